What follows belongs to an exercise in optimizing a design on an open flow for small area, a short achievable clock period and few clock cycles; a production flow would make more cautious choices.
At most, simulation tests tie the RTL to the original design; equivalence was not proved.
The runs stand in the order in which they began. Some may have run side by side, so a run need not build on the results above it, and the first need not be the original design.
The series may have gaps, and a smaller design here may also do less where the tests do not look.
For runs 1 to 3, 6, 7, 10 and 11, only the layout was checked, not whether the RTL still works.
Power figures rest on the tool's default switching activity, not on a simulated workload.

==> design/flow/design.v <==
module retro24_cpu (
    input  wire        clk,
    input  wire        rst,
    output reg         mem_valid,
    output reg         mem_we,
    output reg  [15:0] mem_addr,
    output reg  [7:0]  mem_wdata,
    input  wire        mem_ready,
    input  wire [7:0]  mem_rdata,
    output wire        halted,
    output wire        fault,
    output wire [7:0]  r0,
    output wire [7:0]  r1,
    output wire [7:0]  r2,
    output wire [7:0]  r3,
    output wire [15:0] ic,
    output wire [15:0] ar,
    output wire [7:0]  tick,
    output wire [7:0]  tock
);
    localparam [15:0] ADDR_TICK = 16'h0001;
    localparam [15:0] ADDR_TOCK = 16'h0002;
    localparam [7:0] OP_NUL = 8'h00, OP_MAR = 8'h01, OP_SIC = 8'h02, OP_RAR = 8'h03,
                     OP_AAR = 8'h04, OP_IR0 = 8'h05, OP_A01 = 8'h06, OP_DR0 = 8'h07,
                     OP_S01 = 8'h08, OP_X12 = 8'h09, OP_X01 = 8'h10, OP_JMP = 8'h11,
                     OP_SR0 = 8'h12, OP_SRW = 8'h13, OP_LR0 = 8'h14, OP_LRW = 8'h15,
                     OP_TAW = 8'h16, OP_MR0 = 8'h17, OP_MRW = 8'h18, OP_JZ0 = 8'h19,
                     OP_JGW = 8'h20, OP_JEW = 8'h21, OP_OR0 = 8'h22, OP_AN0 = 8'h23,
                     OP_JE0 = 8'h24, OP_C01 = 8'h25, OP_C02 = 8'h26, OP_IRW = 8'h27,
                     OP_DRW = 8'h28, OP_X03 = 8'h29, OP_C03 = 8'h2A, OP_C30 = 8'h2B,
                     OP_PL0 = 8'h2C, OP_PR0 = 8'h2D, OP_HLT = 8'hFF;
    localparam [3:0] S_FETCH  = 4'd0,
                     S_DECODE = 4'd1,
                     S_OP1    = 4'd2,
                     S_OP2    = 4'd3,
                     S_EXEC   = 4'd4,
                     S_MEM0   = 4'd5,
                     S_MEM1   = 4'd6,
                     S_COMMIT = 4'd7,
                     S_HALT   = 4'd8,
                     S_FAULT  = 4'd9;
    reg [3:0]  state;
    reg [7:0]  R0, R1, R2, R3;
    reg [15:0] IC, AR;
    reg [7:0]  TICK, TOCK;
    reg [7:0]  opcode, op1, op2;
    assign r0 = R0;
    assign r1 = R1;
    assign r2 = R2;
    assign r3 = R3;
    assign ic = IC;
    assign ar = AR;
    assign tick = TICK;
    assign tock = TOCK;
    assign halted = (state == S_HALT);
    assign fault  = (state == S_FAULT);
    function [1:0] op_len;           
        input [7:0] op;
        begin
            case (op)
                OP_MAR, OP_MRW:                         op_len = 2'd3;
                OP_MR0, OP_OR0, OP_AN0, OP_JE0:         op_len = 2'd2;
                OP_NUL, OP_SIC, OP_RAR, OP_AAR, OP_IR0, OP_A01, OP_DR0, OP_S01,
                OP_X12, OP_X01, OP_JMP, OP_SR0, OP_SRW, OP_LR0, OP_LRW, OP_TAW,
                OP_JZ0, OP_JGW, OP_JEW, OP_C01, OP_C02, OP_IRW, OP_DRW, OP_X03,
                OP_C03, OP_C30, OP_PL0, OP_PR0, OP_HLT:  op_len = 2'd1;
                default:                                op_len = 2'd0;
            endcase
        end
    endfunction
    wire [1:0] len = op_len(opcode);
    wire is_store = (opcode == OP_SIC) || (opcode == OP_SR0) || (opcode == OP_SRW);
    wire is_load  = (opcode == OP_LR0) || (opcode == OP_LRW);
    wire is_two   = (opcode == OP_SIC) || (opcode == OP_SRW) || (opcode == OP_LRW);
    wire [15:0] ar_plus1 = AR + 16'd1;
    wire [15:0] mem_ptr  = (state == S_MEM1) ? ar_plus1 : AR;
    wire        ptr_mirror = (mem_ptr == ADDR_TICK) || (mem_ptr == ADDR_TOCK);
    always @(*) begin
        mem_valid = 1'b0;
        mem_we    = 1'b0;
        mem_addr  = IC;
        mem_wdata = 8'h00;
        case (state)
            S_FETCH: begin
                mem_valid = 1'b1;
                mem_addr  = IC;
            end
            S_OP1: begin
                mem_valid = 1'b1;
                mem_addr  = IC + 16'd1;
            end
            S_OP2: begin
                mem_valid = 1'b1;
                mem_addr  = IC + 16'd2;
            end
            S_MEM0, S_MEM1: begin
                mem_valid = !(is_store && ptr_mirror);
                mem_we    = is_store;
                mem_addr  = mem_ptr;
                case (opcode)
                    OP_SR0: mem_wdata = R0;
                    OP_SRW: mem_wdata = (state == S_MEM0) ? R1 : R2;
                    OP_SIC: mem_wdata = (state == S_MEM0) ? IC[7:0] : IC[15:8];
                    default: mem_wdata = 8'h00;
                endcase
            end
            default: ;
        endcase
    end
    wire [7:0] rdata = (mem_addr == ADDR_TICK) ? TICK :
                       (mem_addr == ADDR_TOCK) ? TOCK : mem_rdata;
    wire bus_done = mem_valid && mem_ready;
    wire [8:0] add_sum  = {1'b0, R1} + {1'b0, (opcode == OP_IRW) ? 8'd1 : R0};
    wire [7:0] sub_rhs  = (opcode == OP_DRW) ? 8'd1 : R0;
    wire       sub_neg  = R1 < sub_rhs;
    wire take_jump = (opcode == OP_JMP) ||
                     (opcode == OP_JZ0 && R0 == 8'h00) ||
                     (opcode == OP_JGW && R1 > R2) ||
                     (opcode == OP_JEW && R1 == R2) ||
                     (opcode == OP_JE0 && R0 == op1);
    always @(posedge clk) begin
        if (rst) begin
            state  <= S_FETCH;
            R0     <= 8'h00;
            R1     <= 8'h00;
            R2     <= 8'h00;
            R3     <= 8'h00;
            IC     <= 16'h0100;
            AR     <= 16'h0000;
            TICK   <= 8'h00;
            TOCK   <= 8'hFF;
            opcode <= 8'h00;
            op1    <= 8'h00;
            op2    <= 8'h00;
        end else begin
            case (state)
                S_FETCH: if (bus_done) begin
                    opcode <= rdata;
                    state  <= S_DECODE;
                end
                S_DECODE: begin
                    if (len == 2'd0)
                        state <= S_FAULT;
                    else if (len == 2'd1)
                        state <= S_EXEC;
                    else
                        state <= S_OP1;
                end
                S_OP1: if (bus_done) begin
                    op1   <= rdata;
                    state <= (len == 2'd3) ? S_OP2 : S_EXEC;
                end
                S_OP2: if (bus_done) begin
                    op2   <= rdata;
                    state <= S_EXEC;
                end
                S_EXEC: begin
                    state <= S_COMMIT;
                    case (opcode)
                        OP_MAR: AR <= {op2, op1};
                        OP_RAR: AR <= {R1, R2};
                        OP_AAR: AR <= AR + {8'h00, R0};
                        OP_TAW: begin R1 <= AR[15:8]; R2 <= AR[7:0]; end
                        OP_IR0: if (R0 != 8'hFF) R0 <= R0 + 8'd1;
                        OP_DR0: if (R0 != 8'h00) R0 <= R0 - 8'd1;
                        OP_A01, OP_IRW: begin
                            if (!add_sum[8])
                                R1 <= add_sum[7:0];
                            else if (R2 != 8'hFF) begin
                                R1 <= add_sum[7:0];
                                R2 <= R2 + 8'd1;
                            end else begin
                                R1 <= 8'hFF;
                                R2 <= 8'hFF;
                            end
                        end
                        OP_S01, OP_DRW: begin
                            if (!sub_neg)
                                R1 <= R1 - sub_rhs;
                            else if (R2 != 8'h00) begin
                                R1 <= sub_rhs - R1;
                                R2 <= R2 - 8'd1;
                            end else begin
                                R1 <= 8'h00;
                                R2 <= 8'h00;
                            end
                        end
                        OP_OR0: R0 <= R0 | op1;
                        OP_AN0: R0 <= R0 & op1;
                        OP_PL0: R0 <= {R0[6:0], 1'b0};
                        OP_PR0: R0 <= {1'b0, R0[7:1]};
                        OP_MR0: R0 <= op1;
                        OP_MRW: begin R1 <= op1; R2 <= op2; end
                        OP_X12: begin R1 <= R2; R2 <= R1; end
                        OP_X01: begin R0 <= R1; R1 <= R0; end
                        OP_X03: begin R0 <= R3; R3 <= R0; end
                        OP_C01: R1 <= R0;
                        OP_C02: R2 <= R0;
                        OP_C03: R3 <= R0;
                        OP_C30: R0 <= R3;
                        default: ;
                    endcase
                    if (is_store || is_load)
                        state <= S_MEM0;
                end
                S_MEM0: if (bus_done || !mem_valid) begin
                    if (opcode == OP_LR0) R0 <= rdata;
                    if (opcode == OP_LRW) R1 <= rdata;
                    state <= is_two ? S_MEM1 : S_COMMIT;
                end
                S_MEM1: if (bus_done || !mem_valid) begin
                    if (opcode == OP_LRW) R2 <= rdata;
                    state <= S_COMMIT;
                end
                S_COMMIT: begin
                    if (opcode == OP_HLT)
                        state <= S_HALT;
                    else begin
                        state <= S_FETCH;
                        if (take_jump)
                            IC <= AR;
                        else
                            IC <= IC + {14'd0, len};
                    end
                    TICK <= TICK + 8'd1;
                    if (TOCK != 8'h00)
                        TOCK <= TOCK - 8'd1;
                end
                S_HALT:  ;
                S_FAULT: ;
                default: state <= S_FAULT;
            endcase
        end
    end
endmodule
==> design/flow/run.sh <==
#!/bin/bash
# synth_recipe.tcl (not shown) runs the flow's synth.tcl, then flattens the netlist and writes it again
# the make line also repeats each setting of config.mk as NAME=value (left out here)
make -C /OpenROAD-flow-scripts/flow DESIGN_CONFIG=/design/flow/config.mk WORK_HOME=/design/flow/orfs CLKGATE_MAP_FILE= SYNTH_SCRIPT=/design/flow/synth_recipe.tcl finish
==> design/flow/config.mk <==
export PLATFORM = sky130hd
export DESIGN_NAME = retro24_cpu
export DESIGN_NICKNAME = retro24_cpu
export VERILOG_FILES = /design/flow/design.v
export SDC_FILE = /design/flow/constraint.sdc
export NUM_CORES = 4
export LEC_CHECK = 0
export CAP_MARGIN = 20
export CORE_MARGIN = 2
export CORE_UTILIZATION = 30
export SLEW_MARGIN = 20
==> design/flow/constraint.sdc <==
create_clock -name core_clock -period 7.0 [get_ports {clk}]
set_input_delay 1.4000 -clock core_clock [delete_from_list [all_inputs] [get_ports {clk}]]
set_output_delay 1.4000 -clock core_clock [all_outputs]
set_load 0.01 [all_outputs]
==> results.tsv, run 1 <==
metric	value	unit
tritoncts	done	
drtIter0Drc	1740	
cts_hold_buf	0	
grt_start_max_net_pins	61	
hold_path_class	reg -> reg	
numCtsBuffers	9	
synth_edf_count	0	
path_class	reg -> out	
rsz0062_at_grt	no	
leakage	4.56	nW
insertion_delay	370	ps
max_freq	179	MHz
ys_warn_count	1	
holdCritStartpoint	R3[6]$_SDFFE_PP0P_	
finalCriticalPeriod	5580	ps
clkSinkCount	108	
coreArea	38500	um^2
die_y	201	um
maxCapViolCount	0	
synthCells	1652	
io_buffers	118	
dr.pass1.iters	5	
ctsLongestPathBuffers	2	
dieArea	40500	um^2
antenna_found_initial	0	
num_antenna_cells	0	
postRouteAntennaNets	0	
switching_share	48.7	%
setup_tns	0	ps
postSynthAreaPerCell	7.06	um^2
ys.flop_type	dfxtp_1	
crit_fanout	29	
std_cell_rows	72	
critPathArrivalTime	4180	ps
die_x	201	um
slew_viol_final	0	
clkPwrFrac	20.0	%
r2r_setup_slack	2120	ps
pwr-share-comb	49.4	%
root_buffer	clkbuf_16	
grt-ovfl-total	0	
ff2ff_path_depth	16	
worstMarginPinSlew	1190	ps
initial_core_util	30.3	%
seqPwrFrac	30.6	%
drive_above_1_share	5.02	%
internal_power	1.38	mW
min_to	R3[6]$_SDFFE_PP0P_	
power_density	200	nW/um^2
grt_pass1_wl	80.2	mm
finalHoldViolCount	0	
ys_seq_area_share	18.5	%
endpoint_kind	output pin	
ys_types	97	
h-tree-depth	3	
total_power	2.69	mW
n_fill_cell	4186	
clk_pin_slew	80	ps
period_share	79.7	%
wirelength	53.0	mm
wl_per_cell	24.2	um
cts_setup_buffers	0	
globalplace.congestion	0.962	
synth.net_count	1741	
drc	0	
grt_pass1_vias	12600	
hold_depth	2	
rr_startpoint	opcode[3]$_SDFFE_PP0P_	
vias_per_cell	6.21	
finalSetupViolations	0	
status	finished clean	
final_nets	1757	
dp_hpwl	38.8	mm
start_kind	flip-flop	
synth_area	11700	um^2
regToRegEndpoint	IC[12]$_SDFFE_PP0P_	
grt_usage	25.5	%
io_pins	119	
synthArstFlopShare	0	%
fin_skew	13.9	ps
cts-resized-gates	0	
vdd_ir_drop_max	0.132	mV
via_count	13600	
area_growth	15.1	%
critPathRequiredTime	5600	ps
p_switching	1.31	mW
relSlewSlack	20.3	%
ys_ff_latch	108	
-- routing by layer --
metal | vias to the layer above | wire [um] | global-route usage [%]
li1 | 6153 | - | -
met5 | - | 0 | 0
met2 | 773 | 23200 | 39.0
met3 | 116 | 5430 | 4.39
met1 | 6572 | 22700 | 36.1
met4 | 0 | 1680 | 8.23
-- critical path: stages (launching register included) --
cell and delay [ps]:
dfxtp_1 930, nand4bb_1 610, nor4_2 540, xnor2_1 190
or4b_2 600, a22oi_1 260, a21oi_1 160, clkdlybuf4s50_1 510
-- power by group through the flow --
stage	sequential, mW	clock (mW)	combinational [mW]
final	0.823	0.537	1.33
after global routing	0.835	0.568	1.42
after CTS	0.816	0.545	1.29
after detailed placement	0.829	0	1.29
after global placement	0.826	0	1.28
after floorplan	0.708	0	0.969
-- flip-flops by register name, summed over array words and instances (netlist names) --
signal,cells
state,4
IC,16
op1,8
R0,8
R1,8
op2,8
opcode,8
TICK,8
R2,8
R3,8
AR,16
TOCK,8
-- cell families after synthesis --
family,synth area share [%]
xor+xnor,4.28
flops,18.5
mux,2.36
simple gates,28.3
buf+inv,7.74
compound gates,29.9
fa+ha+maj,8.84
-- cells in the mapped netlist (all sizes together), types with 10 or more instances --
master,n,area [um^2]
nor2,193,724
o21bai,10,75.1
o22ai,17,106
mux2i,23,230
and3,21,131
xnor2,41,359
nor4,33,219
a221oi,23,201
a21o,17,128
ha,72,901
nor2b,19,119
nand3b,12,90.1
a211o,10,87.6
a211oi,37,288
a31oi,15,93.8
or3,15,93.8
nor3,50,265
xor2,16,140
clkbuf,113,425
a221o,14,140
nand4,46,288
buf,27,161
inv,83,312
a21oi,134,678
nand2,126,475
a22oi,24,180
and2,18,113
nand3,50,250
o21ai,86,430
dfxtp,108,2160
o31ai,11,87.6
nand2b,16,100
o211ai,19,143
o21a,10,75.1
-- layout by cell type (no fill, tap or decap), types with 17 or more instances in the layout --
cell type / synthesis / layout
nor2b_1: 19 / 19
dfxtp_1: 108 / 108
ha_1: 72 / 72
nor2_1: 193 / 192
nand4_1: 46 / 46
nand3_1: 50 / 50
a21o_1: 17 / 17
o22ai_1: 17 / 17
nand2_1: 125 / 125
and3_1: 21 / 21
clkdlybuf4s50_1: 0 / 117
o21ai_0: 83 / 83
a21oi_1: 132 / 132
nor4_1: 31 / 30
a221oi_1: 23 / 23
inv_1: 83 / 83
a22oi_1: 24 / 24
buf_4: 3 / 28
nor3_1: 47 / 46
a211oi_1: 35 / 35
o211ai_1: 19 / 19
mux2i_1: 23 / 23
xnor2_1: 41 / 41
-- metrics by stage --
step	worst slack (ps)	hold slack, ps	instances	instance area [um^2]	util [%]
6_report	1420	535	2191	13400	34.9
5_1_grt	1240	555	2191	13400	34.9
4_1_cts	1490	535	2191	13400	34.9
3_5_place_dp	1910	513	2175	13100	34.1
3_3_place_gp	1970	503	2175	13100	34.1
2_1_floorplan	3170	484	1652	11700	-
-- area by class of cell --
class / count / area (um^2) / share of cell area, %
Multi-Input combinational cell: 1320 / 8620 / 64.2
Sequential cell: 108 / 2160 / 16.1
Timing Repair Buffer: 145 / 1380 / 10.3
Tap cell: 518 / 648 / 4.83
Inverter: 84 / 315 / 2.35
Clock buffer: 11 / 253 / 1.88
Clock inverter: 5 / 42.5 / 0.317
-- worst max path at each step --
stage | startpoint | to | slack (ps) | cells past startpoint
floorplan | opcode[4]$_SDFFE_PP0P_ | R1[7]$_SDFFE_PP0P_ | 3170 | 16
global placement | state[2]$_SDFFE_PP0P_ | mem_valid | 1970 | 7
detailed placement | state[2]$_SDFFE_PP0P_ | mem_valid | 1910 | 7
CTS | state[2]$_SDFFE_PP0P_ | mem_valid | 1490 | 7
global route | state[2]$_SDFFE_PP0P_ | mem_valid | 1240 | 7
finish | state[2]$_SDFFE_PP0P_ | mem_valid | 1420 | 7
==> run 2: changes to the inputs <==
==> design/flow/design.v (replaced) <==
module retro24_cpu (
    input  wire        clk,
    input  wire        rst,
    output reg         mem_valid,
    output reg         mem_we,
    output reg  [15:0] mem_addr,
    output reg  [7:0]  mem_wdata,
    input  wire        mem_ready,
    input  wire [7:0]  mem_rdata,
    output wire        halted,
    output wire        fault,
    output wire [7:0]  r0,
    output wire [7:0]  r1,
    output wire [7:0]  r2,
    output wire [7:0]  r3,
    output wire [15:0] ic,
    output wire [15:0] ar,
    output wire [7:0]  tick,
    output wire [7:0]  tock
);
    localparam [7:0] OP_NUL = 8'h00, OP_MAR = 8'h01, OP_SIC = 8'h02, OP_RAR = 8'h03,
                     OP_AAR = 8'h04, OP_IR0 = 8'h05, OP_A01 = 8'h06, OP_DR0 = 8'h07,
                     OP_S01 = 8'h08, OP_X12 = 8'h09, OP_X01 = 8'h10, OP_JMP = 8'h11,
                     OP_SR0 = 8'h12, OP_SRW = 8'h13, OP_LR0 = 8'h14, OP_LRW = 8'h15,
                     OP_TAW = 8'h16, OP_MR0 = 8'h17, OP_MRW = 8'h18, OP_JZ0 = 8'h19,
                     OP_JGW = 8'h20, OP_JEW = 8'h21, OP_OR0 = 8'h22, OP_AN0 = 8'h23,
                     OP_JE0 = 8'h24, OP_C01 = 8'h25, OP_C02 = 8'h26, OP_IRW = 8'h27,
                     OP_DRW = 8'h28, OP_X03 = 8'h29, OP_C03 = 8'h2A, OP_C30 = 8'h2B,
                     OP_PL0 = 8'h2C, OP_PR0 = 8'h2D, OP_HLT = 8'hFF;
    localparam [4:0] S_F    = 5'd0,
                     S_MR0  = 5'd1,  S_OR0  = 5'd2,  S_AN0  = 5'd3,  S_JE0 = 5'd4,
                     S_MAR1 = 5'd5,  S_MAR2 = 5'd6,  S_MRW1 = 5'd7,  S_MRW2 = 5'd8,
                     S_SR0  = 5'd9,  S_SRW1 = 5'd10, S_SRW2 = 5'd11,
                     S_SIC1 = 5'd12, S_SIC2 = 5'd13,
                     S_LR0  = 5'd14, S_LRW1 = 5'd15, S_LRW2 = 5'd16,
                     S_HALT = 5'd17, S_FAULT = 5'd18;
    reg [4:0]  state;
    reg [7:0]  R0, R1, R2, R3;
    reg [15:0] PC, AR;
    reg [7:0]  TICK, TOCK;
    assign r0 = R0;
    assign r1 = R1;
    assign r2 = R2;
    assign r3 = R3;
    assign ic = PC;
    assign ar = AR;
    assign tick = TICK;
    assign tock = TOCK;
    assign halted = (state == S_HALT);
    assign fault  = (state == S_FAULT);
    wire [15:0] pc_inc = PC + 16'd1;
    wire [15:0] ar_inc = AR + 16'd1;
    wire use_ar  = (state == S_SR0) || (state == S_SRW1) || (state == S_SIC1) ||
                   (state == S_LR0) || (state == S_LRW1);
    wire use_ar1 = (state == S_SRW2) || (state == S_SIC2) || (state == S_LRW2);
    wire is_wr   = (state == S_SR0) || (state == S_SRW1) || (state == S_SRW2) ||
                   (state == S_SIC1) || (state == S_SIC2);
    wire pc_m1  = (PC == 16'h0001), pc_m2 = (PC == 16'h0002);
    wire ar_m1  = (AR == 16'h0001), ar_m2 = (AR == 16'h0002);
    wire ar1_m1 = (AR == 16'h0000), ar1_m2 = (AR == 16'h0001);
    wire a_m1 = use_ar ? ar_m1 : use_ar1 ? ar1_m1 : pc_m1;
    wire a_m2 = use_ar ? ar_m2 : use_ar1 ? ar1_m2 : pc_m2;
    always @(*) begin
        mem_addr  = use_ar ? AR : use_ar1 ? ar_inc : PC;
        mem_we    = is_wr;
        mem_valid = (state != S_HALT) && (state != S_FAULT) && !(is_wr && (a_m1 || a_m2));
        case (state)
            S_SR0:  mem_wdata = R0;
            S_SRW1: mem_wdata = R1;
            S_SRW2: mem_wdata = R2;
            S_SIC1: mem_wdata = PC[7:0];
            S_SIC2: mem_wdata = PC[15:8];
            default: mem_wdata = 8'h00;
        endcase
    end
    wire [7:0] rd = a_m1 ? TICK : a_m2 ? TOCK : mem_rdata;
    wire go = mem_ready || !mem_valid;
    wire [8:0] add_r = {1'b0, R1} + {1'b0, R0};
    wire [8:0] inc_r = {1'b0, R1} + 9'd1;
    wire [8:0] sub_r = {1'b0, R1} - {1'b0, R0};
    wire [7:0] nsub  = R0 - R1;
    wire r2_ff = (R2 == 8'hFF);
    wire r2_00 = (R2 == 8'h00);
    wire [7:0] r2_inc = R2 + 8'd1;
    wire [7:0] r2_dec = R2 - 8'd1;
    wire c_z0 = (R0 == 8'h00);
    wire c_gt = (R1 > R2);
    wire c_eq = (R1 == R2);
    always @(posedge clk) begin
        if (rst) begin
            state <= S_F;
            R0 <= 8'h00; R1 <= 8'h00; R2 <= 8'h00; R3 <= 8'h00;
            PC <= 16'h0100;
            AR <= 16'h0000;
            TICK <= 8'h00;
            TOCK <= 8'hFF;
        end else if (go) begin : step
            reg done;
            done = 1'b0;
            case (state)
                S_F: begin
                    done = 1'b1;
                    PC <= pc_inc;
                    case (rd)
                        OP_NUL: ;
                        OP_RAR: AR <= {R1, R2};
                        OP_AAR: AR <= AR + {8'h00, R0};
                        OP_IR0: if (R0 != 8'hFF) R0 <= R0 + 8'd1;
                        OP_DR0: if (R0 != 8'h00) R0 <= R0 - 8'd1;
                        OP_A01: begin
                            R1 <= (add_r[8] && r2_ff) ? 8'hFF : add_r[7:0];
                            if (add_r[8] && !r2_ff) R2 <= r2_inc;
                        end
                        OP_IRW: begin
                            R1 <= (inc_r[8] && r2_ff) ? 8'hFF : inc_r[7:0];
                            if (inc_r[8] && !r2_ff) R2 <= r2_inc;
                        end
                        OP_S01: begin
                            if (!sub_r[8]) R1 <= sub_r[7:0];
                            else if (!r2_00) begin R1 <= nsub; R2 <= r2_dec; end
                            else R1 <= 8'h00;
                        end
                        OP_DRW: begin
                            if (R1 != 8'h00) R1 <= R1 - 8'd1;
                            else if (!r2_00) begin R1 <= 8'h01; R2 <= r2_dec; end
                        end
                        OP_X12: begin R1 <= R2; R2 <= R1; end
                        OP_X01: begin R0 <= R1; R1 <= R0; end
                        OP_X03: begin R0 <= R3; R3 <= R0; end
                        OP_TAW: begin R1 <= AR[15:8]; R2 <= AR[7:0]; end
                        OP_C01: R1 <= R0;
                        OP_C02: R2 <= R0;
                        OP_C03: R3 <= R0;
                        OP_C30: R0 <= R3;
                        OP_PL0: R0 <= {R0[6:0], 1'b0};
                        OP_PR0: R0 <= {1'b0, R0[7:1]};
                        OP_JMP: PC <= AR;
                        OP_JZ0: if (c_z0) PC <= AR;
                        OP_JGW: if (c_gt) PC <= AR;
                        OP_JEW: if (c_eq) PC <= AR;
                        OP_HLT: begin PC <= PC; state <= S_HALT; end
                        OP_MR0: begin done = 1'b0; state <= S_MR0; end
                        OP_OR0: begin done = 1'b0; state <= S_OR0; end
                        OP_AN0: begin done = 1'b0; state <= S_AN0; end
                        OP_JE0: begin done = 1'b0; state <= S_JE0; end
                        OP_MAR: begin done = 1'b0; state <= S_MAR1; end
                        OP_MRW: begin done = 1'b0; state <= S_MRW1; end
                        OP_SR0: begin done = 1'b0; state <= S_SR0; end
                        OP_SRW: begin done = 1'b0; state <= S_SRW1; end
                        OP_SIC: begin done = 1'b0; PC <= PC; state <= S_SIC1; end
                        OP_LR0: begin done = 1'b0; state <= S_LR0; end
                        OP_LRW: begin done = 1'b0; state <= S_LRW1; end
                        default: begin done = 1'b0; PC <= PC; state <= S_FAULT; end
                    endcase
                end
                S_MR0: begin R0 <= rd;      PC <= pc_inc; done = 1'b1; state <= S_F; end
                S_OR0: begin R0 <= R0 | rd; PC <= pc_inc; done = 1'b1; state <= S_F; end
                S_AN0: begin R0 <= R0 & rd; PC <= pc_inc; done = 1'b1; state <= S_F; end
                S_JE0: begin PC <= (R0 == rd) ? AR : pc_inc; done = 1'b1; state <= S_F; end
                S_MAR1: begin AR[7:0]  <= rd; PC <= pc_inc; state <= S_MAR2; end
                S_MAR2: begin AR[15:8] <= rd; PC <= pc_inc; done = 1'b1; state <= S_F; end
                S_MRW1: begin R1 <= rd; PC <= pc_inc; state <= S_MRW2; end
                S_MRW2: begin R2 <= rd; PC <= pc_inc; done = 1'b1; state <= S_F; end
                S_SR0:  begin done = 1'b1; state <= S_F; end
                S_SRW1: state <= S_SRW2;
                S_SRW2: begin done = 1'b1; state <= S_F; end
                S_SIC1: state <= S_SIC2;
                S_SIC2: begin PC <= pc_inc; done = 1'b1; state <= S_F; end
                S_LR0:  begin R0 <= rd; done = 1'b1; state <= S_F; end
                S_LRW1: begin R1 <= rd; state <= S_LRW2; end
                S_LRW2: begin R2 <= rd; done = 1'b1; state <= S_F; end
                default: ;
            endcase
            if (done) begin
                TICK <= TICK + 8'd1;
                if (TOCK != 8'h00) TOCK <= TOCK - 8'd1;
            end
        end
    end
endmodule
==> results.tsv, run 2 <==
metric	value	unit
rr_startpoint	state[1]$_SDFFE_PP0P_	
crit_buf_inv	0	
critical_path_cell_count	14	
critPathArrivalTime	6350	ps
slew_viol_final	0	
leakage	4.49	nW
drc	0	
io_buffers	118	
numCtsBuffers	9	
std_cell_rows	68	
synth_area	10500	um^2
path_class	reg -> reg	
synthCells	1501	
postRouteAntennaNets	0	
cp_cell_sequence	xor2_1 -> o211a_4 -> a22oi_2 -> a2bb2oi_1 -> or2_1 -> o211ai_2 -> nor4_4 -> o21bai_1 -> nor3_1 -> nand3b_1 -> a21oi_1 -> a2111oi_0 -> a221o_1 -> a21oi_1	
die_y	191	um
yosys-top-cells-area	dfxtp_1, ha_1, a21oi_1, nor2_1, nand2_1	
final_util	35.7	%
finalHoldViolCount	0	
critPathRequiredTime	7210	ps
start_kind	flip-flop	
final_common_cell	nor2_1	
endpoint_kind	flip-flop	
n_fill_cell	3721	
ys_types	105	
total_power	4.63	mW
insertion_delay	390	ps
rsz0062_at_grt	no	
wl_per_cell	22.5	um
holdCritStartpoint	R3[0]$_SDFFE_PP0P_	
via_count	12100	
slowest_delay	910	ps
io_pins	119	
area_growth	17.5	%
grt_pass1_vias	11300	
initial_core_util	30.4	%
cts_hold_buf	0	
final_cells	2015	
mostFrequentLayoutCells	nor2_1, nand2_1, a21oi_1, clkdlybuf4s50_1, dfxtp_1	
status	finished clean	
h-tree-depth	3	
relSlewSlack	22.6	%
synth_edf_count	0	
worstMarginPinSlew	1160	ps
hold_path_class	reg -> reg	
synth.top_cells.by_count	nor2_1, nand2_1, a21oi_1, clkbuf_1, dfxtp_1	
maxCapViolCount	0	
setup_tns	0	ps
ff2ff_path_depth	14	
clkSinkCount	85	
root_buffer	clkbuf_16	
drtIter0Drc	1429	
finalCriticalPeriod	6130	ps
grt_usage	24.5	%
worst_path_dominant_cell_family	compound AO/OA/AOI/OAI gates	
grt_pass1_wl	69.2	mm
ys_seq_area_share	16.2	%
grt-ovfl-total	0	
ctsLongestPathBuffers	2	
fin_skew	17.8	ps
drive_above_1_share	6.60	%
globalplace.congestion	0.978	
final_nets	1640	
dr.pass1.iters	8	
cts_setup_buffers	0	
wirelength	45.4	mm
hold_depth	2	
vdd_ir_drop_max	0.158	mV
finalSetupViolations	0	
dp_hpwl	33.6	mm
postSynthAreaPerCell	7.00	um^2
crit_fanout	17	
synth_top_cell_by_area	dfxtp_1	
vias_per_cell	6.01	
num_antenna_cells	0	
die_x	191	um
crit_top_cell	a21oi_1	
synth.net_count	1585	
grt_start_max_net_pins	68	
tritoncts	done	
startpoint	state[1]$_SDFFE_PP0P_	
synth.top_cell.area_share	16.2	%
place_inst	2000	
synth.most_common_cell	nor2_1	
largestRegisters	AR x16, PC x16	
cpMaxStageDelayCell	a2bb2oi_1	
ys_warn_count	1	
ys_ff_latch	85	
ys.flop_type	dfxtp_1	
period_share	87.6	%
clk_pin_slew	70	ps
power_density	375	nW/um^2
antenna_found_initial	1	
dieArea	36500	um^2
synthArstFlopShare	0	%
max_freq	163	MHz
cts-resized-gates	0	
coreArea	34500	um^2
-- run 2: cell types whose count changed in the layout (fill, tap and decap cells not counted), sizes merged, moves of 12 or more --
| cell | previous run | this run |
|---|---|---|
| nand2 | 126 | 163 |
| a211oi | 37 | 25 |
| and2 | 18 | 6 |
| a221oi | 23 | 10 |
| a21oi | 134 | 146 |
| mux2i | 23 | 41 |
| dfxtp | 108 | 85 |
| inv | 85 | 65 |
| nand4 | 46 | 17 |
| nor4 | 33 | 19 |
| nand3 | 50 | 62 |
-- run 2: where the power goes --
group,internal (mW),leakage [nW],switching [mW]
clock,0.293,0.147,0.234
combinational,1.16,3.65,2.14
sequential,0.565,0.689,0.237
-- run 2: layout make-up --
class | instances | area (um^2) | area share [%]
Tap cell | 455 | 569 | 4.61
Sequential cell | 85 | 1700 | 13.8
Multi-Input combinational cell | 1239 | 8070 | 65.4
Clock inverter | 4 | 47.5 | 0.385
Timing Repair Buffer | 154 | 1450 | 11.7
Inverter | 67 | 255 | 2.07
Clock buffer | 11 | 253 | 2.05
-- run 2: stage by stage --
step           hold WS [ps]  cell area (um^2)  setup slack [ps]
2_1_floorplan           543             10500              2490
3_3_place_gp            518             12000              1130
3_5_place_dp            523             12000              1050
4_1_cts                 542             12300              1020
5_1_grt                 560             12300               617
6_report                537             12300               868
-- run 2: cell families after synthesis --
logic type      count (synthesis)  share of synthesized area (%)
mux                            44                           4.23
buf+inv                       177                           7.18
xor+xnor                       58                           4.91
simple gates                  573                           25.8
compound gates                491                           32.7
fa+ha+maj                      73                           9.05
flops                          85                           16.2
-- run 2: path summary, 6_finish.rpt --
| path | end | slack, ps |
|---|---|---|
| min reg2reg | R3[0]$_SDFFE_PP0P_ | 540 |
| max | R1[5]$_SDFFE_PP0P_ | 870 |
| min | R3[0]$_SDFFE_PP0P_ | 540 |
| max reg2reg | R1[5]$_SDFFE_PP0P_ | 870 |
-- run 2: worst register-to-register path, stage by stage (launching register included) --
cell	delay (ps)
dfxtp_1	720
xor2_1	310
o211a_4	400
a22oi_2	300
a2bb2oi_1	910
or2_1	270
o211ai_2	160
nor4_4	700
o21bai_1	500
nor3_1	140
nand3b_1	380
a21oi_1	100
a2111oi_0	640
a221o_1	320
a21oi_1	100
-- run 2: metal layers --
layer / track usage [%] / up-vias / part of all wire (%) / wire, um
li1: - / 5624 / - / -
met1: 34.1 / 5758 / 44 / 19800
met2: 38.9 / 648 / 45 / 20500
met3: 2.79 / 86 / 8.6 / 3920
met4: 8.49 / 0 / 2.8 / 1280
met5: 0 / - / 0 / 0
==> run 3: changes to the inputs <==
--- a/design/flow/config.mk
+++ b/design/flow/config.mk
@@ -10,2 +10,3 @@
 export CORE_UTILIZATION = 30
+export SETUP_SLACK_MARGIN = 3.0
 export SLEW_MARGIN = 20
==> results.tsv, run 3 <==
metric	value	unit
status	finished clean	
synth_area	10500	um^2
synth.net_count	1585	
cpMaxStageDelayCell	or4_4	
synth.area.mux_share	4.23	%
drtIter0Drc	1999	
maxCapViolCount	0	
synth.top_cell.area_share	16.2	%
globalplace.congestion	1.00	
endpoint_kind	flip-flop	
place_ws	982	ps
io_buffers	118	
vias_per_cell	6.14	
tritoncts	done	
crit_buf_inv	8	
synth.most_common_cell	nor2_1	
root_buffer	clkbuf_16	
setup_tns	0	ps
power_density	398	nW/um^2
worstMarginPinSlew	1150	ps
critPathRequiredTime	7230	ps
dieArea	36500	um^2
max_freq	223	MHz
critical_path.endpoint	PC[6]$_SDFFE_PP0P_	
clkSinkCount	85	
synth_compound_area_share	32.7	%
coreArea	34500	um^2
synth_simple_gate_area_share	25.8	%
grt_usage	26.6	%
synth_edf_count	0	
final_common_cell	buf_4	
die_x	191	um
rr_startpoint	PC[2]$_SDFFE_PP0P_	
vdd_ir_drop_max	0.206	mV
finalHoldViolCount	0	
critical_path_cell_count	21	
leakage	6.01	nW
wirelength	51.7	mm
die_y	191	um
via_count	13700	
synth_fa_ha_area_share	9.05	%
slew_viol_final	0	
crit_top_cell	buf_6	
ys_warn_count	1	
total_power	6.07	mW
yosys-top-cells-area	dfxtp_1, ha_1, a21oi_1, nor2_1, nand2_1	
worst_path_dominant_cell_family	simple AND/OR/NAND/NOR gates	
ys.flop_type	dfxtp_1	
r2r_setup_slack	2520	ps
path_class	reg -> reg	
cp_cell_sequence	nor4_2 -> nand4_1 -> buf_6 -> or4_4 -> buf_4 -> buf_6 -> buf_4 -> nand2_4 -> o211a_4 -> or2_4 -> clkinv_8 -> a41oi_4 -> nand2_2 -> or4_4 -> o21ai_4 -> buf_12 -> buf_6 -> buf_6 -> a21oi_1 -> a211oi_1 -> nor3_1	
relSlewSlack	22.7	%
ctsLongestPathBuffers	2	
drc	0	
grt_pass1_vias	12400	
ys_ff_latch	85	
numCtsBuffers	9	
slowest_delay	600	ps
insertion_delay	380	ps
std_cell_rows	68	
dp_hpwl	33.6	mm
regToRegEndpoint	PC[6]$_SDFFE_PP0P_	
critPathArrivalTime	4710	ps
clk_pin_slew	70	ps
drive_above_1_share	27.2	%
h-tree-depth	3	
mostFrequentLayoutCells	buf_4, nor2_1, nand2_1, a21oi_1, clkdlybuf4s50_1	
dr.pass1.iters	8	
synthXorXnorAreaFrac	4.91	%
synthArstFlopShare	0	%
postSynthAreaPerCell	7.00	um^2
synthCells	1501	
synth_comb_area_leader	compound AO/OA/AOI/OAI gates	
crit_fanout	6	
largestRegisters	AR x16, PC x16	
start_kind	flip-flop	
hold_path_class	reg -> reg	
postRouteAntennaNets	0	
period_share	64.0	%
initial_core_util	30.4	%
antenna_found_initial	2	
cts_hold_buf	0	
synth.top_cells.by_count	nor2_1, nand2_1, a21oi_1, clkbuf_1, dfxtp_1	
final_nets	1854	
ff2ff_path_depth	21	
ys_seq_area_share	16.2	%
fin_skew	19.7	ps
startpoint	PC[2]$_SDFFE_PP0P_	
synth_top_cell_by_area	dfxtp_1	
rsz0062_at_grt	yes	
grt_pass1_wl	75.0	mm
grt-ovfl-total	0	
finalCriticalPeriod	4480	ps
area_growth	45.1	%
io_pins	119	
wl_per_cell	23.2	um
setup_slack	2520	ps
grt_start_max_net_pins	68	
finalSetupViolations	0	
ys_types	105	
## run 3: cell counts after synthesis
Identical to the previous run, type by type.
## run 3: layout make-up
| type | instances | area [um^2] |
|---|---|---|
| fillers | 3428 | 19300 |
| diodes | 1 | 2.50 |
| clock inverters | 4 | 22.5 |
| inverters | 67 | 295 |
| well taps | 455 | 569 |
| multi-input cells | 1244 | 9050 |
| repair buffers | 363 | 3280 |
| clock buffers | 12 | 256 |
| flip-flops and latches | 85 | 1770 |
## run 3: metal layers
metal	wire [um]	global-route usage [%]
met2	22800	41.6
met5	12	0
met1	20700	35.6
met3	5620	4.52
met4	2590	11.9
## run 3: worst min-delay path, stage by stage, from the launching register on
cell     delay, ps
dfxtp_1        350
mux2i_1         80
nor2_1          70
## run 3: how the worst min path moves through the flow
stage / slack (ps) / end / cells past startpoint / startpoint
after floorplan: 540 / R3[0]$_SDFFE_PP0P_ / 2 / R3[0]$_SDFFE_PP0P_
after global placement: 520 / R3[0]$_SDFFE_PP0P_ / 2 / R3[0]$_SDFFE_PP0P_
after detailed placement: 530 / R3[5]$_SDFFE_PP0P_ / 2 / R3[5]$_SDFFE_PP0P_
after CTS: 540 / PC[3]$_SDFFE_PP0P_ / 2 / PC[3]$_SDFFE_PP0P_
after global routing: 560 / PC[3]$_SDFFE_PP0P_ / 2 / PC[3]$_SDFFE_PP0P_
final: 530 / R3[7]$_SDFFE_PP0P_ / 2 / R3[7]$_SDFFE_PP0P_
## run 3: power by group
group | internal, mW | switching (mW)
combinational | 2.05 | 2.71
sequential | 0.577 | 0.249
clock | 0.258 | 0.227
## run 3: per-stage QoR
stage	area [um^2]	cells	hold slack (ps)	util (%)
floorplan	10600	1501	543	-
global placement	12100	2002	515	35.0
detailed placement	12100	2002	530	35.0
CTS	14000	2146	543	40.6
global route	15200	2230	560	44.1
finish	15200	2231	533	44.1
## run 3: kinds of logic after synthesis
kind of cell / count (synthesis)
and+or+nand+nor: 573
AOI/OAI and AO/OA: 491
adders and majority gates: 73
buffers and inverters: 177
xor gates and xnor gates: 58
DFF: 85
muxes: 44
## run 3: repair_timing
action,in CTS,in global routing
cloned,6,2
gates resized for setup,199,146
endpoints found under the setup margin,110,102
hold endpoints to repair,0,0
pin swaps,51,76
setup buffers,122,82
==> run 4: changes to the inputs <==
==> design/flow/design.v (replaced) <==
module retro24_cpu (
    input  wire        clk,
    input  wire        rst,
    output reg         mem_valid,
    output reg         mem_we,
    output reg  [15:0] mem_addr,
    output reg  [7:0]  mem_wdata,
    input  wire        mem_ready,
    input  wire [7:0]  mem_rdata,
    output wire        halted,
    output wire        fault,
    output wire [7:0]  r0,
    output wire [7:0]  r1,
    output wire [7:0]  r2,
    output wire [7:0]  r3,
    output wire [15:0] ic,
    output wire [15:0] ar,
    output wire [7:0]  tick,
    output wire [7:0]  tock
);
    localparam [7:0] OP_NUL = 8'h00, OP_MAR = 8'h01, OP_SIC = 8'h02, OP_RAR = 8'h03,
                     OP_AAR = 8'h04, OP_IR0 = 8'h05, OP_A01 = 8'h06, OP_DR0 = 8'h07,
                     OP_S01 = 8'h08, OP_X12 = 8'h09, OP_X01 = 8'h10, OP_JMP = 8'h11,
                     OP_SR0 = 8'h12, OP_SRW = 8'h13, OP_LR0 = 8'h14, OP_LRW = 8'h15,
                     OP_TAW = 8'h16, OP_MR0 = 8'h17, OP_MRW = 8'h18, OP_JZ0 = 8'h19,
                     OP_JGW = 8'h20, OP_JEW = 8'h21, OP_OR0 = 8'h22, OP_AN0 = 8'h23,
                     OP_JE0 = 8'h24, OP_C01 = 8'h25, OP_C02 = 8'h26, OP_IRW = 8'h27,
                     OP_DRW = 8'h28, OP_X03 = 8'h29, OP_C03 = 8'h2A, OP_C30 = 8'h2B,
                     OP_PL0 = 8'h2C, OP_PR0 = 8'h2D, OP_HLT = 8'hFF;
    localparam [4:0] S_F    = 5'd0,
                     S_MR0  = 5'd1,  S_OR0  = 5'd2,  S_AN0  = 5'd3,  S_JE0 = 5'd4,
                     S_MAR1 = 5'd5,  S_MAR2 = 5'd6,  S_MRW1 = 5'd7,  S_MRW2 = 5'd8,
                     S_SR0  = 5'd9,  S_SRW1 = 5'd10, S_SRW2 = 5'd11,
                     S_SIC1 = 5'd12, S_SIC2 = 5'd13,
                     S_LR0  = 5'd14, S_LRW1 = 5'd15, S_LRW2 = 5'd16,
                     S_HALT = 5'd17, S_FAULT = 5'd18;
    reg [4:0]  state;
    reg [7:0]  R0, R1, R2, R3;
    reg [15:0] PC, AR;
    reg [7:0]  TICK, TOCK;
    assign r0 = R0;
    assign r1 = R1;
    assign r2 = R2;
    assign r3 = R3;
    assign ic = PC;
    assign ar = AR;
    assign tick = TICK;
    assign tock = TOCK;
    assign halted = (state == S_HALT);
    assign fault  = (state == S_FAULT);
    wire [15:0] pc_inc = PC + 16'd1;
    wire [15:0] ar_inc = AR + 16'd1;
    wire use_ar  = (state == S_SR0) || (state == S_SRW1) || (state == S_SIC1) ||
                   (state == S_LR0) || (state == S_LRW1);
    wire use_ar1 = (state == S_SRW2) || (state == S_SIC2) || (state == S_LRW2);
    wire is_wr   = (state == S_SR0) || (state == S_SRW1) || (state == S_SRW2) ||
                   (state == S_SIC1) || (state == S_SIC2);
    reg  PC_M1, PC_M2;
    wire ar_is0 = (AR == 16'h0000), ar_is1 = (AR == 16'h0001), ar_is2 = (AR == 16'h0002);
    wire a_m1 = use_ar ? ar_is1 : use_ar1 ? ar_is0 : PC_M1;
    wire a_m2 = use_ar ? ar_is2 : use_ar1 ? ar_is1 : PC_M2;
    always @(*) begin
        mem_addr  = use_ar ? AR : use_ar1 ? ar_inc : PC;
        mem_we    = is_wr;
        mem_valid = (state != S_HALT) && (state != S_FAULT) && !(is_wr && (a_m1 || a_m2));
        case (state)
            S_SR0:  mem_wdata = R0;
            S_SRW1: mem_wdata = R1;
            S_SRW2: mem_wdata = R2;
            S_SIC1: mem_wdata = PC[7:0];
            S_SIC2: mem_wdata = PC[15:8];
            default: mem_wdata = 8'h00;
        endcase
    end
    wire [7:0] rd = a_m1 ? TICK : a_m2 ? TOCK : mem_rdata;
    wire go = mem_ready || !mem_valid;
    wire f = go && (state == S_F);
    wire f_rar = f && rd == OP_RAR, f_aar = f && rd == OP_AAR, f_ir0 = f && rd == OP_IR0,
         f_a01 = f && rd == OP_A01, f_dr0 = f && rd == OP_DR0, f_s01 = f && rd == OP_S01,
         f_x12 = f && rd == OP_X12, f_x01 = f && rd == OP_X01, f_jmp = f && rd == OP_JMP,
         f_taw = f && rd == OP_TAW, f_jz0 = f && rd == OP_JZ0, f_jgw = f && rd == OP_JGW,
         f_jew = f && rd == OP_JEW, f_c01 = f && rd == OP_C01, f_c02 = f && rd == OP_C02,
         f_irw = f && rd == OP_IRW, f_drw = f && rd == OP_DRW, f_x03 = f && rd == OP_X03,
         f_c03 = f && rd == OP_C03, f_c30 = f && rd == OP_C30, f_pl0 = f && rd == OP_PL0,
         f_pr0 = f && rd == OP_PR0, f_hlt = f && rd == OP_HLT, f_sic = f && rd == OP_SIC;
    reg  f_quick, f_multi;            
    always @(*) begin
        f_quick = 1'b0; f_multi = 1'b0;
        case (rd)
            OP_NUL, OP_RAR, OP_AAR, OP_IR0, OP_A01, OP_DR0, OP_S01, OP_X12,
            OP_X01, OP_JMP, OP_TAW, OP_JZ0, OP_JGW, OP_JEW, OP_C01, OP_C02,
            OP_IRW, OP_DRW, OP_X03, OP_C03, OP_C30, OP_PL0, OP_PR0, OP_HLT: f_quick = 1'b1;
            OP_MAR, OP_SIC, OP_SR0, OP_SRW, OP_LR0, OP_LRW, OP_MR0, OP_MRW,
            OP_OR0, OP_AN0, OP_JE0: f_multi = 1'b1;
            default: ;
        endcase
    end
    wire g = go;
    wire s_mr0  = g && state == S_MR0,  s_or0  = g && state == S_OR0,  s_an0  = g && state == S_AN0;
    wire s_je0  = g && state == S_JE0,  s_mar1 = g && state == S_MAR1, s_mar2 = g && state == S_MAR2;
    wire s_mrw1 = g && state == S_MRW1, s_mrw2 = g && state == S_MRW2, s_sr0  = g && state == S_SR0;
    wire s_srw2 = g && state == S_SRW2, s_sic2 = g && state == S_SIC2, s_lr0  = g && state == S_LR0;
    wire s_lrw1 = g && state == S_LRW1, s_lrw2 = g && state == S_LRW2;
    wire [8:0] add_r = {1'b0, R1} + {1'b0, R0};
    wire [8:0] sub_r = {1'b0, R1} - {1'b0, R0};
    wire [7:0] nsub  = R0 - R1;
    wire [7:0] r1_inc = R1 + 8'd1;
    wire [7:0] r1_dec = R1 - 8'd1;
    wire r1_ff = (R1 == 8'hFF), r1_00 = (R1 == 8'h00);
    wire r2_ff = (R2 == 8'hFF), r2_00 = (R2 == 8'h00);
    wire r0_ff = (R0 == 8'hFF), r0_00 = (R0 == 8'h00);
    wire [7:0] r2_inc = R2 + 8'd1;
    wire [7:0] r2_dec = R2 - 8'd1;
    wire [7:0] a01_r1 = (add_r[8] && r2_ff) ? 8'hFF : add_r[7:0];
    wire       a01_c  = add_r[8] && !r2_ff;
    wire [7:0] irw_r1 = (r1_ff && r2_ff) ? 8'hFF : r1_inc;
    wire       irw_c  = r1_ff && !r2_ff;
    wire [7:0] s01_r1 = !sub_r[8] ? sub_r[7:0] : r2_00 ? 8'h00 : nsub;
    wire       s01_b  = sub_r[8] && !r2_00;
    wire [7:0] drw_r1 = !r1_00 ? r1_dec : {7'd0, !r2_00};
    wire       drw_b  = r1_00 && !r2_00;
    wire c_jump = f_jmp || (f_jz0 && r0_00) || (f_jgw && (R1 > R2)) || (f_jew && (R1 == R2));
    wire s_je0_t = s_je0 && (R0 == rd);
    wire r0_ld = s_mr0 || s_lr0;
    wire r0_sel = f_ir0 || f_dr0 || f_x01 || f_x03 || f_c30 || f_pl0 || f_pr0 ||
                  r0_ld || s_or0 || s_an0;
    wire [7:0] r0_n =
        ({8{f_ir0}} & (r0_ff ? R0 : R0 + 8'd1)) |
        ({8{f_dr0}} & (r0_00 ? R0 : R0 - 8'd1)) |
        ({8{f_x01}} & R1) |
        ({8{f_x03 || f_c30}} & R3) |
        ({8{f_pl0}} & {R0[6:0], 1'b0}) |
        ({8{f_pr0}} & {1'b0, R0[7:1]}) |
        ({8{r0_ld}} & rd) |
        ({8{s_or0}} & (R0 | rd)) |
        ({8{s_an0}} & (R0 & rd)) |
        ({8{!r0_sel}} & R0);
    wire r1_ld = s_mrw1 || s_lrw1;
    wire r1_sel = f_a01 || f_irw || f_s01 || f_drw || f_x12 || f_x01 || f_c01 || f_taw || r1_ld;
    wire [7:0] r1_n =
        ({8{f_a01}} & a01_r1) |
        ({8{f_irw}} & irw_r1) |
        ({8{f_s01}} & s01_r1) |
        ({8{f_drw}} & drw_r1) |
        ({8{f_x12}} & R2) |
        ({8{f_x01 || f_c01}} & R0) |
        ({8{f_taw}} & AR[15:8]) |
        ({8{r1_ld}} & rd) |
        ({8{!r1_sel}} & R1);
    wire r2_up = (f_a01 && a01_c) || (f_irw && irw_c);
    wire r2_dn = (f_s01 && s01_b) || (f_drw && drw_b);
    wire r2_ld = s_mrw2 || s_lrw2;
    wire r2_sel = r2_up || r2_dn || f_x12 || f_taw || f_c02 || r2_ld ||
                  (f_a01 && add_r[8]) || (f_irw && r1_ff);
    wire [7:0] r2_n =
        ({8{r2_up}} & r2_inc) |
        ({8{r2_dn}} & r2_dec) |
        ({8{f_x12}} & R1) |
        ({8{f_taw}} & AR[7:0]) |
        ({8{f_c02}} & R0) |
        ({8{r2_ld}} & rd) |
        ({8{!r2_sel || (f_a01 && add_r[8] && r2_ff) || (f_irw && r1_ff && r2_ff)}} & R2);
    wire r3_sel = f_x03 || f_c03;
    wire [15:0] ar_n =
        ({16{f_rar}} & {R1, R2}) |
        ({16{f_aar}} & (AR + {8'h00, R0})) |
        ({16{s_mar1}} & {AR[15:8], rd}) |
        ({16{s_mar2}} & {rd, AR[7:0]}) |
        ({16{!(f_rar || f_aar || s_mar1 || s_mar2)}} & AR);
    wire pc_jump = c_jump || s_je0_t;
    wire pc_adv  = (f && (f_quick || f_multi) && !f_hlt && !f_sic && !c_jump) ||
                   (s_mr0 || s_or0 || s_an0 || (s_je0 && !s_je0_t) || s_mar1 || s_mar2 ||
                    s_mrw1 || s_mrw2 || s_sic2);
    wire done = (f && f_quick) || s_mr0 || s_or0 || s_an0 || s_je0 || s_mar2 || s_mrw2 ||
                s_sr0 || s_srw2 || s_sic2 || s_lr0 || s_lrw2;
    reg [4:0] state_n;
    always @(*) begin
        state_n = state;
        if (go) begin
            case (state)
                S_F: begin
                    case (rd)
                        OP_HLT: state_n = S_HALT;
                        OP_MR0: state_n = S_MR0;
                        OP_OR0: state_n = S_OR0;
                        OP_AN0: state_n = S_AN0;
                        OP_JE0: state_n = S_JE0;
                        OP_MAR: state_n = S_MAR1;
                        OP_MRW: state_n = S_MRW1;
                        OP_SR0: state_n = S_SR0;
                        OP_SRW: state_n = S_SRW1;
                        OP_SIC: state_n = S_SIC1;
                        OP_LR0: state_n = S_LR0;
                        OP_LRW: state_n = S_LRW1;
                        default: state_n = f_quick ? S_F : S_FAULT;
                    endcase
                end
                S_MAR1: state_n = S_MAR2;
                S_MRW1: state_n = S_MRW2;
                S_SRW1: state_n = S_SRW2;
                S_SIC1: state_n = S_SIC2;
                S_LRW1: state_n = S_LRW2;
                S_HALT, S_FAULT: ;
                default: state_n = S_F;
            endcase
        end
    end
    always @(posedge clk) begin
        if (rst) begin
            state <= S_F;
            R0 <= 8'h00; R1 <= 8'h00; R2 <= 8'h00; R3 <= 8'h00;
            PC <= 16'h0100;
            PC_M1 <= 1'b0;
            PC_M2 <= 1'b0;
            AR <= 16'h0000;
            TICK <= 8'h00;
            TOCK <= 8'hFF;
        end else begin
            state <= state_n;
            R0 <= r0_n;
            R1 <= r1_n;
            R2 <= r2_n;
            if (r3_sel) R3 <= R0;
            AR <= ar_n;
            if (pc_jump) begin
                PC <= AR;
                PC_M1 <= ar_is1;
                PC_M2 <= ar_is2;
            end else if (pc_adv) begin
                PC <= pc_inc;
                PC_M1 <= (PC == 16'h0000);
                PC_M2 <= PC_M1;
            end
            if (done) begin
                TICK <= TICK + 8'd1;
                if (TOCK != 8'h00) TOCK <= TOCK - 8'd1;
            end
        end
    end
endmodule
--- a/design/flow/config.mk
+++ b/design/flow/config.mk
@@ -7,2 +7,3 @@
 export LEC_CHECK = 0
+export ABC_AREA = 1
 export CAP_MARGIN = 20
==> results.tsv, run 4 <==
metric	value	unit
rsz0062_at_grt	yes	
synthCells	1643	
p_switching	1.99	mW
maxCapViolCount	0	
leakage	5.52	nW
dieArea	35400	um^2
max_freq	251	MHz
switching_share	55.3	%
synth_top_cell_by_area	dfxtp_1	
ff2ff_path_depth	15	
clkPwrFrac	13.5	%
seqPwrFrac	19.8	%
clk_pin_slew	70	ps
ctsLongestPathBuffers	2	
pwr-share-comb	66.7	%
hold_path_class	reg -> reg	
root_buffer	clkbuf_16	
hold_depth	2	
critPathArrivalTime	2580	ps
std_cell_rows	67	
dr.pass1.iters	7	
grt_usage	24.1	%
postRouteAntennaNets	0	
die_x	188	um
synth.net_count	1725	
finalSetupViolations	0	
synth_area	10200	um^2
critPathRequiredTime	5600	ps
globalplace.congestion	0.977	
grt_pass1_wl	66.7	mm
finalHoldViolCount	0	
io_pins	119	
worstMarginPinSlew	946	ps
fin_skew	18.6	ps
relSlewSlack	36.5	%
final_common_cell	nand2_1	
die_y	188	um
dp_hpwl	32.7	mm
final_util	37.4	%
vdd_ir_drop_max	0.207	mV
path_class	reg -> out	
ys_types	58	
insertion_delay	380	ps
grt_start_max_net_pins	56	
ys_seq_area_share	17.1	%
synth.top_cell.area_share	17.1	%
status	finished clean	
crit_fanout	11	
drive_above_1_share	11.3	%
synth.top_cells.by_count	nand2_1, nor2_1, inv_1, a21oi_1, nand3_1	
start_kind	flip-flop	
final_nets	1828	
largestRegisters	AR x16, PC x16	
slew_viol_final	0	
synth_edf_count	0	
via_count	12300	
period_share	56.8	%
wl_per_cell	20.0	um
tritoncts	done	
io_buffers	118	
synth.most_common_cell	nand2_1	
num_antenna_cells	0	
grt-ovfl-total	0	
ys_ff_latch	87	
clkSinkCount	87	
setup_tns	0	ps
numCtsBuffers	9	
grt_pass1_vias	11500	
drtIter0Drc	1314	
power_density	289	nW/um^2
antenna_found_initial	0	
coreArea	33400	um^2
drc	0	
yosys-top-cells-area	dfxtp_1, nand2_1, ha_1, nor2_1, xor2_1	
ys.flop_type	dfxtp_1	
h-tree-depth	3	
postSynthAreaPerCell	6.18	um^2
vias_per_cell	5.58	
synthArstFlopShare	0	%
cts_hold_buf	0	
wirelength	44.0	mm
mostFrequentLayoutCells	nand2_1, nor2_1, inv_1, a21oi_1, nand3_1	
endpoint_kind	output pin	
ys_warn_count	1	
finalCriticalPeriod	3980	ps
internal_power	1.61	mW
initial_core_util	30.4	%
area_growth	23.0	%
## run 4: changes by cell type in the layout (fill, tap and decap cells not counted), sizes merged, moves of 33 or more
| cell | previous run | this run |
|---|---|---|
| inv | 61 | 172 |
| mux2i | 41 | 0 |
| buf | 248 | 35 |
| xor2 | 14 | 71 |
| nand3 | 62 | 112 |
| nand2 | 164 | 384 |
| nor2 | 185 | 220 |
| xnor2 | 44 | 11 |
## run 4: path summary, 6_finish.rpt
check | startpoint | endpoint | slack (ps)
max reg2reg | R1[1]$_SDFF_PP0_ | R1[6]$_SDFF_PP0_ | 3130
min | PC_M2$_SDFFE_PP0P_ | PC_M2$_SDFFE_PP0P_ | 500
min reg2reg | PC_M2$_SDFFE_PP0P_ | PC_M2$_SDFFE_PP0P_ | 500
max | state[4]$_SDFFE_PP0P_ | mem_wdata[6] | 3020
## run 4: worst max-delay path, cell delays in order (launching register included)
cell             delay, ps
dfxtp_4                410
inv_2                   90
nand3_1                130
inv_1                   90
nand2_2                150
clkinv_2               240
a22oi_2                300
o2111ai_1              250
clkdlybuf4s50_1        540
## run 4: timing repair
item / 4_1_cts / 5_1_grt
pin swaps: 7 / 7
endpoints found under the setup margin: 107 / 101
setup buffers: 12 / 14
gates cloned: 2 / 1
resized for setup: 55 / 62
## run 4: cells by family (layout without fill, tap and decap cells)
family	count (synthesis)	after routing	share of synthesized area [%]
AOI/OAI and AO/OA	352	352	20.8
xor gates and xnor gates	82	82	7.07
adders and majority gates	71	71	9.04
buffers and inverters	245	350	9.97
DFF	87	87	17.1
and+or+nand+nor	806	808	36.0
## run 4: final cells by class
class / instances / area [um^2]
repair inverters: 1 / 7.51
clock buffers: 12 / 256
multi-input cells: 1313 / 7720
inverters: 182 / 704
flip-flops and latches: 87 / 1760
well taps: 448 / 561
fillers: 3661 / 20900
clock inverters: 3 / 18.8
repair buffers: 152 / 1460
## run 4: routing by layer
metal / global-route usage, % / share of wire (%)
met2: 38.8 / 45
met4: 9.45 / 3.9
met3: 4.60 / 8.8
met5: 0 / 0
met1: 31.8 / 42
## run 4: stage by stage
stage	setup WS (ps)	cell area, um^2	hold slack (ps)	cells	total power, mW
after floorplan	3320	10200	462	1643	2.21
final	3020	12500	504	2198	3.61
after global routing	2850	12500	537	2198	3.86
after detailed placement	2290	11600	497	2154	2.91
after CTS	2790	12200	512	2183	3.44
after global placement	2390	11600	489	2154	2.91
## run 4: power by group through the flow
stage	clock (mW)	sequential, mW	combinational, mW
after floorplan	0	0.677	1.53
after global placement	0	0.716	2.19
after detailed placement	0	0.714	2.20
after CTS	0.493	0.706	2.24
after global routing	0.513	0.724	2.63
final	0.487	0.715	2.41
Testbench counts for the RTL of run 4, summed over its fixed seeds: cycles 59,872.
==> run 5: changes to the inputs <==
--- a/design/flow/config.mk
+++ b/design/flow/config.mk
@@ -7,3 +7,2 @@
 export LEC_CHECK = 0
-export ABC_AREA = 1
 export CAP_MARGIN = 20
==> results.tsv, run 5 <==
metric	value	unit
status	finished clean	
globalplace.congestion	0.957	
antenna_found_initial	0	
cp_cell_sequence	nor4_4 -> and4_4 -> buf_4 -> a21oi_4 -> buf_4 -> a211oi_1 -> o21bai_4 -> inv_4 -> ha_1 -> nor4_4 -> nand3_1 -> or4_4 -> o211ai_4 -> nor4_1 -> a21oi_1 -> or2_4 -> a21oi_2	
cpMaxStageDelayCell	or4_4	
fin_skew	23.9	ps
dieArea	35800	um^2
ys_seq_area_share	16.9	%
synth.most_common_cell	nor2_1	
synth.top_cells.by_count	nor2_1, a21oi_1, nand2_1, o21ai_0, dfxtp_1	
initial_core_util	30.6	%
final_common_cell	nor2_1	
root_buffer	clkbuf_16	
n_fill_cell	3432	
drive_above_1_share	22.1	%
synth.top_cell.area_share	16.9	%
holdCritStartpoint	R3[2]$_SDFFE_PP0P_	
ys_types	96	
p_switching	2.28	mW
grt_start_max_net_pins	85	
mostFrequentLayoutCells	nor2_1, buf_4, a21oi_1, nand2_1, o21ai_0	
die_y	189	um
coreArea	33700	um^2
io_buffers	118	
finalSetupViolations	0	
critPathArrivalTime	4350	ps
start_kind	flip-flop	
via_count	13500	
yosys-top-cells-area	dfxtp_1, ha_1, a21oi_1, nor2_1, o21ai_0	
relSlewSlack	25.8	%
ys.flop_type	dfxtp_1	
insertion_delay	380	ps
dr.pass1.iters	6	
synthArstFlopShare	0	%
internal_power	1.98	mW
power_density	299	nW/um^2
clk_pin_slew	80	ps
io_pins	119	
r2r_setup_slack	2870	ps
vdd_ir_drop_max	0.194	mV
h-tree-depth	3	
area_growth	38.6	%
path_class	reg -> reg	
postRouteAntennaNets	0	
drtIter0Drc	1859	
grt_pass1_wl	74.3	mm
rr_startpoint	AR[6]$_SDFF_PP0_	
final_util	42.4	%
synth_area	10300	um^2
hold_path_class	reg -> reg	
wl_met2	21.7	mm
ctsLongestPathBuffers	2	
ys_warn_count	1	
met3_length	5.84	mm
tritoncts	done	
drt-met1-wl	20.0	mm
routed.top_layer	met4	
seqPwrFrac	14.8	%
dp_hpwl	33.0	mm
ys_ff_latch	87	
final_nets	1735	
ff2ff_path_depth	17	
slew_viol_final	0	
clkPwrFrac	12.5	%
pwr-share-comb	72.7	%
numCtsBuffers	9	
max_freq	242	MHz
switching_share	53.5	%
wirelength	49.9	mm
wl_per_cell	23.7	um
hold_depth	2	
synthCells	1472	
leakage	5.35	nW
critPathRequiredTime	7220	ps
rsz0062_at_grt	yes	
num_antenna_cells	0	
crit_buf_inv	3	
vias_per_cell	6.42	
synth_edf_count	0	
grt_pass1_vias	12300	
synth.net_count	1554	
worst_path_dominant_cell_family	simple AND/OR/NAND/NOR gates	
finalHoldViolCount	0	
drc	0	
min_to	R3[2]$_SDFFE_PP0P_	
regToRegEndpoint	PC[7]$_SDFFE_PP0P_	
crit_fanout	7	
die_x	189	um
setup_tns	0	ps
synth_top_cell_by_area	dfxtp_1	
maxCapViolCount	0	
finalCriticalPeriod	4130	ps
period_share	59.0	%
postSynthAreaPerCell	6.99	um^2
std_cell_rows	67	
grt-ovfl-total	0	
largestRegisters	AR x16, PC x16	
grt_usage	26.5	%
clkSinkCount	87	
worstMarginPinSlew	1110	ps
endpoint_kind	flip-flop	
slowest_delay	560	ps
## run 5: changes by cell type in the layout (fill, tap and decap cells not counted), sizes merged, moves of 18 or more
| cell | before | now |
|---|---|---|
| a21oi | 114 | 137 |
| a221oi | 6 | 25 |
| a31oi | 7 | 41 |
| and3 | 0 | 32 |
| buf | 35 | 150 |
| inv | 172 | 70 |
| mux2i | 0 | 18 |
| nand2 | 384 | 110 |
| nand3 | 112 | 62 |
| nor2 | 220 | 153 |
| o22ai | 38 | 16 |
| or3 | 0 | 22 |
| xor2 | 71 | 6 |
## run 5: routing by layer
layer  GRT usage [%]  vias up
li1                -     5936
met1            35.6     6416
met2            40.4     1011
met3            5.34      163
met4            12.7        0
met5               0        -
## run 5: power groups by stage
| stage | Sequential, mW | Clock, mW | Combinational [mW] |
|---|---|---|---|
| 3_5_place_dp | 0.644 | 0 | 2.20 |
| 3_3_place_gp | 0.645 | 0 | 2.20 |
| 2_1_floorplan | 0.617 | 0 | 1.58 |
| 6_report | 0.630 | 0.534 | 3.10 |
| 4_1_cts | 0.626 | 0.538 | 2.75 |
| 5_1_grt | 0.635 | 0.556 | 3.27 |
## run 5: layout make-up
class	instances	area, um^2	area share [%]
clock buffer	9	225	1.58
clock inverter	7	76.3	0.535
inverter	68	283	1.98
multi-input combinational	1216	8840	62.0
sequential	87	1810	12.7
tap	448	561	3.93
timing repair buffer	271	2470	17.3
## run 5: kinds of logic after synthesis
logic type / Yosys count / share of synthesized area, %
AO/OA/AOI/OAI: 525 / 34.3
XOR/XNOR: 34 / 2.89
adder cells (fa/ha/maj): 71 / 8.92
buffers and inverters: 177 / 7.40
flip-flops: 87 / 16.9
multiplexers: 19 / 1.86
AND/OR/NAND/NOR: 559 / 27.7
## run 5: worst register-to-register path, delay by kind of cell (launching register included)
family	cells	cell delay, ps
simple gates	7	1870
buf+inv	3	400
fa+ha+maj	1	330
flops	1	360
compound gates	6	1020
## run 5: timing repair
| item | CTS | global route |
|---|---|---|
| hold buffers | 0 | 0 |
| pin swaps | 33 | 51 |
| gates cloned | 7 | 4 |
| resized for setup | 187 | 94 |
| setup buffers | 70 | 47 |
| setup endpoints to repair | 112 | 78 |
## run 5: how the worst max path moves through the flow
stage	slack [ps]	to	startpoint	depth (start not counted)
finish	2870	PC[7]$_SDFFE_PP0P_	AR[6]$_SDFF_PP0_	17
global route	2770	mem_addr[3]	state[1]$_SDFFE_PP0P_	7
CTS	2870	PC[0]$_SDFFE_PP0P_	mem_rdata[6]	11
detailed placement	1270	PC[7]$_SDFFE_PP0P_	state[1]$_SDFFE_PP0P_	14
global placement	1350	PC[15]$_SDFFE_PP0P_	state[1]$_SDFFE_PP0P_	14
floorplan	3020	PC[6]$_SDFFE_PP0P_	mem_rdata[0]	14
## run 5: stage by stage
stage                     area (um^2)  hold WS, ps  power [mW]  setup WS [ps]  instances
after floorplan                 10300          478        2.20           3020       1472
after global placement          11800          514        2.84           1350       1962
after detailed placement        11800          525        2.84           1270       1962
after CTS                       13500          542        3.91           2870       2055
after global routing            14300          588        4.46           2770       2106
final                           14300          532        4.27           2870       2106
==> run 6: changes to the inputs <==
--- a/design/flow/design.v
+++ b/design/flow/design.v
@@ -29,10 +29,4 @@
                      OP_PL0 = 8'h2C, OP_PR0 = 8'h2D, OP_HLT = 8'hFF;
-    localparam [4:0] S_F    = 5'd0,
-                     S_MR0  = 5'd1,  S_OR0  = 5'd2,  S_AN0  = 5'd3,  S_JE0 = 5'd4,
-                     S_MAR1 = 5'd5,  S_MAR2 = 5'd6,  S_MRW1 = 5'd7,  S_MRW2 = 5'd8,
-                     S_SR0  = 5'd9,  S_SRW1 = 5'd10, S_SRW2 = 5'd11,
-                     S_SIC1 = 5'd12, S_SIC2 = 5'd13,
-                     S_LR0  = 5'd14, S_LRW1 = 5'd15, S_LRW2 = 5'd16,
-                     S_HALT = 5'd17, S_FAULT = 5'd18;
-    reg [4:0]  state;
+    reg        SF, SO, SA, SA1, SW, SH;
+    reg [2:0]  IDX;
     reg [7:0]  R0, R1, R2, R3;
@@ -40,2 +34,4 @@
     reg [7:0]  TICK, TOCK;
+    reg        PC_M1, PC_M2;
+    reg        AR_Q0, AR_Q1, AR_Q2;
     assign r0 = R0;
@@ -48,26 +44,19 @@
     assign tock = TOCK;
-    assign halted = (state == S_HALT);
-    assign fault  = (state == S_FAULT);
+    assign halted = SH && !IDX[0];
+    assign fault  = SH && IDX[0];
     wire [15:0] pc_inc = PC + 16'd1;
     wire [15:0] ar_inc = AR + 16'd1;
-    wire use_ar  = (state == S_SR0) || (state == S_SRW1) || (state == S_SIC1) ||
-                   (state == S_LR0) || (state == S_LRW1);
-    wire use_ar1 = (state == S_SRW2) || (state == S_SIC2) || (state == S_LRW2);
-    wire is_wr   = (state == S_SR0) || (state == S_SRW1) || (state == S_SRW2) ||
-                   (state == S_SIC1) || (state == S_SIC2);
-    reg  PC_M1, PC_M2;
-    wire ar_is0 = (AR == 16'h0000), ar_is1 = (AR == 16'h0001), ar_is2 = (AR == 16'h0002);
-    wire a_m1 = use_ar ? ar_is1 : use_ar1 ? ar_is0 : PC_M1;
-    wire a_m2 = use_ar ? ar_is2 : use_ar1 ? ar_is1 : PC_M2;
+    wire a_m1 = SA ? AR_Q1 : SA1 ? AR_Q0 : PC_M1;
+    wire a_m2 = SA ? AR_Q2 : SA1 ? AR_Q1 : PC_M2;
     always @(*) begin
-        mem_addr  = use_ar ? AR : use_ar1 ? ar_inc : PC;
-        mem_we    = is_wr;
-        mem_valid = (state != S_HALT) && (state != S_FAULT) && !(is_wr && (a_m1 || a_m2));
-        case (state)
-            S_SR0:  mem_wdata = R0;
-            S_SRW1: mem_wdata = R1;
-            S_SRW2: mem_wdata = R2;
-            S_SIC1: mem_wdata = PC[7:0];
-            S_SIC2: mem_wdata = PC[15:8];
-            default: mem_wdata = 8'h00;
+        mem_addr  = SA ? AR : SA1 ? ar_inc : PC;
+        mem_we    = SW;
+        mem_valid = !SH && !(SW && (a_m1 || a_m2));
+        case ({SA1, IDX})
+            4'b0_000: mem_wdata = R0;
+            4'b0_001: mem_wdata = R1;
+            4'b0_010: mem_wdata = PC[7:0];
+            4'b1_001: mem_wdata = R2;
+            4'b1_010: mem_wdata = PC[15:8];
+            default:  mem_wdata = 8'h00;
         endcase
@@ -76,3 +65,3 @@
     wire go = mem_ready || !mem_valid;
-    wire f = go && (state == S_F);
+    wire f = go && SF;
     wire f_rar = f && rd == OP_RAR, f_aar = f && rd == OP_AAR, f_ir0 = f && rd == OP_IR0,
@@ -84,6 +73,9 @@
          f_c03 = f && rd == OP_C03, f_c30 = f && rd == OP_C30, f_pl0 = f && rd == OP_PL0,
-         f_pr0 = f && rd == OP_PR0, f_hlt = f && rd == OP_HLT, f_sic = f && rd == OP_SIC;
-    reg  f_quick, f_multi;            
+         f_pr0 = f && rd == OP_PR0;
+    reg       q_one, q_adv;         
+    reg       n_so, n_sa, n_sw, n_sh;
+    reg [2:0] n_idx;
     always @(*) begin
-        f_quick = 1'b0; f_multi = 1'b0;
+        q_one = 1'b0; q_adv = 1'b1;
+        n_so = 1'b0; n_sa = 1'b0; n_sw = 1'b0; n_sh = 1'b0; n_idx = 3'd0;
         case (rd)
@@ -91,14 +83,25 @@
             OP_X01, OP_JMP, OP_TAW, OP_JZ0, OP_JGW, OP_JEW, OP_C01, OP_C02,
-            OP_IRW, OP_DRW, OP_X03, OP_C03, OP_C30, OP_PL0, OP_PR0, OP_HLT: f_quick = 1'b1;
-            OP_MAR, OP_SIC, OP_SR0, OP_SRW, OP_LR0, OP_LRW, OP_MR0, OP_MRW,
-            OP_OR0, OP_AN0, OP_JE0: f_multi = 1'b1;
-            default: ;
+            OP_IRW, OP_DRW, OP_X03, OP_C03, OP_C30, OP_PL0, OP_PR0: q_one = 1'b1;
+            OP_HLT: begin q_one = 1'b1; q_adv = 1'b0; n_sh = 1'b1; end
+            OP_MR0: begin n_so = 1'b1; n_idx = 3'd0; end
+            OP_OR0: begin n_so = 1'b1; n_idx = 3'd1; end
+            OP_AN0: begin n_so = 1'b1; n_idx = 3'd2; end
+            OP_JE0: begin n_so = 1'b1; n_idx = 3'd3; end
+            OP_MAR: begin n_so = 1'b1; n_idx = 3'd4; end
+            OP_MRW: begin n_so = 1'b1; n_idx = 3'd6; end
+            OP_SR0: begin n_sa = 1'b1; n_sw = 1'b1; n_idx = 3'd0; end
+            OP_SRW: begin n_sa = 1'b1; n_sw = 1'b1; n_idx = 3'd1; end
+            OP_SIC: begin n_sa = 1'b1; n_sw = 1'b1; n_idx = 3'd2; q_adv = 1'b0; end
+            OP_LR0: begin n_sa = 1'b1; n_idx = 3'd3; end
+            OP_LRW: begin n_sa = 1'b1; n_idx = 3'd4; end
+            default: begin q_adv = 1'b0; n_sh = 1'b1; n_idx = 3'd1; end
         endcase
     end
-    wire g = go;
-    wire s_mr0  = g && state == S_MR0,  s_or0  = g && state == S_OR0,  s_an0  = g && state == S_AN0;
-    wire s_je0  = g && state == S_JE0,  s_mar1 = g && state == S_MAR1, s_mar2 = g && state == S_MAR2;
-    wire s_mrw1 = g && state == S_MRW1, s_mrw2 = g && state == S_MRW2, s_sr0  = g && state == S_SR0;
-    wire s_srw2 = g && state == S_SRW2, s_sic2 = g && state == S_SIC2, s_lr0  = g && state == S_LR0;
-    wire s_lrw1 = g && state == S_LRW1, s_lrw2 = g && state == S_LRW2;
+    wire o = go && SO;
+    wire s_mr0  = o && IDX == 3'd0, s_or0  = o && IDX == 3'd1, s_an0  = o && IDX == 3'd2;
+    wire s_je0  = o && IDX == 3'd3, s_mar1 = o && IDX == 3'd4, s_mar2 = o && IDX == 3'd5;
+    wire s_mrw1 = o && IDX == 3'd6, s_mrw2 = o && IDX == 3'd7;
+    wire s_lr0  = go && SA && IDX == 3'd3, s_lrw1 = go && SA && IDX == 3'd4;
+    wire s_lrw2 = go && SA1 && IDX == 3'd4, s_sic2 = go && SA1 && IDX == 3'd2;
+    wire a_two  = SA && (IDX == 3'd1 || IDX == 3'd2 || IDX == 3'd4);    
     wire [8:0] add_r = {1'b0, R1} + {1'b0, R0};
@@ -152,4 +155,3 @@
     wire r2_ld = s_mrw2 || s_lrw2;
-    wire r2_sel = r2_up || r2_dn || f_x12 || f_taw || f_c02 || r2_ld ||
-                  (f_a01 && add_r[8]) || (f_irw && r1_ff);
+    wire r2_sel = r2_up || r2_dn || f_x12 || f_taw || f_c02 || r2_ld;
     wire [7:0] r2_n =
@@ -161,3 +163,3 @@
         ({8{r2_ld}} & rd) |
-        ({8{!r2_sel || (f_a01 && add_r[8] && r2_ff) || (f_irw && r1_ff && r2_ff)}} & R2);
+        ({8{!r2_sel}} & R2);
     wire r3_sel = f_x03 || f_c03;
@@ -170,42 +172,12 @@
     wire pc_jump = c_jump || s_je0_t;
-    wire pc_adv  = (f && (f_quick || f_multi) && !f_hlt && !f_sic && !c_jump) ||
-                   (s_mr0 || s_or0 || s_an0 || (s_je0 && !s_je0_t) || s_mar1 || s_mar2 ||
-                    s_mrw1 || s_mrw2 || s_sic2);
-    wire done = (f && f_quick) || s_mr0 || s_or0 || s_an0 || s_je0 || s_mar2 || s_mrw2 ||
-                s_sr0 || s_srw2 || s_sic2 || s_lr0 || s_lrw2;
-    reg [4:0] state_n;
-    always @(*) begin
-        state_n = state;
-        if (go) begin
-            case (state)
-                S_F: begin
-                    case (rd)
-                        OP_HLT: state_n = S_HALT;
-                        OP_MR0: state_n = S_MR0;
-                        OP_OR0: state_n = S_OR0;
-                        OP_AN0: state_n = S_AN0;
-                        OP_JE0: state_n = S_JE0;
-                        OP_MAR: state_n = S_MAR1;
-                        OP_MRW: state_n = S_MRW1;
-                        OP_SR0: state_n = S_SR0;
-                        OP_SRW: state_n = S_SRW1;
-                        OP_SIC: state_n = S_SIC1;
-                        OP_LR0: state_n = S_LR0;
-                        OP_LRW: state_n = S_LRW1;
-                        default: state_n = f_quick ? S_F : S_FAULT;
-                    endcase
-                end
-                S_MAR1: state_n = S_MAR2;
-                S_MRW1: state_n = S_MRW2;
-                S_SRW1: state_n = S_SRW2;
-                S_SIC1: state_n = S_SIC2;
-                S_LRW1: state_n = S_LRW2;
-                S_HALT, S_FAULT: ;
-                default: state_n = S_F;
-            endcase
-        end
-    end
+    wire pc_adv  = (f && q_adv) || (o && !s_je0_t) || s_sic2;
+    wire done = (f && q_one) || (o && IDX != 3'd4 && IDX != 3'd6) ||
+                (go && SA && !a_two) || (go && SA1);
     always @(posedge clk) begin
+        AR_Q0 <= (AR == 16'h0000);
+        AR_Q1 <= (AR == 16'h0001);
+        AR_Q2 <= (AR == 16'h0002);
         if (rst) begin
-            state <= S_F;
+            SF <= 1'b1; SO <= 1'b0; SA <= 1'b0; SA1 <= 1'b0; SW <= 1'b0; SH <= 1'b0;
+            IDX <= 3'd0;
             R0 <= 8'h00; R1 <= 8'h00; R2 <= 8'h00; R3 <= 8'h00;
@@ -218,3 +190,22 @@
         end else begin
-            state <= state_n;
+            if (go) begin
+                if (SF) begin
+                    SF <= !(n_so || n_sa || n_sh);
+                    SO <= n_so; SA <= n_sa; SW <= n_sw; SH <= n_sh;
+                    IDX <= n_idx;
+                end else if (SO) begin
+                    SO <= (IDX == 3'd4 || IDX == 3'd6);
+                    SF <= !(IDX == 3'd4 || IDX == 3'd6);
+                    IDX[0] <= 1'b1;
+                end else if (SA) begin
+                    SA <= 1'b0;
+                    SA1 <= a_two;
+                    SW <= SW && a_two;
+                    SF <= !a_two;
+                end else if (SA1) begin
+                    SA1 <= 1'b0;
+                    SW <= 1'b0;
+                    SF <= 1'b1;
+                end
+            end
             R0 <= r0_n;
@@ -226,4 +217,4 @@
                 PC <= AR;
-                PC_M1 <= ar_is1;
-                PC_M2 <= ar_is2;
+                PC_M1 <= AR == 16'h0001;
+                PC_M2 <= AR == 16'h0002;
             end else if (pc_adv) begin
--- a/design/flow/config.mk
+++ b/design/flow/config.mk
@@ -7,2 +7,3 @@
 export LEC_CHECK = 0
+export ABC_AREA = 1
 export CAP_MARGIN = 20
==> results.tsv, run 6 <==
metric	value	unit
insertion_delay	380	ps
finalHoldViolCount	0	
postRouteAntennaNets	0	
dr.pass1.iters	6	
die_x	191	um
yosys-top-cells-area	dfxtp_1, nand2_1, ha_1, nand3_1, nor2_1	
ys_warn_count	1	
power_density	255	nW/um^2
antenna_found_initial	0	
design_area	12700	um^2
period_share	56.0	%
start_kind	flip-flop	
initial_core_util	30.5	%
via_count	12600	
wirelength	44.9	mm
std_cell_rows	68	
ys_seq_area_share	17.8	%
die_y	191	um
final_cells	2281	
grt_pass1_vias	11700	
worstMarginPinSlew	953	ps
synthCells	1714	
critPathRequiredTime	5600	ps
synth.net_count	1800	
synth_edf_count	0	
final_nets	1908	
numCtsBuffers	9	
finalSetupViolations	0	
place_inst	2239	
globalplace.congestion	0.950	
io_pins	119	
relSlewSlack	36.1	%
finalCriticalPeriod	3920	ps
ys_types	55	
ys.flop_type	dfxtp_1	
dp_hpwl	33.7	mm
max_freq	255	MHz
grt-ovfl-total	0	
synthArstFlopShare	0	%
synth_top_cell_by_area	dfxtp_1	
drtIter0Drc	1335	
mostFrequentLayoutCells	nand2_1, nand3_1, nor2_1, inv_1, a21oi_1	
fin_skew	15.3	ps
ctsLongestPathBuffers	2	
drc	0	
clkSinkCount	94	
area_growth	20.5	%
placed_cell_area	12000	um^2
final_util	36.8	%
cts_hold_buf	0	
vias_per_cell	5.53	
h-tree-depth	3	
drive_above_1_share	9.36	%
status	finished clean	
synth_area	10500	um^2
largestRegisters	AR x16, PC x16	
coreArea	34500	um^2
path_class	reg -> out	
final_common_cell	nand2_1	
crit_fanout	6	
hold_path_class	reg -> reg	
wl_per_cell	19.7	um
postSynthAreaPerCell	6.15	um^2
maxCapViolCount	0	
setup_tns	0	ps
vdd_ir_drop_max	0.333	mV
timing.hold.ws	485	ps
critPathArrivalTime	2520	ps
synth.most_common_cell	nand2_1	
io_buffers	118	
rsz0062_at_grt	yes	
synth.top_cell.area_share	17.8	%
slew_viol_final	0	
synth.top_cells.by_count	nand2_1, nand3_1, nor2_1, inv_1, a21oi_1	
grt_usage	24.3	%
ys_ff_latch	94	
grt_start_max_net_pins	65	
leakage	5.59	nW
grt_pass1_wl	68.6	mm
tritoncts	done	
endpoint_kind	output pin	
dieArea	36700	um^2
clk_pin_slew	70	ps
root_buffer	clkbuf_16	
num_antenna_cells	0	
[run 6: changes by cell type after synthesis, moves of 24 or more]
cell / change
and3_1: -31
inv_1: +104
nand2_1: +299
nor3_1: -25
a31oi_1: -32
xor2_1: +53
nand3_1: +116
o21ai_0: -24
clkbuf_1: -33
[run 6: timing repair]
action / 4_1_cts / 5_1_grt
pin swaps: 2 / 8
cloned: 1 / 0
gates resized for setup: 32 / 40
setup buffers: 10 / 16
setup endpoints to repair: 48 / 74
[run 6: critical path, cell delays in order (launching register included)]
cell	delay (ps)
dfxtp_4	410
inv_1	90
nor2_1	140
inv_1	80
nor3_2	220
nand2_1	140
nor2_1	140
nand3_1	110
xor2_1	160
o21ai_0	140
o21ai_0	170
dlygate4sd2_1	340
[run 6: worst paths after layout]
kind / startpoint / end / slack, ps / cells after the start
worst max-delay path: AR[3]$_SDFF_PP0_ / mem_addr[11] / 3080 / 11
worst min-delay path: R3[0]$_SDFFE_PP0P_ / R3[0]$_SDFFE_PP0P_ / 480 / 2
worst max register to register: R1[0]$_SDFF_PP0_ / PC[5]$_SDFFE_PP0P_ / 3330 / 15
worst min register to register: R3[0]$_SDFFE_PP0P_ / R3[0]$_SDFFE_PP0P_ / 480 / 2
[run 6: cells by family (layout without fill, tap and decap cells)]
| family | count (synthesis) | in the layout | synth area share, % |
|---|---|---|---|
| AND/OR/NAND/NOR | 905 | 906 | 39.1 |
| AO/OA/AOI/OAI | 323 | 323 | 18.4 |
| buffers and inverters | 253 | 364 | 10.1 |
| flip-flops | 94 | 94 | 17.8 |
| adder cells (fa/ha/maj) | 75 | 75 | 9.18 |
| XOR/XNOR | 64 | 64 | 5.32 |
[run 6: stage by stage]
stage | worst slack, ps | power [mW]
6_report | 3080 | 3.25
2_1_floorplan | 3550 | 2.04
4_1_cts | 2930 | 3.13
5_1_grt | 2930 | 3.47
3_3_place_gp | 2040 | 2.59
3_5_place_dp | 1930 | 2.62
[run 6: routing by layer]
layer	global-route usage [%]	routed length, um	vias up
li1	-	-	5988
met1	32.1	19000	5869
met2	37.5	20200	619
met3	5.36	3890	128
met4	11.1	1860	0
met5	0	0	-
[run 6: cell type report]
type,count,area (um^2)
clock buffer,10,239
clock inverter,5,36.3
fill,3850,21800
inverter,190,721
multi-input combinational,1368,7730
sequential,94,1900
tap,455,569
timing repair buffer,159,1510
[run 6: report_power, final]
group          internal [mW]  leakage [nW]  switching, mW
Sequential             0.607         0.767          0.100
Clock                  0.249         0.127          0.244
Combinational          0.666          4.69           1.38
==> run 7: changes to the inputs <==
==> design/flow/flow/run.sh (new file) <==
#!/bin/bash
# Layout flow: the standard flow, with the port buffers ORFS inserts at
# global placement made from sky130_fd_sc_hd__buf_1 cells.
cp standard.sh standard.sh.txt 2>/dev/null
export BUFFER_PORTS_ARGS="-buffer_cell sky130_fd_sc_hd__buf_1"
bash standard.sh > standard.log 2>&1
==> design/flow/standard.sh (new file) <==
#!/bin/bash
# synth_recipe.tcl (not shown) runs the flow's synth.tcl, then flattens the netlist and writes it again
# the make line also repeats each setting of config.mk as NAME=value (left out here)
make -C /OpenROAD-flow-scripts/flow DESIGN_CONFIG=/design/flow/config.mk WORK_HOME=/design/flow/orfs CLKGATE_MAP_FILE= SYNTH_SCRIPT=/design/flow/synth_recipe.tcl "${@:-finish}"
removed: design/flow/run.sh
==> results.tsv, run 7 <==
metric	value	unit
regToRegEndpoint	PC[14]$_SDFFE_PP0P_	
max_freq	247	MHz
std_cell_rows	68	
critPathArrivalTime	2650	ps
multi_input_area	7690	um^2
final_common_cell	nand2_1	
synth_top_cell_by_area	dfxtp_1	
io_pins	119	
synth_edf_count	0	
num_antenna_cells	0	
die_x	191	um
rr_startpoint	SA1$_SDFFE_PP0P_	
dp_hpwl	33.4	mm
finalSetupViolations	0	
wl_per_cell	19.5	um
drtIter0Drc	1383	
grt_start_max_net_pins	65	
worstMarginPinSlew	911	ps
grt_usage	23.5	%
power_density	264	nW/um^2
synthCells	1714	
vdd_ir_drop_max	0.242	mV
cts_hold_buf	0	
total_power	3.13	mW
postSynthAreaPerCell	6.15	um^2
relSlewSlack	39.3	%
regArea	1900	um^2
grt_pass1_vias	11400	
grt_pass1_wl	66.9	mm
endpoint_kind	output pin	
ys_types	55	
min_to	R3[1]$_SDFFE_PP0P_	
n_fill_cell	3965	
initial_core_util	30.5	%
root_buffer	clkbuf_16	
clk_pin_slew	80	ps
crit_fanout	4	
grt-ovfl-total	0	
dieArea	36700	um^2
wirelength	44.2	mm
area_growth	12.3	%
finalHoldViolCount	0	
hold_depth	2	
status	finished clean	
ctsLongestPathBuffers	2	
numCtsBuffers	9	
yosys-top-cells-area	dfxtp_1, nand2_1, ha_1, nand3_1, nor2_1	
fin_skew	18.0	ps
die_y	191	um
tritoncts	done	
design_area	11800	um^2
insertion_delay	380	ps
clkSinkCount	94	
synth.net_count	1800	
synth_area	10500	um^2
synth.top_cell.area_share	17.8	%
via_count	12600	
critPathRequiredTime	5600	ps
rsz0062_at_grt	yes	
ys_ff_latch	94	
synth.top_cells.by_count	nand2_1, nand3_1, nor2_1, inv_1, a21oi_1	
ys_seq_area_share	17.8	%
ys.flop_type	dfxtp_1	
globalplace.congestion	1.00	
slew_viol_final	0	
start_kind	flip-flop	
largestRegisters	AR x16, PC x16	
holdCritStartpoint	R3[1]$_SDFFE_PP0P_	
final_nets	1895	
timing.hold.ws	476	ps
path_class	reg -> out	
io_buffers	118	
ff2ff_path_depth	17	
hold_path_class	reg -> reg	
ys_warn_count	1	
synth.most_common_cell	nand2_1	
maxCapViolCount	0	
dr.pass1.iters	7	
setup_tns	0	ps
placed_cell_area	11300	um^2
h-tree-depth	3	
finalCriticalPeriod	4050	ps
vias_per_cell	5.55	
mostFrequentLayoutCells	nand2_1, nand3_1, nor2_1, inv_1, a21oi_1	
period_share	57.9	%
synthArstFlopShare	0	%
antenna_found_initial	0	
postRouteAntennaNets	0	
drc	0	
leakage	5.11	nW
r2r_setup_slack	3290	ps
drive_above_1_share	8.05	%
coreArea	34500	um^2
[run 7: worst max path at each step]
stage	depth (start not counted)	from	endpoint	slack [ps]
4_1_cts	12	AR[3]$_SDFF_PP0_	mem_addr[15]	3000
3_5_place_dp	16	SA1$_SDFFE_PP0P_	PC[8]$_SDFFE_PP1P_	2430
2_1_floorplan	14	mem_rdata[1]	PC[0]$_SDFFE_PP0P_	3550
5_1_grt	17	AR[1]$_SDFF_PP0_	mem_addr[14]	2870
6_report	17	AR[1]$_SDFF_PP0_	mem_addr[14]	2950
3_3_place_gp	15	mem_rdata[1]	PC[5]$_SDFFE_PP0P_	2490
[run 7: area by class of cell]
class | instances | share of cell area [%]
Multi-Input combinational cell | 1368 | 65.0
Sequential cell | 94 | 16.0
Inverter | 190 | 6.02
Timing Repair Buffer | 146 | 5.57
Tap cell | 455 | 4.81
Clock buffer | 11 | 2.05
Clock inverter | 5 | 0.560
[run 7: logic make-up after synthesis]
family / count (synthesis) / share of synthesized area, %
fa+ha+maj: 75 / 9.18
xor+xnor: 64 / 5.32
flops: 94 / 17.8
simple gates: 905 / 39.1
buf+inv: 253 / 10.1
compound gates: 323 / 18.4
[run 7: timing repair]
action | CTS | global route
setup endpoints to repair | 34 | 53
cloned | 1 | 0
gates resized for setup | 16 | 18
pin swaps | 2 | 7
setup buffers | 6 | 7
[run 7: metal layers]
metal / GRT usage (%) / part of all wire, % / vias to the layer above / routed length, um
met2: 37.2 / 45 / 658 / 19900
met3: 2.97 / 8.1 / 116 / 3560
li1: - / - / 5966 / -
met4: 10.5 / 4.1 / 0 / 1830
met5: 0 / 0 / - / 0
met1: 31.8 / 43 / 5849 / 18900
[run 7: power by group]
group | internal (mW) | total, mW | switching (mW)
registers | 0.606 | 0.704 | 0.0978
logic | 0.511 | 1.86 | 1.35
clock network | 0.293 | 0.564 | 0.271
total | 1.41 | 3.13 | 1.72
[run 7: metrics by stage]
stage,util (%),worst slack (ps),cells
after global routing,34.3,2870,2269
after detailed placement,32.8,2430,2239
final,34.3,2950,2269
after global placement,32.8,2490,2239
after floorplan,-,3550,1714
after CTS,33.9,3000,2262
[run 7: worst max-delay path, cell delays in order (launching register included)]
cell and delay [ps]:
dfxtp_4 400, ha_4 160, nand2_4 60, nor2_4 120, inv_2 40, nor2_1 70, inv_1 60, nor2_1 90
inv_1 60, nor2_1 80, inv_1 70, nor2_2 150, nand3_1 90, nor2_1 150, xor2_1 240, o21ai_1 130
o21ai_1 140, buf_2 170
==> run 8: changes to the inputs <==
--- a/design/flow/design.v
+++ b/design/flow/design.v
@@ -47,3 +47,4 @@
     wire [15:0] pc_inc = PC + 16'd1;
-    wire [15:0] ar_inc = AR + 16'd1;
+    reg        AR_LFF;
+    wire [15:0] ar_inc = {AR[15:8] + {7'd0, AR_LFF}, AR[7:0] + 8'd1};
     wire a_m1 = SA ? AR_Q1 : SA1 ? AR_Q0 : PC_M1;
@@ -54,10 +55,4 @@
         mem_valid = !SH && !(SW && (a_m1 || a_m2));
-        case ({SA1, IDX})
-            4'b0_000: mem_wdata = R0;
-            4'b0_001: mem_wdata = R1;
-            4'b0_010: mem_wdata = PC[7:0];
-            4'b1_001: mem_wdata = R2;
-            4'b1_010: mem_wdata = PC[15:8];
-            default:  mem_wdata = 8'h00;
-        endcase
+        if (SA1) mem_wdata = IDX[1] ? PC[15:8] : R2;
+        else     mem_wdata = IDX[1] ? PC[7:0] : IDX[0] ? R1 : R0;
     end
@@ -177,2 +172,3 @@
         AR_Q0 <= (AR == 16'h0000);
+        AR_LFF <= (AR[7:0] == 8'hFF);
         AR_Q1 <= (AR == 16'h0001);
==> design/flow/flow/run.sh (replaced) <==
#!/bin/bash
# Layout flow: the standard flow (standard.sh) with two changes:
#  - the port buffers ORFS inserts at global placement are
#    sky130_fd_sc_hd__buf_1 cells;
#  - Yosys does not hard-map half/full adder cells (ADDER_MAP_FILE empty), so
#    ABC maps the arithmetic with the rest of the logic.
# Registers, synthesis script, floorplan, power grid, CTS and routing are the
# standard ones. Each tool's output goes to standard.log (and ORFS's own logs).
cp standard.sh standard.sh.txt 2>/dev/null
export BUFFER_PORTS_ARGS="-buffer_cell sky130_fd_sc_hd__buf_1"
export ADDER_MAP_FILE=
bash standard.sh > standard.log 2>&1
--- a/design/flow/config.mk
+++ b/design/flow/config.mk
@@ -11,3 +11,3 @@
 export CORE_UTILIZATION = 30
-export SETUP_SLACK_MARGIN = 3.0
+export SETUP_SLACK_MARGIN = 3.6
 export SLEW_MARGIN = 20
==> results.tsv, run 8 <==
metric	value	unit
synthCells	1759	
hold_path_class	reg -> reg	
cts_hold_buf	0	
grt_start_max_net_pins	54	
insertion_delay	380	ps
finalCriticalPeriod	3410	ps
synthArstFlopShare	0	%
dr.pass1.iters	8	
numCtsBuffers	9	
ys_warn_count	1	
grt_pass1_vias	11400	
path_class	reg -> out	
place_ws	2510	ps
timing.hold.ws	499	ps
synth.top_cells.by_count	nand2_1, nor2_1, inv_1, nand3_1, a21oi_1	
clk_pin_slew	80	ps
root_buffer	clkbuf_16	
yosys-top-cells-area	nand2_1, dfxtp_1, nor2_1, inv_1, nand3_1	
worst_path_dominant_cell_family	flip-flops	
leakage	5.22	nW
synth_edf_count	0	
dieArea	34200	um^2
fin_skew	19.1	ps
finalHoldViolCount	0	
synth.top_cell.area_share	19.5	%
wl_per_cell	18.7	um
die_y	185	um
met3_usage	5.49	%
num_antenna_cells	0	
synth_top_cell_by_area	nand2_1	
maxCapViolCount	0	
met1_usage	31.2	%
ctsLongestPathBuffers	2	
clkSinkCount	95	
seqPwrFrac	27.9	%
use_met2	38.3	%
std_cell_rows	66	
final_cells	2328	
cpMaxStageDelayCell	dfxtp_1	
rsz0062_at_grt	yes	
relSlewSlack	29.1	%
r2r_setup_slack	3820	ps
finalSetupViolations	0	
period_share	48.7	%
grt_usage	24.5	%
critPathArrivalTime	2010	ps
antenna_found_initial	0	
postSynthAreaPerCell	5.58	um^2
slew_viol_final	0	
dp_hpwl	32.1	mm
area_growth	17.7	%
status	finished clean	
vdd_ir_drop_max	0.107	mV
crit_buf_inv	3	
endpoint_kind	output pin	
grt-ovfl-total	0	
ys_types	53	
largestRegisters	AR x16, PC x16	
mostFrequentLayoutCells	nand2_1, nor2_1, inv_1, nand3_1, buf_1	
globalplace.congestion	0.986	
drive_above_1_share	11.7	%
io_buffers	118	
wirelength	43.6	mm
pwr-share-comb	49.6	%
busiest_layer	met2	
synth.most_common_cell	nand2_1	
postRouteAntennaNets	0	
cp_cell_sequence	clkinvlp_4 -> nor2_1 -> o21ai_0 -> inv_1 -> buf_1	
ys_ff_latch	95	
initial_core_util	30.3	%
io_pins	119	
place_inst	2264	
ys_seq_area_share	19.4	%
setup_slack	3590	ps
start_kind	flip-flop	
final_common_cell	nand2_1	
h-tree-depth	3	
tritoncts	done	
vias_per_cell	5.53	
synth.net_count	1770	
total_power	2.32	mW
die_x	185	um
internal_power	1.16	mW
clkPwrFrac	22.6	%
switching_share	50.2	%
crit_fanout	8	
p_switching	1.17	mW
n_fill_cell	3714	
ys.flop_type	dfxtp_1	
worstMarginPinSlew	1060	ps
setup_tns	0	ps
slowest_delay	630	ps
synth_area	9820	um^2
power_density	201	nW/um^2
drtIter0Drc	1320	
coreArea	32400	um^2
drc	0	
final_nets	1892	
grt_pass1_wl	64.5	mm
max_freq	293	MHz
via_count	12900	
critPathRequiredTime	5600	ps
==> run 8: cell type report <==
type                    count  area, um^2  area share [%]
well taps                 442         553            4.78
clock inverters             6        50.0           0.433
flip-flops and latches     95        1950            16.8
clock buffers              10         239            2.07
multi-input cells        1393        7100            61.4
repair buffers            168         837            7.24
inverters                 214         837            7.24
==> run 8: kinds of logic after synthesis <==
group,Yosys count,share of synthesized area [%]
buffers and inverters,276,11.8
XOR/XNOR,37,3.30
AO/OA/AOI/OAI,315,19.3
AND/OR/NAND/NOR,1036,46.2
flip-flops,95,19.4
==> run 8: through the flow <==
stage               utilization [%]  cell area [um^2]
floorplan                         -              9820
finish                         35.7             11600
global route                   35.7             11600
global placement               32.5             10500
detailed placement             32.5             10500
CTS                            34.3             11100
==> run 8: worst min-delay path, delay by kind of cell (launching register included) <==
family	cells	cell delay, ps
AO/OA/AOI/OAI	1	70
buffers and inverters	1	70
flip-flops	1	310
==> run 8: worst paths after layout <==
| kind | startpoint | endpoint | depth (start not counted) |
|---|---|---|---|
| max | R1[3]$_SDFF_PP0_ | mem_wdata[3] | 5 |
| min | R3[2]$_SDFFE_PP0P_ | R3[2]$_SDFFE_PP0P_ | 2 |
| max reg2reg | R1[3]$_SDFF_PP0_ | PC_M1$_SDFFE_PP0P_ | 16 |
| min reg2reg | R3[2]$_SDFFE_PP0P_ | R3[2]$_SDFFE_PP0P_ | 2 |
==> run 8: what timing repair did <==
item	in CTS	in global routing
pin swaps	8	10
gates resized for setup	50	70
endpoints found under the setup margin	113	95
setup buffers	16	27
cloned	1	4
==> run 8: per-layer routing <==
layer / vias to the layer above / part of all wire (%)
met3: 170 / 10
met4: 0 / 5.2
met2: 741 / 44
met5: - / 0
met1: 5902 / 41
li1: 6064 / -
==> run 8: power groups by stage <==
stage | registers [mW] | clock network [mW] | logic (mW)
2_1_floorplan | 0.643 | 0 | 0.752
3_3_place_gp | 0.655 | 0 | 0.962
3_5_place_dp | 0.657 | 0 | 0.972
4_1_cts | 0.645 | 0.530 | 1.02
5_1_grt | 0.654 | 0.550 | 1.25
6_report | 0.647 | 0.524 | 1.15
Testbench counts for the RTL of run 8, summed over its fixed seeds: cycles 59,872.
==> run 9: changes to the inputs <==
--- a/design/flow/config.mk
+++ b/design/flow/config.mk
@@ -10,3 +10,3 @@
 export CORE_MARGIN = 2
-export CORE_UTILIZATION = 30
+export CORE_UTILIZATION = 55
 export SETUP_SLACK_MARGIN = 3.6
==> results.tsv, run 9 <==
metric	value	unit
status	finished clean	
insertion_delay	370	ps
largestRegisters	AR x16, PC x16	
internal_power	1.17	mW
path_class	reg -> out	
place_ws	2430	ps
clk_pin_slew	80	ps
relSlewSlack	46.9	%
synthArstFlopShare	0	%
hold_path_class	reg -> reg	
dp_hpwl	29.9	mm
setup_tns	0	ps
area_growth	12.9	%
dr.pass1.iters	9	
crit_fanout	15	
period_share	47.9	%
synth_top_cell_by_area	nand2_1	
hold_depth	2	
num_antenna_cells	0	
rsz0062_at_grt	yes	
critPathArrivalTime	1960	ps
wirelength	41.2	mm
ys_types	53	
grt-ovfl-total	0	
finalCriticalPeriod	3360	ps
grt_pass1_vias	11200	
finalSetupViolations	0	
total_power	2.27	mW
globalplace.congestion	1.04	
ys_ff_latch	95	
maxCapViolCount	0	
dieArea	18900	um^2
clkSinkCount	95	
synth_area	9820	um^2
synth.most_common_cell	nand2_1	
numCtsBuffers	9	
seqPwrFrac	28.4	%
die_x	138	um
grt_usage	42.7	%
final_cells	2092	
setup_slack	3640	ps
finalHoldViolCount	0	
vdd_ir_drop_max	0.234	mV
ys_seq_area_share	19.4	%
synth.net_count	1770	
placed_cell_area	10200	um^2
n_fill_cell	1754	
mostFrequentLayoutCells	nand2_1, nor2_1, inv_1, nand3_1, buf_1	
synth.top_cells.by_count	nand2_1, nor2_1, inv_1, nand3_1, a21oi_1	
design_area	11100	um^2
ys_warn_count	1	
timing.hold.ws	494	ps
yosys-top-cells-area	nand2_1, dfxtp_1, nor2_1, inv_1, nand3_1	
root_buffer	clkbuf_16	
io_pins	119	
coreArea	17400	um^2
drtIter0Drc	1629	
vias_per_cell	6.15	
io_buffers	118	
endpoint_kind	output pin	
ctsLongestPathBuffers	2	
cts_hold_buf	0	
clkPwrFrac	23.5	%
max_freq	298	MHz
grt_start_max_net_pins	54	
std_cell_rows	48	
initial_core_util	56.6	%
p_switching	1.10	mW
pwr-share-comb	48.1	%
final_util	63.9	%
final_nets	1873	
die_y	138	um
critPathRequiredTime	5600	ps
grt_pass1_wl	61.8	mm
fin_skew	9.10	ps
postSynthAreaPerCell	5.58	um^2
worstMarginPinSlew	788	ps
power_density	205	nW/um^2
drive_above_1_share	10.4	%
wl_per_cell	19.7	um
synth_edf_count	0	
antenna_found_initial	0	
switching_share	48.3	%
via_count	12900	
postRouteAntennaNets	0	
final_common_cell	nand2_1	
h-tree-depth	3	
drc	0	
place_inst	2045	
tritoncts	done	
synth.top_cell.area_share	19.5	%
leakage	5.11	nW
start_kind	flip-flop	
synthCells	1759	
ff2ff_path_depth	17	
slew_viol_final	0	
ys.flop_type	dfxtp_1	
==> run 9: final cells by class <==
cell class                      instances  area (um^2)  area share [%]
Timing Repair Buffer                  152          752            6.78
Clock inverter                          6         72.6           0.654
Sequential cell                        95         1950            17.6
Clock buffer                           10          229            2.06
Inverter                              214          826            7.45
Multi-Input combinational cell       1390         6980            62.9
Tap cell                              225          282            2.54
==> run 9: path summary, 6_finish.rpt <==
kind                      start                  to  slack, ps
min reg2reg  R3[6]$_SDFFE_PP0P_  R3[6]$_SDFFE_PP0P_        490
min          R3[6]$_SDFFE_PP0P_  R3[6]$_SDFFE_PP0P_        490
max reg2reg     SA$_SDFFE_PP0P_    AR[0]$_SDFF_PP0_       3690
max            R0[3]$_SDFF_PP0_        mem_wdata[3]       3640
==> run 9: kinds of logic after synthesis <==
group	Yosys count	share of synthesized area, %
flops	95	19.4
compound gates	315	19.3
buf+inv	276	11.8
xor+xnor	37	3.30
simple gates	1036	46.2
==> run 9: power by group through the flow <==
| stage | registers [mW] | logic [mW] | clock network [mW] |
|---|---|---|---|
| 4_1_cts | 0.642 | 0.999 | 0.528 |
| 6_report | 0.645 | 1.09 | 0.534 |
| 3_3_place_gp | 0.652 | 0.936 | 0 |
| 5_1_grt | 0.652 | 1.18 | 0.552 |
| 2_1_floorplan | 0.643 | 0.752 | 0 |
| 3_5_place_dp | 0.654 | 0.948 | 0 |
==> run 9: timing repair <==
action	CTS	global route
setup buffers	16	13
endpoints found under the hold margin	0	0
resized for setup	42	62
pin swaps	9	12
gates cloned	2	0
setup endpoints to repair	110	95
==> run 9: critical path, cell delays in order, from the launching register on <==
cell	delay, ps
dfxtp_2	590
inv_1	340
o221ai_1	250
o21ai_0	160
inv_1	80
buf_1	160
==> run 9: layer usage <==
| layer | track usage, % | vias up | share of wire, % |
|---|---|---|---|
| met5 | 0 | - | 0 |
| met4 | 25.3 | 0 | 6.8 |
| met3 | 11.7 | 205 | 13 |
| met2 | 63.1 | 903 | 42 |
| met1 | 55.4 | 5754 | 38 |
| li1 | - | 6010 | - |
==> run 10: changes to the inputs <==
--- a/design/flow/design.v
+++ b/design/flow/design.v
@@ -36,2 +36,3 @@
     reg        AR_Q0, AR_Q1, AR_Q2;
+    reg        JT;
     assign r0 = R0;
@@ -49,6 +50,7 @@
     wire [15:0] ar_inc = {AR[15:8] + {7'd0, AR_LFF}, AR[7:0] + 8'd1};
-    wire a_m1 = SA ? AR_Q1 : SA1 ? AR_Q0 : PC_M1;
-    wire a_m2 = SA ? AR_Q2 : SA1 ? AR_Q1 : PC_M2;
+    wire at_ar = SA || JT;
+    wire a_m1 = at_ar ? AR_Q1 : SA1 ? AR_Q0 : PC_M1;
+    wire a_m2 = at_ar ? AR_Q2 : SA1 ? AR_Q1 : PC_M2;
     always @(*) begin
-        mem_addr  = SA ? AR : SA1 ? ar_inc : PC;
+        mem_addr  = at_ar ? AR : SA1 ? ar_inc : PC;
         mem_we    = SW;
@@ -166,4 +168,5 @@
         ({16{!(f_rar || f_aar || s_mar1 || s_mar2)}} & AR);
-    wire pc_jump = c_jump || s_je0_t;
-    wire pc_adv  = (f && q_adv) || (o && !s_je0_t) || s_sic2;
+    wire pc_adv  = (f && q_adv) || o || s_sic2;
+    wire pc_hold_jt = f && !q_adv && JT;
+    wire jt_n = go ? (c_jump || s_je0_t) : JT;
     wire done = (f && q_one) || (o && IDX != 3'd4 && IDX != 3'd6) ||
@@ -182,2 +185,3 @@
             PC_M2 <= 1'b0;
+            JT <= 1'b0;
             AR <= 16'h0000;
@@ -211,10 +215,11 @@
             AR <= ar_n;
-            if (pc_jump) begin
+            JT <= jt_n;
+            if (pc_adv) begin
+                PC <= JT ? ar_inc : pc_inc;
+                PC_M1 <= JT ? AR_Q0 : (PC == 16'h0000);
+                PC_M2 <= JT ? AR_Q1 : PC_M1;
+            end else if (pc_hold_jt) begin
                 PC <= AR;
-                PC_M1 <= AR == 16'h0001;
-                PC_M2 <= AR == 16'h0002;
-            end else if (pc_adv) begin
-                PC <= pc_inc;
-                PC_M1 <= (PC == 16'h0000);
-                PC_M2 <= PC_M1;
+                PC_M1 <= AR_Q1;
+                PC_M2 <= AR_Q2;
             end
==> results.tsv, run 10 <==
metric	value	unit
vdd_ir_drop_max	0.220	mV
synth_fa_ha_area_share	0	%
slew_viol_final	0	
num_antenna_cells	0	
rsz0062_at_grt	yes	
drtIter0Drc	1842	
initial_core_util	56.0	%
grt_start_max_net_pins	52	
critPathArrivalTime	2050	ps
worstMarginPinSlew	866	ps
ys_seq_area_share	20.0	%
synth_comb_area_leader	simple AND/OR/NAND/NOR gates	
grt-ovfl-total	0	
postSynthAreaPerCell	5.56	um^2
globalplace.congestion	1.05	
root_buffer	clkbuf_16	
path_class	reg -> out	
mostFrequentLayoutCells	nand2_1, nor2_1, inv_1, o21ai_0, nand3_1	
wirelength	41.1	mm
grt_pass1_vias	11000	
final_nets	1861	
setup_tns	0	ps
ys_ff_latch	96	
ys.flop_type	dfxtp_1	
cts_hold_buf	0	
synthCells	1732	
hold_path_class	reg -> reg	
fin_skew	14.2	ps
synth.net_count	1743	
final_cells	2080	
critPathRequiredTime	5600	ps
dr.pass1.iters	8	
power_density	302	nW/um^2
dp_hpwl	29.5	mm
total_power	3.39	mW
ff2ff_path_depth	17	
synthArstFlopShare	0	%
status	finished clean	
die_y	136	um
setup_slack	3550	ps
switching_share	55.8	%
grt_pass1_wl	60.9	mm
dieArea	18600	um^2
synth_top_cell_by_area	dfxtp_1	
endpoint_kind	output pin	
ys_warn_count	1	
std_cell_rows	48	
max_freq	290	MHz
ys_types	54	
drc	0	
via_count	13000	
p_switching	1.89	mW
r2r_setup_slack	3690	ps
place_ws	2150	ps
h-tree-depth	3	
yosys-top-cells-area	dfxtp_1, nand2_1, nor2_1, o21ai_0, inv_1	
synth_edf_count	0	
crit_fanout	2	
leakage	4.84	nW
io_pins	119	
synth_simple_gate_area_share	42.3	%
relSlewSlack	41.9	%
synth.area.mux_share	0	%
grt_usage	42.5	%
clk_pin_slew	80	ps
synth.top_cell.area_share	20.0	%
finalSetupViolations	0	
finalHoldViolCount	0	
tritoncts	done	
synth.most_common_cell	nand2_1	
period_share	49.3	%
insertion_delay	370	ps
wl_per_cell	19.8	um
largestRegisters	AR x16, PC x16	
timing.hold.ws	512	ps
start_kind	flip-flop	
hold_depth	2	
seqPwrFrac	21.4	%
vias_per_cell	6.23	
clkPwrFrac	15.1	%
synthXorXnorAreaFrac	2.82	%
ctsLongestPathBuffers	2	
place_inst	2007	
internal_power	1.50	mW
coreArea	17200	um^2
synth.top_cells.by_count	nand2_1, nor2_1, inv_1, o21ai_0, nand3_1	
postRouteAntennaNets	0	
synth_area	9620	um^2
area_growth	16.5	%
final_common_cell	nand2_1	
numCtsBuffers	9	
antenna_found_initial	0	
finalCriticalPeriod	3450	ps
die_x	136	um
synth_compound_area_share	23.1	%
pwr-share-comb	63.5	%
drive_above_1_share	12.3	%
io_buffers	118	
maxCapViolCount	0	
clkSinkCount	96	
run 10: per-stage QoR:
stage                     instance area [um^2]  util, %
after floorplan                           9620        -
after global placement                   10000     58.4
after detailed placement                 10000     58.4
after CTS                                10600     61.8
after global routing                     11200     65.3
final                                    11200     65.3
run 10: cell families after synthesis:
group,count (synthesis)
compound gates,381
buf+inv,277
flops,96
simple gates,947
xor+xnor,31
run 10: what timing repair did:
item                       CTS  global route
setup endpoints to repair  116            90
gates cloned                 3             5
hold endpoints to repair     0             0
setup buffers               17            32
gates resized for setup     58            90
pin swaps                    6            21
run 10: final timing paths:
kind,from,endpoint
worst min-delay path,TOCK[0]$_SDFFE_PP1P_,TOCK[0]$_SDFFE_PP1P_
worst max register to register,SA1$_SDFFE_PP0P_,R1[7]$_SDFF_PP0_
worst min register to register,TOCK[0]$_SDFFE_PP1P_,TOCK[0]$_SDFFE_PP1P_
worst max-delay path,AR[1]$_SDFF_PP0_,mem_addr[6]
run 10: per-layer routing:
metal	GRT usage [%]	up-vias	routed length, um
met5	0	-	0
met4	22.6	0	2470
met3	7.68	193	5100
met2	65.0	951	17800
met1	56.5	5789	15800
li1	-	6017	-
run 10: power by group through the flow:
stage	sequential, mW	combinational [mW]	clock (mW)
global placement	0.736	1.62	0
finish	0.727	2.15	0.512
global route	0.735	2.29	0.527
floorplan	0.706	1.24	0
detailed placement	0.738	1.64	0
CTS	0.723	1.73	0.510
run 10: critical path: stages (launching register included):
cell and delay (ps):
dfxtp_4 360, nand2_2 50, nor2_1 90, inv_1 60
nor2_1 90, inv_1 60, nor2_1 100, inv_1 70
nor2_2 120, nand2_2 90, buf_4 160, a21oi_2 140
o22ai_1 110, buf_2 180
run 10: layout make-up:
cell class | instances | area, um^2
clock buffer | 9 | 225
tap | 225 | 282
multi-input combinational | 1365 | 6970
fill | 1718 | 5960
clock inverter | 7 | 62.6
sequential | 96 | 1980
timing repair inverter | 2 | 12.5
timing repair buffer | 173 | 876
inverter | 203 | 807
==> run 11: changes to the inputs <==
--- a/design/flow/design.v
+++ b/design/flow/design.v
@@ -33,3 +33,5 @@
     reg [15:0] PC, AR;
-    reg [7:0]  TICK, TOCK;
+    reg [7:0]  TICK;
+    reg        T_SAT;
+    wire [7:0] TOCK = T_SAT ? 8'h00 : ~TICK;
     reg        PC_M1, PC_M2;
@@ -188,3 +190,3 @@
             TICK <= 8'h00;
-            TOCK <= 8'hFF;
+            T_SAT <= 1'b0;
         end else begin
@@ -227,3 +229,3 @@
                 TICK <= TICK + 8'd1;
-                if (TOCK != 8'h00) TOCK <= TOCK - 8'd1;
+                if (TICK == 8'hFF) T_SAT <= 1'b1;
             end
==> results.tsv, run 11 <==
metric	value	unit
worst_path_dominant_cell_family	simple AND/OR/NAND/NOR gates	
power_density	370	nW/um^2
synth.top_cells.by_count	nand2_1, nor2_1, inv_1, nand3_1, o21ai_0	
h-tree-depth	3	
crit_fanout	5	
ys_types	54	
place_inst	1989	
drt-met1-wl	15.3	mm
tritoncts	done	
die_y	134	um
dr.pass1.iters	7	
critical_path_cell_count	14	
critPathRequiredTime	5600	ps
slew_viol_final	0	
postSynthAreaPerCell	5.44	um^2
clk_pin_slew	70	ps
mostFrequentLayoutCells	nand2_1, nor2_1, inv_1, nand3_1, o21ai_0	
grt-ovfl-total	0	
pwr-share-comb	69.2	%
numCtsBuffers	9	
p_switching	2.40	mW
wirelength	42.3	mm
synthArstFlopShare	0	%
hold_path_class	reg -> reg	
max_freq	291	MHz
path_class	reg -> out	
cp_cell_sequence	inv_4 -> nor2_2 -> inv_2 -> nor2_1 -> inv_1 -> nor2_2 -> inv_2 -> nor2_4 -> nand2_2 -> nor2_4 -> nor2_2 -> o21ai_2 -> o21ai_2 -> buf_2	
area_growth	20.0	%
final_common_cell	nand2_1	
fin_skew	10.6	ps
postRouteAntennaNets	0	
dieArea	18100	um^2
met3_length	5.68	mm
grt_usage	43.7	%
synth.most_common_cell	nand2_1	
relSlewSlack	48.2	%
setup_tns	0	ps
final_cells	2080	
finalHoldViolCount	0	
cpMaxStageDelayCell	dfxtp_4	
via_count	13200	
io_buffers	118	
grt_pass1_wl	62.2	mm
largestRegisters	AR x16, PC x16	
grt_pass1_vias	11400	
critPathArrivalTime	2030	ps
n_fill_cell	1596	
wl_per_cell	20.3	um
hold_depth	2	
ys_ff_latch	89	
leakage	5.11	nW
drc	0	
final_nets	1866	
antenna_found_initial	0	
crit_top_cell	nor2_2	
drtIter0Drc	2063	
final_util	67.7	%
place_ws	2200	ps
die_x	134	um
worstMarginPinSlew	771	ps
clkSinkCount	89	
period_share	49.0	%
slowest_delay	360	ps
setup_slack	3570	ps
wl_met2	18.4	mm
num_antenna_cells	0	
dp_hpwl	29.0	mm
drive_above_1_share	12.8	%
ctsLongestPathBuffers	2	
synth_top_cell_by_area	dfxtp_1	
cts_hold_buf	0	
start_kind	flip-flop	
globalplace.congestion	1.06	
synth_area	9360	um^2
insertion_delay	370	ps
root_buffer	clkbuf_16	
crit_buf_inv	5	
maxCapViolCount	0	
internal_power	1.76	mW
vdd_ir_drop_max	0.255	mV
routed.top_layer	met4	
finalCriticalPeriod	3430	ps
vias_per_cell	6.36	
std_cell_rows	47	
ys_warn_count	1	
ys_seq_area_share	19.0	%
initial_core_util	56.4	%
switching_share	57.6	%
ff2ff_path_depth	22	
grt_start_max_net_pins	46	
synth.net_count	1730	
yosys-top-cells-area	dfxtp_1, nand2_1, nor2_1, inv_1, nand3_1	
finalSetupViolations	0	
io_pins	119	
rsz0062_at_grt	yes	
ys.flop_type	dfxtp_1	
clkPwrFrac	13.0	%
synthCells	1719	
endpoint_kind	output pin	
synth_edf_count	0	
seqPwrFrac	17.8	%
coreArea	16600	um^2
status	finished clean	
synth.top_cell.area_share	19.0	%
## run 11: repair_timing
| action | CTS | global route |
|---|---|---|
| resized for setup | 80 | 77 |
| setup endpoints to repair | 98 | 86 |
| gates cloned | 4 | 3 |
| setup buffers | 26 | 41 |
| pin swaps | 11 | 18 |
## run 11: layout make-up
| class | instances | area (um^2) | share of cell area, % |
|---|---|---|---|
| clock buffers | 10 | 239 | 2.13 |
| clock inverters | 6 | 65.1 | 0.580 |
| inverters | 207 | 827 | 7.37 |
| multi-input cells | 1351 | 6820 | 60.7 |
| flip-flops and latches | 89 | 1830 | 16.3 |
| well taps | 220 | 275 | 2.45 |
| repair buffers | 194 | 1150 | 10.2 |
| repair inverters | 3 | 22.5 | 0.201 |
## run 11: worst min-delay path: cells and delay by family (launching register included)
kind | cells | cell delay (ps)
compound gates | 1 | 50
buf+inv | 1 | 60
flops | 1 | 310
## run 11: per-stage QoR
stage                     instance area, um^2  hold WS [ps]  total power, mW
after global routing                    11200           495             4.35
after detailed placement                 9770           457             2.94
final                                   11200           469             4.16
after floorplan                          9360           479             2.31
after global placement                   9770           451             2.92
after CTS                               10600           468             3.68
## run 11: worst paths after layout
path                           start            endpoint  slack, ps
setup / recovery    AR[2]$_SDFF_PP0_         mem_addr[7]       3570
hold / removal    R3[3]$_SDFFE_PP0P_  R3[3]$_SDFFE_PP0P_        470
setup reg to reg     JT$_SDFFE_PP0N_  PC[7]$_SDFFE_PP0P_       3710
hold reg to reg   R3[3]$_SDFFE_PP0P_  R3[3]$_SDFFE_PP0P_        470
## run 11: kinds of logic after synthesis
kind of cell              count (synthesis)  synth area share, %
and+or+nand+nor                         950                 42.9
AOI/OAI and AO/OA                       365                 22.9
buffers and inverters                   281                 12.0
DFF                                      89                 19.0
xor gates and xnor gates                 34                 3.18
## run 11: power by group through the flow
| stage | registers (mW) | logic [mW] | clock network, mW |
|---|---|---|---|
| 4_1_cts | 0.725 | 2.43 | 0.528 |
| 2_1_floorplan | 0.699 | 1.61 | 0 |
| 6_report | 0.740 | 2.88 | 0.540 |
| 3_3_place_gp | 0.732 | 2.19 | 0 |
| 5_1_grt | 0.744 | 3.05 | 0.553 |
| 3_5_place_dp | 0.733 | 2.21 | 0 |
## run 11: routing by layer
metal | global-route usage [%] | up-vias
met5 | 0 | -
met1 | 56.0 | 5950
met4 | 22.6 | 0
met3 | 9.41 | 259
li1 | - | 5980
met2 | 69.1 | 1048
==> run 12: changes to the inputs <==
--- a/design/flow/design.v
+++ b/design/flow/design.v
@@ -50,4 +50,5 @@
     wire [15:0] pc_inc = PC + 16'd1;
-    reg        AR_LFF;
-    wire [15:0] ar_inc = {AR[15:8] + {7'd0, AR_LFF}, AR[7:0] + 8'd1};
+    reg        AR_C4, AR_C8, AR_C12;
+    wire [15:0] ar_inc = {AR[15:12] + {3'd0, AR_C12}, AR[11:8] + {3'd0, AR_C8},
+                          AR[7:4] + {3'd0, AR_C4}, AR[3:0] + 4'd1};
     wire at_ar = SA || JT;
@@ -177,3 +178,5 @@
         AR_Q0 <= (AR == 16'h0000);
-        AR_LFF <= (AR[7:0] == 8'hFF);
+        AR_C4  <= (AR[3:0] == 4'hF);
+        AR_C8  <= (AR[7:0] == 8'hFF);
+        AR_C12 <= (AR[11:0] == 12'hFFF);
         AR_Q1 <= (AR == 16'h0001);
==> results.tsv, run 12 <==
metric	value	unit
status	finished clean	
io_buffers	118	
grt-ovfl-total	0	
globalplace.congestion	1.06	
internal_power	1.24	mW
drc	0	
synth_edf_count	0	
h-tree-depth	3	
slew_viol_final	0	
endpoint_kind	output pin	
dieArea	18700	um^2
cpMaxStageDelayCell	dfxtp_2	
final_nets	1832	
drtIter0Drc	1538	
pwr-share-comb	54.7	%
synth.top_cells.by_count	nand2_1, nor2_1, inv_1, o21ai_0, a21oi_1	
grt_pass1_vias	10900	
clkPwrFrac	21.2	%
period_share	48.4	%
wl_per_cell	19.3	um
final_cells	2051	
path_class	reg -> out	
synth_area	9690	um^2
ctsLongestPathBuffers	2	
place_inst	2003	
hold_path_class	reg -> reg	
mostFrequentLayoutCells	nand2_1, nor2_1, inv_1, o21ai_0, buf_1	
ys_types	54	
postSynthAreaPerCell	5.61	um^2
clk_pin_slew	70	ps
coreArea	17200	um^2
insertion_delay	380	ps
regArea	1850	um^2
multi_input_area	6780	um^2
finalSetupViolations	0	
max_freq	295	MHz
final_util	62.9	%
maxCapViolCount	0	
grt_usage	41.8	%
worst_path_dominant_cell_family	buffers and inverters	
wirelength	39.6	mm
clkSinkCount	91	
area_growth	11.9	%
final_common_cell	nand2_1	
antenna_found_initial	0	
dp_hpwl	28.8	mm
rsz0062_at_grt	yes	
ys.flop_type	dfxtp_1	
num_antenna_cells	0	
slowest_delay	580	ps
vias_per_cell	6.13	
n_fill_cell	1748	
synth.net_count	1739	
initial_core_util	56.2	%
cp_cell_sequence	inv_1 -> o221ai_1 -> o21ai_0 -> inv_1 -> buf_1	
rr_startpoint	SA$_SDFFE_PP0P_	
dr.pass1.iters	9	
holdCritStartpoint	R3[6]$_SDFFE_PP0P_	
crit_top_cell	inv_1	
worstMarginPinSlew	1060	ps
leakage	4.62	nW
ys_ff_latch	91	
postRouteAntennaNets	0	
synth.top_cell.area_share	18.8	%
synthCells	1728	
grt_pass1_wl	60.3	mm
finalHoldViolCount	0	
io_pins	119	
seqPwrFrac	24.1	%
die_x	137	um
grt_start_max_net_pins	57	
tritoncts	done	
numCtsBuffers	9	
critPathArrivalTime	1990	ps
synthArstFlopShare	0	%
synth_top_cell_by_area	dfxtp_1	
critPathRequiredTime	5600	ps
vdd_ir_drop_max	0.172	mV
finalCriticalPeriod	3390	ps
via_count	12600	
start_kind	flip-flop	
startpoint	R0[7]$_SDFF_PP0_	
synth.most_common_cell	nand2_1	
switching_share	51.5	%
std_cell_rows	48	
p_switching	1.32	mW
fin_skew	13.0	ps
largestRegisters	AR x16, PC x16	
yosys-top-cells-area	dfxtp_1, nand2_1, nor2_1, inv_1, o21ai_0	
root_buffer	clkbuf_16	
drive_above_1_share	10.4	%
ys_seq_area_share	18.8	%
die_y	137	um
setup_tns	0	ps
ys_warn_count	1	
relSlewSlack	29.4	%
crit_fanout	14	
crit_buf_inv	3	
power_density	236	nW/um^2
## run 12: cell types whose count changed after synthesis, moves of 11 or more
cell,delta
inv_1,+15
o22ai_1,-14
nand2_2,+12
nor2_1,-27
nor2_2,+13
nand3_1,-38
a21oi_1,+15
nand2_4,+11
## run 12: tightest hold or removal path, delay by kind of cell, from the launching register on
family	cells	cell delay, ps
flip-flops	1	320
AO/OA/AOI/OAI	1	50
buffers and inverters	1	50
## run 12: layout make-up
cell class              instances  share of cell area (%)
clock buffers                  10                    2.20
clock inverters                 6                   0.669
repair buffers                149                    6.74
multi-input cells            1345                    62.6
inverters                     224                    8.09
repair inverters                1                  0.0462
flip-flops and latches         91                    17.1
well taps                     225                    2.60
## run 12: kinds of logic after synthesis
logic type                synth area share [%]
AOI/OAI and AO/OA                         21.6
buffers and inverters                     12.6
and+or+nand+nor                           43.9
DFF                                       18.8
xor gates and xnor gates                  3.16
## run 12: path summary, 6_finish.rpt
kind / depth (start not counted) / to / slack [ps]
max: 5 / mem_wdata[7] / 3610
min: 2 / R3[6]$_SDFFE_PP0P_ / 470
max reg2reg: 22 / PC[10]$_SDFFE_PP0P_ / 3730
min reg2reg: 2 / R3[6]$_SDFFE_PP0P_ / 470
## run 12: repair_timing
item	CTS	global route
endpoints found under the hold margin	0	0
gates resized for setup	25	37
setup endpoints to repair	100	72
setup buffers	10	18
cloned	2	2
pin swaps	2	10
hold buffers	0	0
## run 12: metrics by stage
step,area (um^2),power [mW],hold slack [ps],worst slack (ps)
after detailed placement,10100,1.79,457,2090
final,10800,2.55,466,3610
after floorplan,9690,1.49,478,3910
after global routing,10800,2.66,480,3570
after global placement,10100,1.78,457,2280
after CTS,10600,2.39,468,3600
## run 12: power groups by stage
stage	Sequential, mW	Combinational, mW	Clock [mW]
after global placement	0.634	1.15	0
after CTS	0.622	1.23	0.534
after floorplan	0.605	0.885	0
after detailed placement	0.635	1.15	0
after global routing	0.621	1.49	0.553
final	0.616	1.40	0.542
## run 12: routing by layer
layer | part of all wire (%) | track usage, % | vias to the layer above
li1 | - | - | 5878
met1 | 39 | 55.1 | 5586
met2 | 41 | 62.8 | 884
met3 | 13 | 8.70 | 215
met4 | 6.7 | 24.5 | 0
met5 | 0 | 0 | -
Testbench counts for the RTL of run 12, summed over its fixed seeds: cycles 59,872.
==> run 13: changes to the inputs <==
--- a/design/flow/config.mk
+++ b/design/flow/config.mk
@@ -10,3 +10,3 @@
 export CORE_MARGIN = 2
-export CORE_UTILIZATION = 55
+export CORE_UTILIZATION = 65
 export SETUP_SLACK_MARGIN = 3.6
==> results.tsv, run 13 <==
metric	value	unit
worstMarginPinSlew	1010	ps
h-tree-depth	3	
path_class	reg -> out	
relSlewSlack	32.3	%
finalCriticalPeriod	3440	ps
synth.top_cell.area_share	18.8	%
via_count	13200	
status	finished clean	
tritoncts	done	
synth.top_cells.by_count	nand2_1, nor2_1, inv_1, o21ai_0, a21oi_1	
std_cell_rows	44	
dp_hpwl	29.3	mm
critPathRequiredTime	5600	ps
power_density	238	nW/um^2
postSynthAreaPerCell	5.61	um^2
ys_types	54	
synth_area	9690	um^2
startpoint	R0[0]$_SDFF_PP0_	
io_pins	119	
ys_seq_area_share	18.8	%
slew_viol_final	0	
wl_per_cell	20.1	um
postRouteAntennaNets	0	
synth.net_count	1739	
fin_skew	11.5	ps
io_buffers	118	
vias_per_cell	6.53	
final_nets	1835	
crit_top_cell	inv_1	
antenna_found_initial	1	
coreArea	14500	um^2
grt-ovfl-total	0	
total_power	2.58	mW
cpMaxStageDelayCell	dfxtp_1	
leakage	4.62	nW
synth.most_common_cell	nand2_1	
setup_tns	0	ps
period_share	49.1	%
grt_start_max_net_pins	57	
rsz0062_at_grt	yes	
ctsLongestPathBuffers	2	
drive_above_1_share	10.7	%
synthCells	1728	
endpoint_kind	output pin	
die_y	126	um
area_growth	11.8	%
finalSetupViolations	0	
vdd_ir_drop_max	0.225	mV
dieArea	15900	um^2
ys_warn_count	1	
ys_ff_latch	91	
numCtsBuffers	9	
slowest_delay	700	ps
grt_usage	47.9	%
clkSinkCount	91	
start_kind	flip-flop	
root_buffer	clkbuf_16	
holdCritStartpoint	R3[6]$_SDFFE_PP0P_	
finalHoldViolCount	0	
synth_edf_count	0	
rr_startpoint	R1[3]$_SDFF_PP0_	
maxCapViolCount	0	
yosys-top-cells-area	dfxtp_1, nand2_1, nor2_1, inv_1, o21ai_0	
mostFrequentLayoutCells	nand2_1, nor2_1, inv_1, o21ai_0, buf_1	
max_freq	291	MHz
crit_fanout	12	
synth_top_cell_by_area	dfxtp_1	
die_x	126	um
initial_core_util	66.7	%
wirelength	40.4	mm
critPathArrivalTime	2040	ps
ys.flop_type	dfxtp_1	
globalplace.congestion	1.07	
insertion_delay	370	ps
dr.pass1.iters	7	
hold_path_class	reg -> reg	
cp_cell_sequence	inv_1 -> o221ai_1 -> o21ai_0 -> inv_1 -> buf_1	
grt_pass1_wl	60.9	mm
drc	0	
final_common_cell	nand2_1	
grt_pass1_vias	11300	
clk_pin_slew	70	ps
largestRegisters	AR x16, PC x16	
drtIter0Drc	2020	
synthArstFlopShare	0	%
[run 13: changes by cell type in the layout (fill, tap and decap cells not counted), sizes merged]
cell,change
buf,+3
clkinvlp,+2
clkinv,+1
bufinv,-1
diode,+1
inv,-1
clkbuf,-1
[run 13: routing by layer]
metal,vias to the layer above,wire length (um),track usage [%]
li1,5889,-,-
met1,5744,14500,61.3
met2,1212,16900,72.8
met3,311,5970,11.6
met4,0,3150,29.1
met5,-,0,0
[run 13: metrics by stage]
stage	hold slack, ps	area [um^2]	setup WS, ps	util [%]	instances
after floorplan	478	9690	3910	-	1728
after global placement	455	10000	2350	69.1	1966
after detailed placement	465	10000	2220	69.1	1966
after CTS	477	10500	3580	72.1	1992
after global routing	497	10800	3580	74.5	2013
final	478	10800	3560	74.5	2014
[run 13: cell families (layout without fill, tap and decap cells)]
| family | after synthesis | in the layout | synth area share, % |
|---|---|---|---|
| AOI/OAI and AO/OA | 362 | 362 | 21.6 |
| xor gates and xnor gates | 35 | 35 | 3.16 |
| buffers and inverters | 295 | 393 | 12.6 |
| DFF | 91 | 91 | 18.8 |
| other | 0 | 1 | 0 |
| and+or+nand+nor | 945 | 948 | 43.9 |
[run 13: final cells by class]
type / instances / area (um^2)
multi-input combinational: 1345 / 6840
fill: 1279 / 3700
sequential: 91 / 1840
inverter: 224 / 881
timing repair buffer: 152 / 741
tap: 184 / 230
clock buffer: 9 / 225
clock inverter: 7 / 70.1
timing repair inverter: 1 / 7.51
antenna: 1 / 2.50
[run 13: worst paths after layout]
kind	to	depth (start not counted)	slack [ps]
max	mem_wdata[0]	5	3560
min	R3[6]$_SDFFE_PP0P_	2	480
max reg2reg	R1[5]$_SDFF_PP0_	16	3690
min reg2reg	R3[6]$_SDFFE_PP0P_	2	480
[run 13: power breakdown]
part	switching (mW)	leakage (nW)	internal, mW
Combinational	1.04	3.74	0.415
Clock	0.257	0.142	0.252
Sequential	0.0622	0.742	0.552
Total	1.36	4.62	1.22
[run 13: what timing repair did]
item	4_1_cts	5_1_grt
setup endpoints to repair	100	75
hold buffers	0	0
resized for setup	18	53
gates cloned	2	2
setup buffers	8	19
pin swaps	2	10
[run 13: critical path: cells and delay by family (launching register included)]
kind                   cells  cell delay (ps)
buffers and inverters      3              600
DFF                        1              700
AOI/OAI and AO/OA          2              380
==> run 14: changes to the inputs <==
--- a/design/flow/config.mk
+++ b/design/flow/config.mk
@@ -10,3 +10,5 @@
 export CORE_MARGIN = 2
-export CORE_UTILIZATION = 65
+export CORE_UTILIZATION = 55
+export CTS_BUF_LIST = sky130_fd_sc_hd__clkbuf_8
+export CTS_CLUSTER_SIZE = 30
 export SETUP_SLACK_MARGIN = 3.6
==> results.tsv, run 14 <==
metric	value	unit
clkSinkCount	91	
final_util	62.5	%
grt_start_max_net_pins	57	
synthArstFlopShare	0	%
tritoncts	done	
wirelength	39.4	mm
synth.net_count	1739	
cp_cell_sequence	clkinvlp_4 -> o221ai_1 -> o21ai_0 -> inv_1 -> buf_1	
final_common_cell	nand2_1	
max_freq	296	MHz
drc	0	
clk_pin_slew	100	ps
startpoint	R0[7]$_SDFF_PP0_	
synth_edf_count	0	
finalHoldViolCount	0	
dr.pass1.iters	8	
p_switching	1.27	mW
ctsLongestPathBuffers	2	
ys.flop_type	dfxtp_1	
leakage	4.59	nW
synth.most_common_cell	nand2_1	
rr_startpoint	R1[2]$_SDFF_PP0_	
ys_seq_area_share	18.8	%
yosys-top-cells-area	dfxtp_1, nand2_1, nor2_1, inv_1, o21ai_0	
synth_area	9690	um^2
maxCapViolCount	0	
wl_per_cell	19.2	um
slew_viol_final	0	
vdd_ir_drop_max	0.136	mV
dp_hpwl	28.8	mm
grt_pass1_vias	10900	
place_inst	2003	
io_buffers	118	
dieArea	18700	um^2
period_share	48.3	%
timing.hold.ws	474	ps
ys_types	54	
grt-ovfl-total	0	
drive_above_1_share	10.8	%
root_buffer	clkbuf_8	
postSynthAreaPerCell	5.61	um^2
cts_hold_buf	0	
switching_share	53.0	%
clkPwrFrac	17.0	%
finalCriticalPeriod	3380	ps
synth.top_cells.by_count	nand2_1, nor2_1, inv_1, o21ai_0, a21oi_1	
grt_usage	42.2	%
finalSetupViolations	0	
ys_warn_count	1	
fin_skew	17.9	ps
numCtsBuffers	9	
synth.top_cell.area_share	18.8	%
path_class	reg -> out	
initial_core_util	56.2	%
vias_per_cell	6.12	
setup_tns	0	ps
power_density	222	nW/um^2
coreArea	17200	um^2
pwr-share-comb	57.2	%
io_pins	119	
num_antenna_cells	0	
synthCells	1728	
endpoint_kind	output pin	
place_ws	2090	ps
holdCritStartpoint	R3[6]$_SDFFE_PP0P_	
cpMaxStageDelayCell	dfxtp_2	
ys_ff_latch	91	
internal_power	1.13	mW
die_y	137	um
design_area	10800	um^2
postRouteAntennaNets	0	
relSlewSlack	29.6	%
critPathArrivalTime	1980	ps
drtIter0Drc	1611	
via_count	12600	
critPathRequiredTime	5600	ps
worstMarginPinSlew	1050	ps
area_growth	11.1	%
hold_depth	2	
setup_slack	3620	ps
final_nets	1834	
start_kind	flip-flop	
placed_cell_area	10100	um^2
h-tree-depth	3	
slowest_delay	610	ps
insertion_delay	410	ps
total_power	2.40	mW
std_cell_rows	48	
final_cells	2053	
mostFrequentLayoutCells	nand2_1, nor2_1, inv_1, o21ai_0, buf_1	
rsz0062_at_grt	no	
largestRegisters	AR x16, PC x16	
hold_path_class	reg -> reg	
synth_top_cell_by_area	dfxtp_1	
globalplace.congestion	1.06	
die_x	137	um
seqPwrFrac	25.8	%
antenna_found_initial	0	
crit_fanout	14	
status	finished clean	
grt_pass1_wl	60.7	mm
ff2ff_path_depth	15	
run 14: cell counts after synthesis:
No cell type changed its count.
run 14: path summary, 6_finish.rpt:
| check | end | slack, ps |
|---|---|---|
| worst max-delay path | mem_wdata[7] | 3620 |
| worst min-delay path | R3[6]$_SDFFE_PP0P_ | 470 |
| worst max register to register | R2[2]$_SDFF_PP0_ | 3720 |
| worst min register to register | R3[6]$_SDFFE_PP0P_ | 470 |
run 14: layout make-up:
type | count | area [um^2]
Clock buffer | 10 | 138
Sequential cell | 91 | 1860
Timing Repair Buffer | 153 | 761
Clock inverter | 6 | 72.6
Inverter | 224 | 883
Multi-Input combinational cell | 1343 | 6770
Timing Repair inverter | 1 | 5.00
Tap cell | 225 | 282
Fill cell | 1769 | 6470
run 14: critical path: cells and delay by family (launching register included):
kind	cells	cell delay (ps)
DFF	1	610
buffers and inverters	3	570
AOI/OAI and AO/OA	2	390
run 14: timing repair:
item | in CTS | in global routing
pin swaps | 2 | 8
endpoints found under the hold margin | 0 | 0
setup endpoints to repair | 109 | 69
setup buffers | 14 | 18
gates cloned | 2 | 0
resized for setup | 29 | 40
run 14: cell families after synthesis:
logic type	count (synthesis)	share of synthesized area [%]
AO/OA/AOI/OAI	362	21.6
XOR/XNOR	35	3.16
flip-flops	91	18.8
buffers and inverters	295	12.6
AND/OR/NAND/NOR	945	43.9
run 14: metal layers:
| metal | vias up | part of all wire, % | GRT usage [%] |
|---|---|---|---|
| li1 | 5892 | - | - |
| met1 | 5612 | 39 | 55.3 |
| met2 | 829 | 41 | 62.9 |
| met3 | 229 | 12 | 9.15 |
| met4 | 0 | 7.1 | 25.9 |
| met5 | - | 0 | 0 |
run 14: power by group through the flow:
stage	sequential, mW	clock (mW)	combinational [mW]
floorplan	0.605	0	0.885
global placement	0.634	0	1.15
detailed placement	0.635	0	1.15
CTS	0.613	0.408	1.25
global route	0.623	0.427	1.47
finish	0.617	0.408	1.37

## separate check: timing with driven ports
How much do the figures lean on ideal ports? The routed layouts below were timed once more, with nothing changed but the port constraints.
Step 1, drivers: a clkbuf_16 drives clk and a buf_2 each remaining input, both assumed.
Step 2 moves the port delays by t, midway between the first and last clock arrival at a register: inputs arrive t later, outputs are due t later. That takes back most of the time a late clock gives input paths.
a / b / c = ideal / step 1 / step 2; a / b = the first two.
run	t, ns	setup slack, ns	hold WS [ns]	latest minus earliest clock arrival (ns)	cell pins on the clock port's net
run 1	0.418	1.418 / 1.366 / 1.785	0.535 / 0.535 / 0.535	0.014 / 0.015	1
run 2	0.422	0.868 / 0.868 / 0.868	0.537 / 0.537 / 0.537	0.018 / 0.018	1
run 3	0.423	2.520 / 2.520 / 2.267	0.533 / 0.533 / 0.533	0.020 / 0.019	1
run 4	0.414	3.024 / 2.975 / 2.891	0.504 / 0.504 / 0.504	0.018 / 0.019	1
run 5	0.417	2.870 / 2.870 / 2.515	0.532 / 0.532 / 0.532	0.024 / 0.023	1
run 6	0.427	3.082 / 3.031 / 2.805	0.485 / 0.485 / 0.485	0.016 / 0.015	1
run 7	0.422	2.949 / 2.898 / 3.042	0.476 / 0.476 / 0.476	0.018 / 0.018	1
run 8	0.423	3.590 / 3.538 / 3.349	0.499 / 0.499 / 0.499	0.020 / 0.019	1
run 9	0.411	3.644 / 3.595 / 3.313	0.494 / 0.494 / 0.494	0.010 / 0.009	1
run 10	0.412	3.550 / 3.502 / 3.252	0.512 / 0.512 / 0.512	0.014 / 0.014	1
run 11	0.411	3.568 / 3.520 / 3.263	0.469 / 0.469 / 0.469	0.011 / 0.010	1
run 12	0.421	3.615 / 3.566 / 3.301	0.466 / 0.466 / 0.466	0.014 / 0.014	1
run 13	0.408	3.563 / 3.518 / 3.304	0.478 / 0.478 / 0.478	0.011 / 0.011	1
run 14	0.449	3.621 / 3.578 / 3.270	0.474 / 0.474 / 0.474	0.018 / 0.018	1
After both steps every run listed still meets setup and hold. The setup slack of run 5, which loses most, moves by 0.000 ns with the drivers and by -0.355 ns with both steps.
